Background: an optimization exercise with open tools, aiming at small area, a short achievable clock period and few clock cycles. Do not read the settings as production practice. Function was checked by simulation only, so behaviour that the tests miss may differ from the original. Runs are listed by start time; runs that overlapped did not see each other's results, and the first one shown may already differ from the original design. The series may have gaps, and a smaller design here may also do less where the tests do not look. No activity file was given, so power comes from the tool's default toggle rates.

## flow/run.sh

```bash
#!/bin/bash
# synth_recipe.tcl (not shown) runs the flow's synth.tcl, then flattens the netlist and writes it again
# the make line also repeats each setting of config.mk as NAME=value (left out here)
make -C /OpenROAD-flow-scripts/flow DESIGN_CONFIG=/design/flow/config.mk WORK_HOME=/design/flow/orfs CLKGATE_MAP_FILE= SYNTH_SCRIPT=/design/flow/synth_recipe.tcl finish
```

## flow/config.mk

```make
export PLATFORM = sky130hd
export DESIGN_NAME = pif_interp
export DESIGN_NICKNAME = pif_interp
export VERILOG_FILES = /design/flow/design.v
export SDC_FILE = /design/flow/constraint.sdc
export NUM_CORES = 4
export LEC_CHECK = 0
export CAP_MARGIN = 20
export CORE_MARGIN = 2
export CORE_UTILIZATION = 40
export SLEW_MARGIN = 20
```

## flow/constraint.sdc

```tcl
create_clock -name core_clock -period 22.0 [get_ports {clk}]
set_input_delay 4.4000 -clock core_clock [delete_from_list [all_inputs] [get_ports {clk}]]
set_output_delay 4.4000 -clock core_clock [all_outputs]
set_load 0.01 [all_outputs]
```

## flow/design.v

```verilog
module pif_fadd (
    input  wire [31:0] a,
    input  wire [31:0] b,
    input  wire        sub,
    output reg  [31:0] y
);
    wire        sa = a[31];
    wire        sb = b[31] ^ sub;
    wire [7:0]  ea = a[30:23];
    wire [7:0]  eb = b[30:23];
    wire [22:0] fa = a[22:0];
    wire [22:0] fb = b[22:0];
    wire a_nan = (ea == 8'hFF) && (fa != 0);
    wire b_nan = (eb == 8'hFF) && (fb != 0);
    wire a_inf = (ea == 8'hFF) && (fa == 0);
    wire b_inf = (eb == 8'hFF) && (fb == 0);
    wire        swap = (b[30:0] > a[30:0]);
    wire        s_big   = swap ? sb : sa;
    wire [7:0]  e_big   = swap ? eb : ea;
    wire [7:0]  e_small = swap ? ea : eb;
    wire [22:0] f_big   = swap ? fb : fa;
    wire [22:0] f_small = swap ? fa : fb;
    wire [7:0]  e_big_eff   = (e_big == 0) ? 8'd1 : e_big;
    wire [7:0]  e_small_eff = (e_small == 0) ? 8'd1 : e_small;
    wire [23:0] m_big   = {e_big != 0, f_big};
    wire [23:0] m_small = {e_small != 0, f_small};
    wire [7:0] diff = e_big_eff - e_small_eff;
    reg [26:0] m_small_al;
    reg [49:0] shifted;
    always @(*) begin
        shifted = {m_small, 26'd0} >> diff;
        if (diff >= 8'd27)
            m_small_al = {26'd0, |m_small};
        else
            m_small_al = {shifted[49:24], |shifted[23:0]};
    end
    wire        eff_sub = sa ^ sb;
    wire [27:0] sum = eff_sub ? ({1'b0, m_big, 3'b000} - {1'b0, m_small_al})
                              : ({1'b0, m_big, 3'b000} + {1'b0, m_small_al});
    reg [4:0] lz;
    integer i;
    always @(*) begin
        lz = 5'd28;
        for (i = 0; i < 28; i = i + 1)
            if (sum[i]) lz = 27 - i;
    end
    reg [26:0] norm;
    reg [8:0]  e_res;
    reg [4:0]  shl;
    always @(*) begin
        shl = 0;
        if (sum[27]) begin
            norm  = {sum[27:2], sum[1] | sum[0]};
            e_res = {1'b0, e_big_eff} + 9'd1;
        end else begin
            if ({4'd0, lz - 5'd1} > {1'b0, e_big_eff - 8'd1})
                shl = e_big_eff[4:0] - 5'd1;
            else
                shl = lz - 5'd1;
            norm  = sum[26:0] << shl;
            e_res = norm[26] ? ({1'b0, e_big_eff} - {4'd0, shl}) : 9'd0;
        end
    end
    wire        rnd = norm[2] & (norm[1] | norm[0] | norm[3]);
    wire [30:0] mag = {e_res[7:0], norm[25:3]} + {30'd0, rnd};
    always @(*) begin
        if (a_nan || b_nan || (a_inf && b_inf && eff_sub))
            y = 32'h7FC00000;
        else if (a_inf)
            y = {sa, 8'hFF, 23'd0};
        else if (b_inf)
            y = {sb, 8'hFF, 23'd0};
        else if (sum == 0)
            y = {sa & sb, 31'd0};
        else if (e_res >= 9'd255)
            y = {s_big, 8'hFF, 23'd0};
        else
            y = {s_big, mag};
    end
endmodule
module pif_fmul (
    input  wire [31:0] a,
    input  wire [31:0] b,
    output reg  [31:0] y
);
    wire        s  = a[31] ^ b[31];
    wire [7:0]  ea = a[30:23];
    wire [7:0]  eb = b[30:23];
    wire [22:0] fa = a[22:0];
    wire [22:0] fb = b[22:0];
    wire a_nan  = (ea == 8'hFF) && (fa != 0);
    wire b_nan  = (eb == 8'hFF) && (fb != 0);
    wire a_inf  = (ea == 8'hFF) && (fa == 0);
    wire b_inf  = (eb == 8'hFF) && (fb == 0);
    wire a_zero = (a[30:0] == 0);
    wire b_zero = (b[30:0] == 0);
    wire [23:0] ma = {ea != 0, fa};
    wire [23:0] mb = {eb != 0, fb};
    wire [9:0]  ea_eff = (ea == 0) ? 10'd1 : {2'b00, ea};
    wire [9:0]  eb_eff = (eb == 0) ? 10'd1 : {2'b00, eb};
    wire [47:0] p = ma * mb;
    reg [5:0] lz;
    integer i;
    always @(*) begin
        lz = 6'd48;
        for (i = 0; i < 48; i = i + 1)
            if (p[i]) lz = 47 - i;
    end
    wire [47:0] pn = p << lz;
    wire signed [11:0] e_n = $signed({2'b00, ea_eff}) + $signed({2'b00, eb_eff})
                           - $signed({6'd0, lz}) - 12'sd126;
    reg [95:0] wide;
    reg [7:0]  e_field;
    reg [11:0] rsh;
    always @(*) begin
        rsh = 12'd1 - e_n;
        if (e_n >= 12'sd1) begin
            wide    = {pn, 48'd0};
            e_field = e_n[7:0];
        end else begin
            wide    = (rsh > 12'd50) ? {48'd0, 47'd0, |pn} : ({pn, 48'd0} >> rsh[5:0]);
            e_field = 8'd0;
        end
    end
    wire [23:0] m_keep = wide[95:72];
    wire        g      = wide[71];
    wire        st     = |wide[70:0];
    wire        rnd    = g & (st | m_keep[0]);
    wire [30:0] mag = {e_field, m_keep[22:0]} + {30'd0, rnd};
    always @(*) begin
        if (a_nan || b_nan || (a_inf && b_zero) || (b_inf && a_zero))
            y = 32'h7FC00000;
        else if (a_inf || b_inf)
            y = {s, 8'hFF, 23'd0};
        else if (a_zero || b_zero)
            y = {s, 31'd0};
        else if (e_n >= 12'sd255)
            y = {s, 8'hFF, 23'd0};
        else
            y = {s, mag};
    end
endmodule
module pif_interp (
    input  wire        clk,
    input  wire        rst,
    input  wire        start,
    input  wire [1:0]  mode,        
    input  wire [31:0] pos,         
    input  wire [31:0] frac,        
    input  wire [31:0] dly_base,    
    input  wire [31:0] dly_len,     
    output wire        ready,
    output reg         done,
    output reg         fault,
    output reg  [1:0]  fault_cause,  
    output reg  [31:0] result,
    output reg         mem_en,
    output reg  [14:0] mem_addr,
    input  wire [31:0] mem_rdata
);
    localparam [32:0] DLY_SIZE = 33'd32768;
    localparam [2:0] S_IDLE  = 3'd0,
                     S_DIV   = 3'd1,
                     S_INDEX = 3'd2,
                     S_FETCH = 3'd3,
                     S_CALC  = 3'd4;
    localparam [31:0] HALF = 32'h3F000000;
    reg [2:0]  state;
    reg [1:0]  op_mode;
    reg [31:0] op_pos;
    reg [31:0] op_frac;
    reg [14:0] op_base;
    reg [15:0] op_len;
    reg [16:0] rem;
    reg [5:0]  div_cnt;
    wire [16:0] rem_sh  = {rem[15:0], op_pos[31]};
    wire        rem_ge  = (rem_sh >= {1'b0, op_len});
    reg [15:0] idx_m1, idx_0, idx_p1, idx_p2;
    reg [2:0]  fetch_cnt;    
    reg        rd_pending;
    reg [1:0]  rd_slot;
    reg [31:0] xm1, x0, x1, x2;
    reg [3:0]  step;
    reg [31:0] c, v, w, a, bneg, tmp;
    reg [31:0] add_y_hold, mul_hold;    
    reg  [31:0] add_a, add_b, mul_a, mul_b;
    reg         add_sub;
    wire [31:0] add_y, mul_y;
    pif_fadd u_fadd (.a(add_a), .b(add_b), .sub(add_sub), .y(add_y));
    pif_fmul u_fmul (.a(mul_a), .b(mul_b), .y(mul_y));
    assign ready = (state == S_IDLE);
    wire [32:0] win_end = {1'b0, dly_base} + {1'b0, dly_len};
    wire        win_bad = (dly_len == 0) || (win_end > DLY_SIZE);
    wire [2:0] taps_needed = (op_mode == 2'd2) ? 3'd4 :
                             (op_mode == 2'd1) ? 3'd2 : 3'd1;
    reg [15:0] fetch_idx;
    always @(*) begin
        case (fetch_cnt[1:0])
            2'd0: fetch_idx = idx_0;
            2'd1: fetch_idx = idx_p1;
            2'd2: fetch_idx = idx_m1;
            default: fetch_idx = idx_p2;
        endcase
    end
    always @(*) begin
        add_a = 32'd0; add_b = 32'd0; add_sub = 1'b0;
        mul_a = 32'd0; mul_b = 32'd0;
        if (op_mode == 2'd1) begin
            case (step)
                4'd0: begin add_a = x1;  add_b = x0;  add_sub = 1'b1; end  
                4'd1: begin mul_a = op_frac; mul_b = tmp; end              
                default: begin add_a = x0; add_b = tmp; end                
            endcase
        end else begin
            case (step)
                4'd0:  begin add_a = x1;  add_b = xm1; add_sub = 1'b1; end  
                4'd1:  begin mul_a = tmp; mul_b = HALF; end                
                4'd2:  begin add_a = x0;  add_b = x1;  add_sub = 1'b1; end  
                4'd3:  begin add_a = c;   add_b = v;   end                  
                4'd4:  begin add_a = w;   add_b = v;   end                  
                4'd5:  begin add_a = x2;  add_b = x0;  add_sub = 1'b1; end  
                4'd6:  begin mul_a = add_y_hold; mul_b = HALF; end          
                4'd7:  begin add_a = tmp; add_b = mul_hold; end             
                4'd8:  begin add_a = w;   add_b = a;   end                  
                4'd9:  begin mul_a = a;   mul_b = op_frac; end              
                4'd10: begin add_a = tmp; add_b = bneg; add_sub = 1'b1; end
                4'd11: begin mul_a = tmp; mul_b = op_frac; end
                4'd12: begin add_a = tmp; add_b = c;   end
                4'd13: begin mul_a = tmp; mul_b = op_frac; end
                default: begin add_a = tmp; add_b = x0; end
            endcase
        end
    end
    always @(posedge clk) begin
        if (rst) begin
            state       <= S_IDLE;
            done        <= 1'b0;
            fault       <= 1'b0;
            fault_cause <= 2'd0;
            mem_en      <= 1'b0;
            rd_pending  <= 1'b0;
        end else begin
            done   <= 1'b0;
            mem_en <= 1'b0;
            case (state)
                S_IDLE: begin
                    if (start) begin
                        op_mode <= mode;
                        op_pos  <= pos;
                        op_frac <= frac;
                        op_base <= dly_base[14:0];
                        op_len  <= dly_len[15:0];
                        rem     <= 17'd0;
                        div_cnt <= 6'd0;
                        if (mode == 2'd3) begin
                            done        <= 1'b1;
                            fault       <= 1'b1;
                            fault_cause <= 2'd1;
                        end else if (win_bad) begin
                            done        <= 1'b1;
                            fault       <= 1'b1;
                            fault_cause <= 2'd2;
                        end else begin
                            fault       <= 1'b0;
                            fault_cause <= 2'd0;
                            state       <= S_DIV;
                        end
                    end
                end
                S_DIV: begin
                    rem     <= rem_ge ? (rem_sh - {1'b0, op_len}) : rem_sh;
                    op_pos  <= {op_pos[30:0], 1'b0};
                    div_cnt <= div_cnt + 6'd1;
                    if (div_cnt == 6'd31)
                        state <= S_INDEX;
                end
                S_INDEX: begin
                    idx_0  <= rem[15:0];
                    idx_m1 <= (rem[15:0] == 16'd0) ? (op_len - 16'd1) : (rem[15:0] - 16'd1);
                    if (rem[15:0] + 16'd1 == op_len) begin
                        idx_p1 <= 16'd0;
                        idx_p2 <= (op_len == 16'd1) ? 16'd0 : 16'd1;
                    end else begin
                        idx_p1 <= rem[15:0] + 16'd1;
                        idx_p2 <= (rem[15:0] + 16'd2 == op_len) ? 16'd0 : (rem[15:0] + 16'd2);
                    end
                    fetch_cnt <= 3'd0;
                    state     <= S_FETCH;
                end
                S_FETCH: begin
                    if (rd_pending && !mem_en) begin
                        rd_pending <= 1'b0;
                        case (rd_slot)
                            2'd0: x0  <= mem_rdata;
                            2'd1: x1  <= mem_rdata;
                            2'd2: xm1 <= mem_rdata;
                            default: x2 <= mem_rdata;
                        endcase
                        if (fetch_cnt == taps_needed) begin
                            step <= 4'd0;
                            if (op_mode == 2'd0) begin
                                result <= mem_rdata;
                                done   <= 1'b1;
                                state  <= S_IDLE;
                            end else begin
                                state <= S_CALC;
                            end
                        end
                    end else if (!rd_pending) begin
                        mem_en     <= 1'b1;
                        mem_addr   <= op_base + fetch_idx[14:0];
                        rd_pending <= 1'b1;
                        rd_slot    <= fetch_cnt[1:0];
                        fetch_cnt  <= fetch_cnt + 3'd1;
                    end
                end
                S_CALC: begin
                    step <= step + 4'd1;
                    if (op_mode == 2'd1) begin
                        case (step)
                            4'd0: tmp <= add_y;
                            4'd1: tmp <= mul_y;
                            default: begin
                                result <= add_y;
                                done   <= 1'b1;
                                state  <= S_IDLE;
                            end
                        endcase
                    end else begin
                        case (step)
                            4'd0:  tmp <= add_y;
                            4'd1:  c   <= mul_y;
                            4'd2:  v   <= add_y;
                            4'd3:  w   <= add_y;
                            4'd4:  tmp <= add_y;
                            4'd5:  add_y_hold <= add_y;
                            4'd6:  mul_hold <= mul_y;
                            4'd7:  a   <= add_y;
                            4'd8:  bneg <= add_y;
                            4'd9:  tmp <= mul_y;
                            4'd10: tmp <= add_y;
                            4'd11: tmp <= mul_y;
                            4'd12: tmp <= add_y;
                            4'd13: tmp <= mul_y;
                            default: begin
                                result <= add_y;
                                done   <= 1'b1;
                                state  <= S_IDLE;
                            end
                        endcase
                    end
                end
                default: state <= S_IDLE;
            endcase
        end
    end
endmodule
```

==> results of run 1 <==
-- path summary, 6_finish.rpt --
check | endpoint | slack, ns | depth (start not counted)
worst max-delay path | tmp[14] | 2.00 | 56
worst min-delay path | op_pos[1] | 0.50 | 2
worst max register to register | tmp[14] | 2.00 | 56
worst min register to register | op_pos[1] | 0.50 | 2
-- cell usage in the layout, fill, tap and decap left out, types with 57 or more instances in the layout --
cell type | synthesis | routed
sky130_fd_sc_hd__edfxtp_1 | 619 | 619
sky130_fd_sc_hd__a211oi_1 | 121 | 119
sky130_fd_sc_hd__a21o_1 | 101 | 101
sky130_fd_sc_hd__nor3_1 | 193 | 185
sky130_fd_sc_hd__clkbuf_16 | 0 | 70
sky130_fd_sc_hd__nand2_1 | 750 | 748
sky130_fd_sc_hd__nand3_1 | 250 | 250
sky130_fd_sc_hd__nand4_1 | 90 | 90
sky130_fd_sc_hd__fa_1 | 490 | 490
sky130_fd_sc_hd__and2_1 | 60 | 59
sky130_fd_sc_hd__a21oi_1 | 441 | 427
sky130_fd_sc_hd__o211ai_1 | 95 | 95
sky130_fd_sc_hd__ha_1 | 378 | 370
sky130_fd_sc_hd__a31oi_1 | 70 | 70
sky130_fd_sc_hd__o21ai_0 | 440 | 439
sky130_fd_sc_hd__mux2i_1 | 153 | 152
sky130_fd_sc_hd__nor2_1 | 987 | 976
sky130_fd_sc_hd__a221oi_1 | 71 | 71
sky130_fd_sc_hd__nand2b_1 | 87 | 87
sky130_fd_sc_hd__inv_1 | 733 | 730
sky130_fd_sc_hd__o31ai_1 | 60 | 60
sky130_fd_sc_hd__xor2_1 | 82 | 80
sky130_fd_sc_hd__a22oi_1 | 117 | 102
sky130_fd_sc_hd__a32oi_1 | 57 | 57
sky130_fd_sc_hd__xnor2_1 | 169 | 167
sky130_fd_sc_hd__buf_4 | 14 | 365
sky130_fd_sc_hd__clkdlybuf4s50_1 | 0 | 217
sky130_fd_sc_hd__nor4_1 | 75 | 69
sky130_fd_sc_hd__and3_1 | 75 | 74
-- cells in the mapped netlist, drive strengths merged, types with 89 or more instances --
| master | instances | area share (%) |
|---|---|---|
| a211oi | 128 | 1.3 |
| a21o | 101 | 1.0 |
| a21oi | 447 | 3.1 |
| a22oi | 122 | 1.3 |
| buf | 158 | 1.2 |
| clkbuf | 388 | 2.0 |
| edfxtp | 619 | 25 |
| fa | 490 | 13 |
| ha | 378 | 6.4 |
| inv | 740 | 3.7 |
| mux2i | 155 | 2.1 |
| nand2 | 750 | 3.8 |
| nand2b | 89 | 0.77 |
| nand3 | 254 | 1.7 |
| nand4 | 90 | 0.76 |
| nor2 | 988 | 5.0 |
| nor3 | 197 | 1.4 |
| o211ai | 96 | 0.99 |
| o21ai | 484 | 3.3 |
| xnor2 | 171 | 2.0 |
-- report_power, final --
group,internal (mW),switching [mW]
Clock,0.691,0.504
Sequential,1.40,0.0113
Combinational,0.691,1.35
-- flip-flops by register name, summed over array words and instances (netlist names), 16 cells and up --
signal      cells
a              32
add_y_hold     32
bneg           32
c              32
mul_hold       32
op_frac        32
op_pos         32
result         32
tmp            32
v              32
w              32
x0             32
x1             32
x2             32
xm1            32
op_len         16
rem            16
-- metrics by stage --
step | cell area (µm²) | power, mW | instances
3_3_place_gp | 80600 | 3.41 | 11092
4_1_cts | 82800 | 4.59 | 11213
5_1_grt | 82900 | 4.81 | 11221
2_1_floorplan | 74300 | 2.62 | 8567
6_report | 82900 | 4.64 | 11225
3_5_place_dp | 80600 | 3.40 | 11093
-- routing by layer --
layer	up-vias	track usage (%)	share of wire [%]
li1	31580	-	-
met2	4582	50.6	43
met3	736	7.14	11
met1	35905	47.1	41
met5	-	0	0.014
met4	6	15.5	5.3
-- cells by family after synthesis --
kind of cell / after synthesis
xor+xnor: 253
fa+ha+maj: 868
compound gates: 2384
mux: 247
flops: 628
simple gates: 2897
buf+inv: 1290
-- critical path, delay by kind of cell, from the launching register on --
kind / cells / cell delay [ns]
AND/OR/NAND/NOR: 18 / 5.39
adder cells (fa/ha/maj): 11 / 5.12
AO/OA/AOI/OAI: 16 / 4.99
XOR/XNOR: 4 / 1.84
buffers and inverters: 7 / 1.73
flip-flops: 1 / 0.62
-- area by class of cell --
type	instances	area, µm²
multi-input combinational	6649	50800
timing repair buffer	596	5120
clock buffer	75	1770
tap	2480	3100
inverter	744	2800
fill	18119	102000
clock inverter	45	494
sequential	628	18800
antenna	8	20.0
==> results.yml, run 1 <==
yosys:
  synthesis.area_um2: 74300
  mappedNetlistNets: 9600
  dominantRegCellSynth: "sky130_fd_sc_hd__edfxtp_1"
  synth-compound-area-share_pct: 22.8
  synth-async-reset-ratio_pct: 0
  xor_xnor_cell_area_share_of_the_yosys_netlist_pct: 3.00
  synth_simple_gate_area_share_pct: 18.5
  synth_mux_area_share_pct: 3.96
  synth_enable_flop_cells: 619
  yosys_warnings: 3
  synth-adder-area-share_pct: 19.6
  netlist_instances: 8567
  synth.lib_cells_used.distinct: 138
  syn_area_per_cell_um2: 8.67
  yosys_reg_bits: 628
  dominant_combinational_cell_family_by_area_after_synthesis: "compound AO/OA/AOI/OAI gates"
  share_of_synthesized_area_occupied_by_flip_flops_and_latches_pct: 25.3
clocking:
  clk_latency_ns: 0.66
  ctsHtreeMaxLevel: 3
  hold_buffer_count_at_cts: 0
  cts_setup_buffers: 0
  clock_tree.root_cell: "sky130_fd_sc_hd__clkbuf_16"
  tritoncts_sinks: 628
  post_cts_resized: 0
  path_clk_slew_ns: 0.07
  tritoncts.num_buffers: 68
  clock_tree_from_tritoncts: "built"
  cts_buffer_depth: 3
global_routing:
  vias_in_the_first_global_route: 69368
  grt-ovfl-total: 0
  grt_max_degree: 100
  globalRouteTotalUtil_pct: 34.0
  grt_first_pass_wirelength_mm: 482
  antenna_found_initial: 13
power:
  power.static_leakage_nw: 30.9
  ir_worst_vdd_mv: 0.0492
  power_density_nw_per_um2: 56.0
layout:
  finish.net_count: 9720
  fraction_of_layout_cells_with_a_size_suffix_above_1_pct: 9.60
  post-route-util_pct: 44.9
  syn2layout_area_growth_pct: 11.7
min_path:
  hold_path.startpoint: "op_pos[0]"
  timing.hold.worst.class: "flip-flop to flip-flop"
floorplanning:
  fp.dieW_um: 435
  design.portCount: 218
  die_height_um: 435
  design.core.area_um2: 185000
  floorplan_die_area_um2: 189000
  row_count: 158
  initial_utilization_pct: 40.2
place:
  place_ws_ns: 2.78
  place.port_buffers: 217
  globalplace.congestion: 1.00
  dpl.hpwl_mm: 256
sta:
  final_max_slew_viol_count: 0
  timing_worst_slew_pin_value_ns: 1.30
  final_hold_viol_count: 0
  final_sum_of_negative_setup_slack_ns: 0
  grt_setup_unrepaired: "no"
  post-route-worst-setup-slack_ns: 2.00
  worst_hold_slack_ns: 0.497
  slew_headroom_pct: 13.3
  post-route-min-period_ns: 20.00
  layout_worst_path_cycle_share_pct: 90.9
  clock-skew-final_ns: 0.0391
  setup_viol: 0
  maxClockFrequency_mhz: 50.0
worst_setup_path:
  timing.critical_path.required_ns: 22.47
  critical_path.startpoint_type: "flip-flop"
  reg2reg_from: "step[2]"
  timing.critical_path.from: "step[2]"
  worst_path_most_repeated_cell: "sky130_fd_sc_hd__fa_1"
  crit_slowest_cell: "sky130_fd_sc_hd__a222oi_1"
  end_kind: "flip-flop"
  critical_path_arrival_ns: 20.47
  crit_fanout: 99
  setup.worst_path.class: "flip-flop to flip-flop"
  critical_path.max_stage_delay_ns: 1.08
routing:
  wirelength_mm: 333
  dr.pass1.iters: 10
  wl_per_cell_um: 29.7
  detail-route-antenna-nets: 0
  detail_route.iter0.violations: 10471
  drcViolationCount: 0
  vias: 72809
  vias_per_std_cell: 6.49
job:
  max_cap_violations: 0
status:
  outcome: "complete, no violations"
Testbench counts, summed over its fixed seeds: cycles 332,308.
==> inputs of run 2 (changes only) <==
==> flow/design.v (replaced) <==
module pif_fadd (
    input  wire [31:0] a,
    input  wire [31:0] b,
    input  wire        sub,
    output reg  [31:0] y
);
    wire        sa = a[31];
    wire        sb = b[31] ^ sub;
    wire [7:0]  ea = a[30:23];
    wire [7:0]  eb = b[30:23];
    wire [22:0] fa = a[22:0];
    wire [22:0] fb = b[22:0];
    wire a_nan = (ea == 8'hFF) && (fa != 0);
    wire b_nan = (eb == 8'hFF) && (fb != 0);
    wire a_inf = (ea == 8'hFF) && (fa == 0);
    wire b_inf = (eb == 8'hFF) && (fb == 0);
    wire        swap    = (b[30:0] > a[30:0]);
    wire        s_big   = swap ? sb : sa;
    wire [30:0] bgg     = swap ? b[30:0] : a[30:0];
    wire [30:0] sml   = swap ? a[30:0] : b[30:0];
    wire        big_n   = (bgg[30:23] != 0);
    wire        small_n = (sml[30:23] != 0);
    wire [7:0]  e_big   = {bgg[30:24], bgg[23] | !big_n};
    wire [7:0]  e_small = {sml[30:24], sml[23] | !small_n};
    wire [23:0] m_big   = {big_n, bgg[22:0]};
    wire [23:0] m_small = {small_n, sml[22:0]};
    wire [7:0] diff = e_big - e_small;
    reg [26:0] al;
    integer k;
    always @(*) begin
        al = {m_small, 3'b000};
        if (diff[4]) al = {16'd0, al[26:17], |al[16:0]};
        if (diff[3]) al = {8'd0,  al[26:9],  |al[8:0]};
        if (diff[2]) al = {4'd0,  al[26:5],  |al[4:0]};
        if (diff[1]) al = {2'd0,  al[26:3],  |al[2:0]};
        if (diff[0]) al = {1'd0,  al[26:2],  |al[1:0]};
        if (diff[7:5] != 0) al = {26'd0, |m_small};
    end
    wire        eff_sub = sa ^ sb;
    wire [27:0] sum = eff_sub ? ({1'b0, m_big, 3'b000} - {1'b0, al})
                              : ({1'b0, m_big, 3'b000} + {1'b0, al});
    reg [4:0] lz;
    integer i;
    always @(*) begin
        lz = 5'd27;
        for (i = 0; i < 27; i = i + 1)
            if (sum[i]) lz = 26 - i;
    end
    wire [7:0]  ebm1 = e_big - 8'd1;
    wire        lim  = ({3'd0, lz} > ebm1);
    wire [4:0]  shl  = lim ? ebm1[4:0] : lz;
    reg [26:0] norm;
    reg [8:0]  e_res;
    always @(*) begin
        if (sum[27]) begin
            norm  = {sum[27:2], sum[1] | sum[0]};
            e_res = {1'b0, e_big} + 9'd1;
        end else begin
            norm  = sum[26:0] << shl;
            e_res = norm[26] ? ({1'b0, e_big} - {4'd0, shl}) : 9'd0;
        end
    end
    wire        rnd = norm[2] & (norm[1] | norm[0] | norm[3]);
    wire [30:0] mag = {e_res[7:0], norm[25:3]} + {30'd0, rnd};
    always @(*) begin
        if (a_nan || b_nan || (a_inf && b_inf && eff_sub))
            y = 32'h7FC00000;
        else if (a_inf)
            y = {sa, 8'hFF, 23'd0};
        else if (b_inf)
            y = {sb, 8'hFF, 23'd0};
        else if (sum == 0)
            y = {sa & sb, 31'd0};
        else if (e_res[8] || e_res[7:0] == 8'hFF)
            y = {s_big, 8'hFF, 23'd0};
        else
            y = {s_big, mag};
    end
endmodule
module pif_fmul (
    input  wire [31:0] a,
    input  wire [31:0] b,
    output reg  [31:0] y
);
    wire        s  = a[31] ^ b[31];
    wire [7:0]  ea = a[30:23];
    wire [7:0]  eb = b[30:23];
    wire [22:0] fa = a[22:0];
    wire [22:0] fb = b[22:0];
    wire a_nan  = (ea == 8'hFF) && (fa != 0);
    wire b_nan  = (eb == 8'hFF) && (fb != 0);
    wire a_inf  = (ea == 8'hFF) && (fa == 0);
    wire b_inf  = (eb == 8'hFF) && (fb == 0);
    wire a_zero = (a[30:0] == 0);
    wire b_zero = (b[30:0] == 0);
    wire [23:0] ma = {ea != 0, fa};
    wire [23:0] mb = {eb != 0, fb};
    wire [47:0] p = ma * mb;
    wire signed [10:0] e0 = $signed({3'b000, ea[7:1], ea[0] | (ea == 0)})
                          + $signed({3'b000, eb[7:1], eb[0] | (eb == 0)}) - 11'sd126;
    wire signed [10:0] em1 = e0 - 11'sd1;
    reg [4:0] lz;
    integer i;
    always @(*) begin
        lz = 5'd25;
        for (i = 23; i < 48; i = i + 1)
            if (p[i]) lz = 47 - i;
    end
    wire        under = em1[10];                        
    wire        lim   = !under && ($signed({6'd0, lz}) > em1);  
    wire [4:0]  sl    = under ? 5'd0 : (lim ? em1[4:0] : lz);
    wire [47:0] pn = p << sl;
    wire [24:0] w0 = pn[47:23];
    wire        s0 = |pn[22:0];
    wire [10:0] rr = 11'd0 - em1;        
    reg  [24:0] w;
    reg         st;
    always @(*) begin
        if (!under) begin
            w  = w0;
            st = s0;
        end else if (rr > 11'd25) begin
            w  = 25'd0;
            st = s0 | (|w0);
        end else begin
            w  = w0 >> rr[4:0];
            st = s0 | (|(w0 & ~(25'h1FFFFFF << rr[4:0])));
        end
    end
    wire [10:0] e_n     = e0 - {6'd0, lz};
    wire        is_norm = w[24];
    wire [7:0]  e_field = is_norm ? e_n[7:0] : 8'd0;
    wire        ovf     = is_norm && !e_n[10] && (e_n[9:0] >= 10'd255);
    wire        rnd     = w[0] & (st | w[1]);
    wire [30:0] mag     = {e_field, w[23:1]} + {30'd0, rnd};
    always @(*) begin
        if (a_nan || b_nan || (a_inf && b_zero) || (b_inf && a_zero))
            y = 32'h7FC00000;
        else if (a_inf || b_inf)
            y = {s, 8'hFF, 23'd0};
        else if (a_zero || b_zero)
            y = {s, 31'd0};
        else if (ovf)
            y = {s, 8'hFF, 23'd0};
        else
            y = {s, mag};
    end
endmodule
module pif_interp (
    input  wire        clk,
    input  wire        rst,
    input  wire        start,
    input  wire [1:0]  mode,        
    input  wire [31:0] pos,         
    input  wire [31:0] frac,        
    input  wire [31:0] dly_base,    
    input  wire [31:0] dly_len,     
    output wire        ready,
    output reg         done,
    output reg         fault,
    output reg  [1:0]  fault_cause,  
    output reg  [31:0] result,
    output wire        mem_en,
    output wire [14:0] mem_addr,
    input  wire [31:0] mem_rdata
);
    localparam integer K = 4;               
    localparam [2:0] F_IDLE = 3'd0,
                     F_PREP = 3'd1,
                     F_DIV  = 3'd2,
                     F_IDX  = 3'd3,
                     F_READ = 3'd4,
                     F_WAIT = 3'd5,
                     F_HOLD = 3'd6;
    localparam [31:0] HALF = 32'h3F000000;
    reg [2:0]  f_state;
    reg [1:0]  op_mode;
    reg [31:0] op_pos;
    reg [31:0] op_frac;
    reg [14:0] op_base;
    reg [15:0] op_len;
    reg        op_hibad;       
    reg        op_fault;
    reg [1:0]  op_cause;
    reg [15:0] ri;             
    reg [3:0]  div_cnt;
    reg [1:0]  rd_cnt;
    reg        cap_v;
    reg [1:0]  cap_slot;
    reg [31:0] tx0, tx1, tx2, tx3;    
    reg        b_busy;
    reg [1:0]  b_mode;
    reg [3:0]  b_step;
    reg [31:0] bt, bx0, rc, rw, r1, r2;
    wire herm_op = (op_mode == 2'd2);
    wire take    = (f_state == F_HOLD) && !b_busy;
    assign ready = (f_state == F_IDLE) || take;
    wire in_hibad = (|dly_base[31:15]) || (|dly_len[31:16]) || (dly_len == 32'd0);
    wire [16:0] win_end = {2'b00, op_base} + {1'b0, op_len};
    wire        win_bad = op_hibad || (win_end > 17'd32768);
    wire        pos_hi0 = (op_pos[31:16] == 16'd0);
    wire        lt1     = pos_hi0 && (op_pos[15:0] < op_len);
    wire        lt2     = (op_pos[31:17] == 15'd0) && (op_pos[16:0] < {op_len, 1'b0});
    wire [15:0] pm1     = op_pos[15:0] - 16'd1;
    wire [15:0] pml     = op_pos[15:0] - op_len;
    wire [15:0] pmlm1   = op_pos[15:0] - op_len - 16'd1;
    wire [15:0] lenm1   = op_len - 16'd1;
    wire [15:0] idx_lt1 = !herm_op ? op_pos[15:0] :
                          (op_pos[15:0] == 16'd0) ? lenm1 : pm1;
    wire [15:0] idx_lt2 = !herm_op ? pml :
                          (op_pos[15:0] == op_len) ? lenm1 : pmlm1;
    reg [15:0] dr;
    reg [16:0] ds;
    integer    j;
    always @(*) begin
        dr = ri;
        for (j = 0; j < K; j = j + 1) begin
            ds = {dr, op_pos[31 - j]};
            if (ds >= {1'b0, op_len}) ds = ds - {1'b0, op_len};
            dr = ds[15:0];
        end
    end
    wire [15:0] idx_rem = !herm_op ? ri : (ri == 16'd0) ? lenm1 : (ri - 16'd1);
    wire [15:0] ri_inc  = ri + 16'd1;
    wire [15:0] idx_nxt = (ri_inc == op_len) ? 16'd0 : ri_inc;
    wire [1:0] last_rd = herm_op ? 2'd3 : (op_mode == 2'd1) ? 2'd1 : 2'd0;
    assign mem_en   = (f_state == F_READ);
    assign mem_addr = op_base + ri[14:0];
    always @(posedge clk) begin
        if (rst) begin
            f_state <= F_IDLE;
            cap_v   <= 1'b0;
        end else begin
            cap_v <= 1'b0;
            case (f_state)
                F_PREP: begin
                    op_fault <= 1'b1;
                    if (op_mode == 2'd3) begin
                        op_cause <= 2'd1;
                        f_state  <= F_HOLD;
                    end else if (win_bad) begin
                        op_cause <= 2'd2;
                        f_state  <= F_HOLD;
                    end else begin
                        op_fault <= 1'b0;
                        rd_cnt   <= 2'd0;
                        if (lt1) begin
                            ri      <= idx_lt1;
                            f_state <= F_READ;
                        end else if (lt2) begin
                            ri      <= idx_lt2;
                            f_state <= F_READ;
                        end else begin
                            ri      <= 16'd0;
                            f_state <= F_DIV;
                            if (pos_hi0) begin
                                op_pos  <= {op_pos[15:0], 16'd0};
                                div_cnt <= 16 / K - 1;
                            end else begin
                                div_cnt <= 32 / K - 1;
                            end
                        end
                    end
                end
                F_DIV: begin
                    ri      <= dr;
                    op_pos  <= op_pos << K;
                    div_cnt <= div_cnt - 4'd1;
                    if (div_cnt == 4'd0)
                        f_state <= F_IDX;
                end
                F_IDX: begin
                    ri      <= idx_rem;
                    f_state <= F_READ;
                end
                F_READ: begin
                    ri       <= idx_nxt;
                    rd_cnt   <= rd_cnt + 2'd1;
                    cap_v    <= 1'b1;
                    cap_slot <= herm_op ? rd_cnt : rd_cnt + 2'd1;
                    if (rd_cnt == last_rd)
                        f_state <= F_WAIT;
                end
                F_WAIT: f_state <= F_HOLD;
                default: ;    
            endcase
            if (ready) begin
                if (start) begin
                    op_mode  <= mode;
                    op_pos   <= pos;
                    op_frac  <= frac;
                    op_base  <= dly_base[14:0];
                    op_len   <= dly_len[15:0];
                    op_hibad <= in_hibad;
                    f_state  <= F_PREP;
                end else begin
                    f_state  <= F_IDLE;
                end
            end
        end
        if (cap_v) begin
            case (cap_slot)
                2'd0: tx0 <= mem_rdata;
                2'd1: tx1 <= mem_rdata;
                2'd2: tx2 <= mem_rdata;
                default: tx3 <= mem_rdata;
            endcase
        end
    end
    reg  [31:0] add_a, add_b, mul_a, mul_b;
    reg         add_sub;
    wire [31:0] add_y, mul_y;
    pif_fadd u_fadd (.a(add_a), .b(add_b), .sub(add_sub), .y(add_y));
    pif_fmul u_fmul (.a(mul_a), .b(mul_b), .y(mul_y));
    wire b_herm = (b_mode == 2'd2);
    always @(*) begin
        add_a = r1; add_b = bx0; add_sub = 1'b0;
        mul_a = r1; mul_b = bt;
        if (!b_busy) begin
            add_a = tx2; add_b = herm_op ? tx0 : tx1; add_sub = 1'b1;
        end else if (b_herm) begin
            case (b_step)
                4'd1:  begin add_a = tx3; add_b = bx0; add_sub = 1'b1; mul_b = HALF; end
                4'd2:  begin add_a = bx0; add_b = tx2; add_sub = 1'b1; mul_a = r2; mul_b = HALF; end
                4'd3:  add_b = rc;
                4'd4:  add_b = rw;
                4'd5:  add_b = r2;
                4'd6:  add_b = rw;
                4'd7:  begin add_b = rw; add_sub = 1'b1; end
                4'd9:  add_b = rc;
                default: ;
            endcase
        end
    end
    always @(posedge clk) begin
        if (rst) begin
            b_busy <= 1'b0;
            done   <= 1'b0;
        end else begin
            done <= 1'b0;
            if (!b_busy) begin
                if (take) begin
                    b_mode <= op_mode;
                    bt     <= op_frac;
                    bx0    <= tx1;
                    r1     <= add_y;
                    b_step <= 4'd1;
                    if (op_fault || op_mode == 2'd0) begin
                        done        <= 1'b1;
                        fault       <= op_fault;
                        fault_cause <= op_cause;
                        result      <= tx1;
                    end else begin
                        b_busy <= 1'b1;
                    end
                end
            end else begin
                b_step <= b_step + 4'd1;
                if (!b_herm) begin
                    if (b_step == 4'd1) begin
                        r1 <= mul_y;
                    end else begin
                        result <= add_y;
                        fault  <= 1'b0;
                        done   <= 1'b1;
                        b_busy <= 1'b0;
                    end
                end else begin
                    case (b_step)
                        4'd1:  begin r2 <= add_y; rc <= mul_y; end    
                        4'd2:  begin r1 <= add_y; r2 <= mul_y; end    
                        4'd3:  rw <= add_y;                           
                        4'd4:  r1 <= add_y;                           
                        4'd5:  r1 <= add_y;                           
                        4'd6:  begin rw <= add_y; r1 <= mul_y; end    
                        4'd7:  r1 <= add_y;                           
                        4'd8:  r1 <= mul_y;
                        4'd9:  r1 <= add_y;                           
                        4'd10: r1 <= mul_y;
                        default: begin                                
                            result <= add_y;
                            fault  <= 1'b0;
                            done   <= 1'b1;
                            b_busy <= 1'b0;
                        end
                    endcase
                end
            end
        end
    end
endmodule
==> run 2 against run 1 <==
  * Via count shrank 5.4%
  * Flip-flop and latch count shrank 136
  * Die area shrank 6.8%
  * Critical endpoint is now r1[22]
  * Count of clock-buffer cells in the layout shrank 4
  * Clock skew is essentially flat
  * Maximum frequency shrank 4.5%
  * Synthesized cell count shrank 1.3%
  * First-iteration DRC count shrank 16%
  * Utilization shrank 0.35 points
==> results.yml, run 2 <==
clocking:
  clk_latency_ns: 0.72
  ctsHtreeMaxLevel: 2
  hold_buffer_count_at_cts: 0
  path_clk_slew_ns: 0.07
  clock_tree_from_tritoncts: "built"
  clock_tree.root_cell: "sky130_fd_sc_hd__clkbuf_16"
  tritoncts_sinks: 492
  cts_buffer_depth: 3
  tritoncts.num_buffers: 59
yosys:
  mappedNetlistNets: 9548
  yosys_reg_bits: 492
  share_of_synthesized_area_occupied_by_flip_flops_and_latches_pct: 21.3
  synth.lib_cells_used.distinct: 127
  synth_top_cell_area_share_pct: 21.1
  netlist_instances: 8452
  synthesis.area_um2: 69100
  synth_top_cells_by_count: "1038 x sky130_fd_sc_hd__nand2_1, 860 x sky130_fd_sc_hd__nor2_1, 797 x sky130_fd_sc_hd__inv_1, 501 x sky130_fd_sc_hd__a21oi_1, 493 x sky130_fd_sc_hd__fa_1"
  syn_area_per_cell_um2: 8.18
  synth-async-reset-ratio_pct: 0
  synth.area.top_cells: "sky130_fd_sc_hd__edfxtp_1 21%, sky130_fd_sc_hd__fa_1 14%, sky130_fd_sc_hd__ha_1 7.9%, sky130_fd_sc_hd__nand2_1 5.6%, sky130_fd_sc_hd__nor2_1 4.7%"
  yosys_warnings: 3
  synth.largest_area_cell: "sky130_fd_sc_hd__edfxtp_1"
  dominantRegCellSynth: "sky130_fd_sc_hd__edfxtp_1"
  post-synth-top-count-cell: "sky130_fd_sc_hd__nand2_1"
  synth_enable_flop_cells: 486
floorplanning:
  die_height_um: 420
  design.core.area_um2: 172000
  design.portCount: 218
  initial_utilization_pct: 40.3
  fp.dieW_um: 420
  row_count: 152
  floorplan_die_area_um2: 176000
worst_setup_path:
  setup.worst_path.class: "flip-flop to flip-flop"
  reg2reg_from: "b_step[2]"
  critical_path.n_buffers_inverters: 9
  worst_path_most_repeated_cell: "sky130_fd_sc_hd__fa_1"
  timing.critical_path.required_ns: 22.44
  critical_path.startpoint_type: "flip-flop"
  crit_fanout: 47
  critical_path.max_stage_delay_ns: 0.77
  crit_slowest_cell: "sky130_fd_sc_hd__o21a_1"
  timing.critical_path.from: "b_step[2]"
  end_kind: "flip-flop"
  critical_path_arrival_ns: 21.39
  timing.critical_path.max_delay_family: "compound AO/OA/AOI/OAI gates"
sta:
  post-route-worst-setup-slack_ns: 1.05
  setup_viol: 0
  grt_setup_unrepaired: "no"
  post-route-min-period_ns: 20.95
  final_max_slew_viol_count: 0
  final_sum_of_negative_setup_slack_ns: 0
  final_hold_viol_count: 0
  worst_hold_slack_ns: 0.412
  timing_worst_slew_pin_value_ns: 1.15
  layout_worst_path_cycle_share_pct: 95.2
  maxClockFrequency_mhz: 47.7
  slew_headroom_pct: 21.0
  clock-skew-final_ns: 0.0389
global_routing:
  grt_first_pass_wirelength_mm: 442
  vias_in_the_first_global_route: 66084
  globalRouteTotalUtil_pct: 33.6
  antenna_found_initial: 9
  grt-ovfl-total: 0
  grt_max_degree: 97
place:
  place.port_buffers: 217
  place_ws_ns: 1.08
  dpl-instance-area_um2: 74400
  globalplace.congestion: 1.00
  dpl.hpwl_mm: 236
routing:
  met1Wirelength_mm: 125
  drcViolationCount: 0
  wirelength_mm: 303
  wl_met2_mm: 132
  detail_route.iter0.violations: 8810
  vias_per_std_cell: 6.34
  detail-route-antenna-nets: 0
  wl_per_cell_um: 28.0
  routed-wl-met3_mm: 31.4
  dr.pass1.iters: 7
  routed.top_layer: "met5"
  vias: 68873
layout:
  finish.net_count: 9591
  most_common_library_cell_in_the_layout_ignoring_fill_and_taps: "sky130_fd_sc_hd__nand2_1"
  syn2layout_area_growth_pct: 10.5
  layout.cells.most_common_list: "1033 x sky130_fd_sc_hd__nand2_1, 850 x sky130_fd_sc_hd__nor2_1, 796 x sky130_fd_sc_hd__inv_1"
  fraction_of_layout_cells_with_a_size_suffix_above_1_pct: 7.19
  fin_area_um2: 76400
job:
  max_cap_violations: 0
min_path:
  timing.hold.worst.class: "flip-flop to flip-flop"
  hold_path.startpoint: "op_cause[1]"
status:
  outcome: "complete, no violations"
[run 2: area by class of cell]
cell class                      count  area, µm²
Antenna cell                        3       7.51
Clock buffer                       71       1530
Clock inverter                     39        409
Fill cell                       17037      95300
Inverter                          806       3030
Multi-Input combinational cell   6679      49800
Sequential cell                   492      14700
Tap cell                         2310       2890
Timing Repair Buffer              457       4000
[run 2: logic make-up (layout without fill, tap and decap cells)]
family	Yosys count	in the layout	synth area share, %
AOI/OAI and AO/OA	2174	2174	21.5
xor gates and xnor gates	282	282	3.62
adders and majority gates	933	933	22.2
buffers and inverters	1281	1373	7.12
DFF	492	492	21.3
muxes	268	268	4.08
other	0	3	0
and+or+nand+nor	3022	3022	20.2
[run 2: metal layers]
layer	up-vias	track usage, %
met5	-	0.306
met4	2	14.3
met3	729	6.51
li1	30338	-
met1	33638	45.9
met2	4166	51.5
[run 2: repair_timing]
| action | 4_1_cts | 5_1_grt |
|---|---|---|
| setup buffers | 0 | 8 |
| endpoints found under the setup margin | 0 | 105 |
| resized for setup | 0 | 11 |
[run 2: worst paths after layout]
path | to | slack [ns] | cells after the start
worst max-delay path | r1[22] | 1.05 | 58
worst max register to register | r1[22] | 1.05 | 58
worst min register to register | fault_cause[1] | 0.41 | 0
worst min-delay path | fault_cause[1] | 0.41 | 0
[run 2: metrics by stage]
stage,std cells,util (%)
after global routing,10854,44.5
after CTS,10844,44.4
after floorplan,8452,-
after detailed placement,10734,43.3
final,10857,44.5
after global placement,10734,43.3
Testbench counts for the RTL of run 2, summed over its fixed seeds: cycles 73,062.
Power of run 2 is left out: the tool's default activity adds up to more than one toggle a clock period on the data nets, which glitch-free logic cannot reach.
==> inputs of run 3 (changes only) <==
--- a/flow/design.v
+++ b/flow/design.v
@@ -167,22 +167,28 @@
     localparam integer K = 4;               
-    localparam [2:0] F_IDLE = 3'd0,
-                     F_PREP = 3'd1,
-                     F_DIV  = 3'd2,
-                     F_IDX  = 3'd3,
-                     F_READ = 3'd4,
-                     F_WAIT = 3'd5,
-                     F_HOLD = 3'd6;
+    localparam [1:0] R_IDLE = 2'd0,
+                     R_READ = 2'd1,
+                     R_WAIT = 2'd2,
+                     R_HOLD = 2'd3;
     localparam [31:0] HALF = 32'h3F000000;
-    reg [2:0]  f_state;
-    reg [1:0]  op_mode;
-    reg [31:0] op_pos;
-    reg [31:0] op_frac;
-    reg [14:0] op_base;
-    reg [15:0] op_len;
-    reg        op_hibad;       
-    reg        op_fault;
-    reg [1:0]  op_cause;
-    reg [15:0] ri;             
-    reg [3:0]  div_cnt;
-    reg [1:0]  rd_cnt;
+    reg        d_v;            
+    reg        d_rdy;          
+    reg        d_idx;          
+    reg [1:0]  d_mode;
+    reg [31:0] d_pos;
+    reg [31:0] d_frac;
+    reg [14:0] d_base;
+    reg [15:0] d_len;
+    reg        d_fault;
+    reg [1:0]  d_cause;
+    reg [15:0] d_ri;           
+    reg [3:0]  d_cnt;
+    reg [1:0]  r_state;
+    reg [1:0]  r_mode;
+    reg [31:0] r_frac;
+    reg [14:0] r_base;
+    reg [15:0] r_len;
+    reg        r_fault;
+    reg [1:0]  r_cause;
+    reg [15:0] r_ri;           
+    reg [1:0]  r_cnt;
     reg        cap_v;
@@ -194,19 +200,21 @@
     reg [31:0] bt, bx0, rc, rw, r1, r2;
-    wire herm_op = (op_mode == 2'd2);
-    wire take    = (f_state == F_HOLD) && !b_busy;
-    assign ready = (f_state == F_IDLE) || take;
-    wire in_hibad = (|dly_base[31:15]) || (|dly_len[31:16]) || (dly_len == 32'd0);
-    wire [16:0] win_end = {2'b00, op_base} + {1'b0, op_len};
-    wire        win_bad = op_hibad || (win_end > 17'd32768);
-    wire        pos_hi0 = (op_pos[31:16] == 16'd0);
-    wire        lt1     = pos_hi0 && (op_pos[15:0] < op_len);
-    wire        lt2     = (op_pos[31:17] == 15'd0) && (op_pos[16:0] < {op_len, 1'b0});
-    wire [15:0] pm1     = op_pos[15:0] - 16'd1;
-    wire [15:0] pml     = op_pos[15:0] - op_len;
-    wire [15:0] pmlm1   = op_pos[15:0] - op_len - 16'd1;
-    wire [15:0] lenm1   = op_len - 16'd1;
-    wire [15:0] idx_lt1 = !herm_op ? op_pos[15:0] :
-                          (op_pos[15:0] == 16'd0) ? lenm1 : pm1;
-    wire [15:0] idx_lt2 = !herm_op ? pml :
-                          (op_pos[15:0] == op_len) ? lenm1 : pmlm1;
+    wire herm_op = (r_mode == 2'd2);
+    wire lin_op  = (r_mode == 2'd1);
+    wire take    = !b_busy && ((r_state == R_HOLD) || (r_state == R_WAIT && !lin_op));
+    wire r_free  = (r_state == R_IDLE) || take;
+    wire xfer    = d_v && d_rdy && r_free;
+    assign ready = !d_v || xfer;
+    wire [16:0] in_end   = {2'b00, dly_base[14:0]} + {1'b0, dly_len[15:0]};
+    wire        in_bad   = (|dly_base[31:15]) || (|dly_len[31:16]) || (dly_len[15:0] == 16'd0) ||
+                           (in_end > 17'd32768);
+    wire        in_herm  = (mode == 2'd2);
+    wire        in_hi0   = (pos[31:16] == 16'd0);
+    wire        in_lt1   = in_hi0 && (pos[15:0] < dly_len[15:0]);
+    wire        in_lt2   = (pos[31:17] == 15'd0) && (pos[16:0] < {dly_len[15:0], 1'b0});
+    wire [15:0] in_lenm1 = dly_len[15:0] - 16'd1;
+    wire [15:0] in_pml   = pos[15:0] - dly_len[15:0];
+    wire [15:0] idx_lt1  = !in_herm ? pos[15:0] :
+                           (pos[15:0] == 16'd0) ? in_lenm1 : (pos[15:0] - 16'd1);
+    wire [15:0] idx_lt2  = !in_herm ? in_pml :
+                           (pos[15:0] == dly_len[15:0]) ? in_lenm1 : (in_pml - 16'd1);
     reg [15:0] dr;
@@ -215,6 +223,6 @@
     always @(*) begin
-        dr = ri;
+        dr = d_ri;
         for (j = 0; j < K; j = j + 1) begin
-            ds = {dr, op_pos[31 - j]};
-            if (ds >= {1'b0, op_len}) ds = ds - {1'b0, op_len};
+            ds = {dr, d_pos[31 - j]};
+            if (ds >= {1'b0, d_len}) ds = ds - {1'b0, d_len};
             dr = ds[15:0];
@@ -222,41 +230,46 @@
     end
-    wire [15:0] idx_rem = !herm_op ? ri : (ri == 16'd0) ? lenm1 : (ri - 16'd1);
-    wire [15:0] ri_inc  = ri + 16'd1;
-    wire [15:0] idx_nxt = (ri_inc == op_len) ? 16'd0 : ri_inc;
-    wire [1:0] last_rd = herm_op ? 2'd3 : (op_mode == 2'd1) ? 2'd1 : 2'd0;
-    assign mem_en   = (f_state == F_READ);
-    assign mem_addr = op_base + ri[14:0];
+    wire [15:0] d_lenm1 = d_len - 16'd1;
+    wire [15:0] idx_rem = (d_mode != 2'd2) ? d_ri : (d_ri == 16'd0) ? d_lenm1 : (d_ri - 16'd1);
     always @(posedge clk) begin
         if (rst) begin
-            f_state <= F_IDLE;
-            cap_v   <= 1'b0;
+            d_v <= 1'b0;
         end else begin
-            cap_v <= 1'b0;
-            case (f_state)
-                F_PREP: begin
-                    op_fault <= 1'b1;
-                    if (op_mode == 2'd3) begin
-                        op_cause <= 2'd1;
-                        f_state  <= F_HOLD;
-                    end else if (win_bad) begin
-                        op_cause <= 2'd2;
-                        f_state  <= F_HOLD;
+            if (d_v && !d_rdy) begin
+                if (d_idx) begin
+                    d_ri  <= idx_rem;
+                    d_rdy <= 1'b1;
+                end else begin
+                    d_ri  <= dr;
+                    d_pos <= d_pos << K;
+                    d_cnt <= d_cnt - 4'd1;
+                    if (d_cnt == 4'd0)
+                        d_idx <= 1'b1;
+                end
+            end
+            if (ready) begin
+                d_v <= start;
+                if (start) begin
+                    d_mode  <= mode;
+                    d_frac  <= frac;
+                    d_base  <= dly_base[14:0];
+                    d_len   <= dly_len[15:0];
+                    d_fault <= (mode == 2'd3) || in_bad;
+                    d_cause <= (mode == 2'd3) ? 2'd1 : 2'd2;
+                    d_idx   <= 1'b0;
+                    d_rdy   <= 1'b1;
+                    if (mode == 2'd3 || in_bad) begin
+                        d_ri <= 16'd0;
+                    end else if (in_lt1) begin
+                        d_ri <= idx_lt1;
+                    end else if (in_lt2) begin
+                        d_ri <= idx_lt2;
                     end else begin
-                        op_fault <= 1'b0;
-                        rd_cnt   <= 2'd0;
-                        if (lt1) begin
-                            ri      <= idx_lt1;
-                            f_state <= F_READ;
-                        end else if (lt2) begin
-                            ri      <= idx_lt2;
-                            f_state <= F_READ;
+                        d_ri  <= 16'd0;
+                        d_rdy <= 1'b0;
+                        if (in_hi0) begin
+                            d_pos <= {pos[15:0], 16'd0};
+                            d_cnt <= 16 / K - 1;
                         end else begin
-                            ri      <= 16'd0;
-                            f_state <= F_DIV;
-                            if (pos_hi0) begin
-                                op_pos  <= {op_pos[15:0], 16'd0};
-                                div_cnt <= 16 / K - 1;
-                            end else begin
-                                div_cnt <= 32 / K - 1;
-                            end
+                            d_pos <= pos;
+                            d_cnt <= 32 / K - 1;
                         end
@@ -264,35 +277,40 @@
                 end
-                F_DIV: begin
-                    ri      <= dr;
-                    op_pos  <= op_pos << K;
-                    div_cnt <= div_cnt - 4'd1;
-                    if (div_cnt == 4'd0)
-                        f_state <= F_IDX;
-                end
-                F_IDX: begin
-                    ri      <= idx_rem;
-                    f_state <= F_READ;
-                end
-                F_READ: begin
-                    ri       <= idx_nxt;
-                    rd_cnt   <= rd_cnt + 2'd1;
+            end
+        end
+    end
+    wire [15:0] ri_inc  = r_ri + 16'd1;
+    wire [15:0] idx_nxt = (ri_inc == r_len) ? 16'd0 : ri_inc;
+    wire [1:0]  last_rd = herm_op ? 2'd3 : lin_op ? 2'd1 : 2'd0;
+    assign mem_en   = (r_state == R_READ);
+    assign mem_addr = r_base + r_ri[14:0];
+    always @(posedge clk) begin
+        if (rst) begin
+            r_state <= R_IDLE;
+            cap_v   <= 1'b0;
+        end else begin
+            cap_v <= 1'b0;
+            case (r_state)
+                R_READ: begin
+                    r_ri     <= idx_nxt;
+                    r_cnt    <= r_cnt + 2'd1;
                     cap_v    <= 1'b1;
-                    cap_slot <= herm_op ? rd_cnt : rd_cnt + 2'd1;
-                    if (rd_cnt == last_rd)
-                        f_state <= F_WAIT;
+                    cap_slot <= herm_op ? r_cnt : r_cnt + 2'd1;
+                    if (r_cnt == last_rd)
+                        r_state <= R_WAIT;
                 end
-                F_WAIT: f_state <= F_HOLD;
-                default: ;    
+                R_WAIT: r_state <= R_HOLD;
+                default: ;
             endcase
-            if (ready) begin
-                if (start) begin
-                    op_mode  <= mode;
-                    op_pos   <= pos;
-                    op_frac  <= frac;
-                    op_base  <= dly_base[14:0];
-                    op_len   <= dly_len[15:0];
-                    op_hibad <= in_hibad;
-                    f_state  <= F_PREP;
-                end else begin
-                    f_state  <= F_IDLE;
+            if (r_free) begin
+                r_state <= R_IDLE;
+                if (xfer) begin
+                    r_mode  <= d_mode;
+                    r_frac  <= d_frac;
+                    r_base  <= d_base;
+                    r_len   <= d_len;
+                    r_ri    <= d_ri;
+                    r_fault <= d_fault;
+                    r_cause <= d_cause;
+                    r_cnt   <= 2'd0;
+                    r_state <= d_fault ? R_HOLD : R_READ;
                 end
@@ -317,9 +335,9 @@
         add_a = r1; add_b = bx0; add_sub = 1'b0;
-        mul_a = r1; mul_b = bt;
+        mul_a = r2; mul_b = HALF;
         if (!b_busy) begin
-            add_a = tx2; add_b = herm_op ? tx0 : tx1; add_sub = 1'b1;
+            add_a = herm_op ? tx1 : tx2; add_b = herm_op ? tx2 : tx1; add_sub = 1'b1;
         end else if (b_herm) begin
             case (b_step)
-                4'd1:  begin add_a = tx3; add_b = bx0; add_sub = 1'b1; mul_b = HALF; end
-                4'd2:  begin add_a = bx0; add_b = tx2; add_sub = 1'b1; mul_a = r2; mul_b = HALF; end
+                4'd1:  begin add_a = tx2; add_b = tx0; add_sub = 1'b1; end
+                4'd2:  begin add_a = tx3; add_sub = 1'b1; end
                 4'd3:  add_b = rc;
@@ -327,7 +345,11 @@
                 4'd5:  add_b = r2;
-                4'd6:  add_b = rw;
+                4'd6:  begin add_b = rw; mul_a = r1; mul_b = bt; end
                 4'd7:  begin add_b = rw; add_sub = 1'b1; end
+                4'd8:  begin mul_a = r1; mul_b = bt; end
                 4'd9:  add_b = rc;
+                4'd10: begin mul_a = r1; mul_b = bt; end
                 default: ;
             endcase
+        end else begin
+            mul_a = r1; mul_b = bt;
         end
@@ -342,4 +364,4 @@
                 if (take) begin
-                    b_mode <= op_mode;
-                    bt     <= op_frac;
+                    b_mode <= r_mode;
+                    bt     <= r_frac;
                     bx0    <= tx1;
@@ -347,7 +369,7 @@
                     b_step <= 4'd1;
-                    if (op_fault || op_mode == 2'd0) begin
+                    if (r_fault || r_mode == 2'd0) begin
                         done        <= 1'b1;
-                        fault       <= op_fault;
-                        fault_cause <= op_cause;
-                        result      <= tx1;
+                        fault       <= r_fault;
+                        fault_cause <= r_cause;
+                        result      <= (r_state == R_WAIT) ? mem_rdata : tx1;
                     end else begin
@@ -369,5 +391,5 @@
                     case (b_step)
-                        4'd1:  begin r2 <= add_y; rc <= mul_y; end    
-                        4'd2:  begin r1 <= add_y; r2 <= mul_y; end    
-                        4'd3:  rw <= add_y;                           
+                        4'd1:  r2 <= add_y;                           
+                        4'd2:  begin r2 <= add_y; rc <= mul_y; end    
+                        4'd3:  begin rw <= add_y; r2 <= mul_y; end    
                         4'd4:  r1 <= add_y;                           
--- a/flow/config.mk
+++ b/flow/config.mk
@@ -10,2 +10,3 @@
 export CORE_UTILIZATION = 40
+export SETUP_SLACK_MARGIN = 5
 export SLEW_MARGIN = 20
==> run 3 against run 2 <==
  * Critical path type unchanged
  * Worst hold slack worse by 0.0069 ns
  * Critical endpoint is now r1[26]
  * Clock skew is 0.0031 ns higher
  * Worst setup slack better by 4.4 ns
  * Die area increased by 4.2%
  * Register-to-register slack better by 4.4 ns
  * Final cell count increased by 2.3%
  * Highest routed layer unchanged
  * Maximum frequency up 26%
  * Utilization rose by 2.7 points
  * Still clean on timing, DRC and antenna
  * First-iteration DRC count decreased by 1.6%
  * Critical path depth increased by 4
  * Sequential share of layout area grew 1.2 points
==> results.yml, run 3 <==
yosys:
  dominantRegCellSynth: "sky130_fd_sc_hd__edfxtp_1"
  yosys_warnings: 3
  synth.lib_cells_used.distinct: 126
  synth_top_cells_by_count: "926 x sky130_fd_sc_hd__nand2_1, 810 x sky130_fd_sc_hd__inv_1, 606 x sky130_fd_sc_hd__nor2_1, 571 x sky130_fd_sc_hd__edfxtp_1, 493 x sky130_fd_sc_hd__fa_1"
  syn_area_per_cell_um2: 8.53
  synth-adder-area-share_pct: 21.3
  synth.area.top_cells: "sky130_fd_sc_hd__edfxtp_1 24%, sky130_fd_sc_hd__fa_1 14%, sky130_fd_sc_hd__ha_1 7.6%, sky130_fd_sc_hd__nand2_1 4.8%, sky130_fd_sc_hd__inv_1 4.2%"
  synth_enable_flop_cells: 571
  yosys_reg_bits: 577
  share_of_synthesized_area_occupied_by_flip_flops_and_latches_pct: 24.0
  synthesis.area_um2: 72100
  synth_mux_area_share_pct: 4.66
  post-synth-top-count-cell: "sky130_fd_sc_hd__nand2_1"
  synth-compound-area-share_pct: 20.7
  netlist_instances: 8444
  dominant_combinational_cell_family_by_area_after_synthesis: "adder cells"
  synth-async-reset-ratio_pct: 0
  synth.largest_area_cell: "sky130_fd_sc_hd__edfxtp_1"
  synth_top_cell_area_share_pct: 23.8
  synth_simple_gate_area_share_pct: 19.3
  mappedNetlistNets: 9537
  xor_xnor_cell_area_share_of_the_yosys_netlist_pct: 3.24
power:
  power.static_leakage_nw: 33.8
  ir_worst_vdd_mv: 0.0641
  power_density_nw_per_um2: 77.2
floorplanning:
  design.core.area_um2: 179000
  row_count: 155
  initial_utilization_pct: 40.3
  die_height_um: 428
  fp.dieW_um: 428
  design.portCount: 218
  floorplan_die_area_um2: 184000
sta:
  post-route-min-period_ns: 16.58
  final_hold_viol_count: 0
  final_max_slew_viol_count: 0
  clock-skew-final_ns: 0.0420
  slew_headroom_pct: 26.9
  layout_worst_path_cycle_share_pct: 75.4
  post-route-worst-setup-slack_ns: 5.42
  setup_viol: 0
  grt_setup_unrepaired: "no"
  maxClockFrequency_mhz: 60.3
  final_sum_of_negative_setup_slack_ns: 0
  timing_worst_slew_pin_value_ns: 1.10
  worst_hold_slack_ns: 0.405
layout:
  seqCellArea_um2: 17300
  finish.net_count: 9780
  fillCellCount: 17338
  fraction_of_layout_cells_with_a_size_suffix_above_1_pct: 13.3
  most_common_library_cell_in_the_layout_ignoring_fill_and_taps: "sky130_fd_sc_hd__nand2_1"
  syn2layout_area_growth_pct: 17.1
  post-route-util_pct: 47.2
  multi_input_gate_area_in_the_final_layout_um2: 52600
  layout.cells.most_common_list: "905 x sky130_fd_sc_hd__nand2_1, 804 x sky130_fd_sc_hd__inv_1, 571 x sky130_fd_sc_hd__edfxtp_1"
  finish.cell_count_without_fillers: 11112
global_routing:
  globalRouteTotalUtil_pct: 33.0
  antenna_found_initial: 25
  grt_max_degree: 73
  grt_first_pass_wirelength_mm: 459
  vias_in_the_first_global_route: 68523
  grt-ovfl-total: 0
clocking:
  clk_latency_ns: 0.71
  tritoncts_sinks: 577
  ctsHtreeMaxLevel: 3
  clock_tree_from_tritoncts: "built"
  hold_buffer_count_at_cts: 0
  cts_buffer_depth: 3
  tritoncts.num_buffers: 69
  clock_tree.root_cell: "sky130_fd_sc_hd__clkbuf_16"
  path_clk_slew_ns: 0.06
routing:
  dr.pass1.iters: 9
  vias_per_std_cell: 6.37
  wirelength_mm: 315
  vias: 70745
  detail_route.iter0.violations: 8669
  detail-route-antenna-nets: 0
  wl_per_cell_um: 28.4
  drcViolationCount: 0
job:
  max_cap_violations: 0
worst_setup_path:
  worst_path_most_repeated_cell: "sky130_fd_sc_hd__fa_1"
  crit_fanout: 21
  critical_path_arrival_ns: 17.03
  setup.worst_path.class: "flip-flop to flip-flop"
  crit_slowest_cell: "sky130_fd_sc_hd__or4b_2"
  critical_path.startpoint_type: "flip-flop"
  timing.critical_path.required_ns: 22.45
  critical_path.max_stage_delay_ns: 0.67
  end_kind: "flip-flop"
place:
  globalplace.congestion: 1.02
  numPlacedInstances: 10754
  place.port_buffers: 217
  dpl.hpwl_mm: 238
  place_ws_ns: 0.327
min_path:
  timing.hold.worst.class: "flip-flop to flip-flop"
status:
  outcome: "complete, no violations"
==> run 3: changes by cell type in the layout (fill, tap and decap cells not counted), moves of 39 or more <==
cell,change
sky130_fd_sc_hd__and2_1,+102
sky130_fd_sc_hd__nand2_1,-128
sky130_fd_sc_hd__mux2_2,-39
sky130_fd_sc_hd__o211ai_1,+63
sky130_fd_sc_hd__nor2b_1,+44
sky130_fd_sc_hd__a211oi_1,+42
sky130_fd_sc_hd__nor3_1,-72
sky130_fd_sc_hd__a21oi_1,-47
sky130_fd_sc_hd__nor2_1,-281
sky130_fd_sc_hd__mux2i_1,+58
sky130_fd_sc_hd__edfxtp_1,+85
sky130_fd_sc_hd__buf_4,+141
sky130_fd_sc_hd__and3_1,+110
==> run 3: metrics by stage <==
step                instance area [µm²]  power, mW
floorplan                         72200       3.56
global placement                  77300       4.83
detailed placement                77300       4.84
CTS                               81700       6.26
global route                      84400       6.80
finish                            84400       6.52
==> run 3: power breakdown <==
group          switching, mW  internal (mW)
Combinational           2.48           1.36
Sequential            0.0676           1.34
Clock                  0.526          0.742
Total                   3.07           3.44
==> run 3: repair_timing <==
item	4_1_cts	5_1_grt
resized for setup	307	344
endpoints found under the setup margin	175	169
pin swaps	48	108
gates cloned	8	6
setup buffers	75	128
==> run 3: logic make-up (layout without fill, tap and decap cells) <==
logic type | after synthesis | after routing
buf+inv | 1314 | 1604
flops | 577 | 577
mux | 317 | 317
compound gates | 2194 | 2196
other cells | 0 | 15
fa+ha+maj | 928 | 928
xor+xnor | 264 | 264
simple gates | 2850 | 2856
==> run 3: path summary, 6_finish.rpt <==
| kind | from | end | slack (ns) | cells past startpoint |
|---|---|---|---|---|
| max | b_step[0] | r1[26] | 5.42 | 62 |
| min | d_base[11] | r_base[11] | 0.40 | 0 |
| max reg2reg | b_step[0] | r1[26] | 5.42 | 62 |
| min reg2reg | d_base[11] | r_base[11] | 0.40 | 0 |
==> run 3: layout make-up <==
class	count	share of cell area, %
sequential	577	20.5
clock buffer	79	2.14
antenna	15	0.0445
timing repair buffer	656	7.05
multi-input combinational	6561	62.4
tap	2355	3.49
clock inverter	47	0.752
inverter	822	3.68
==> run 3: layer usage <==
metal  global-route usage (%)  part of all wire, %  up-vias
met4                     15.1                  5.3        6
met1                     43.9                   40    35079
li1                         -                    -    30889
met5                        0                0.015        -
met3                     6.29                  9.7      777
met2                     51.9                   45     3994
==> run 3: worst max-delay path: cells and delay by family (launching register included) <==
kind | cells | cell delay (ns)
compound gates | 18 | 4.49
xor+xnor | 2 | 0.27
fa+ha+maj | 11 | 4.50
buf+inv | 11 | 1.46
flops | 1 | 0.45
mux | 2 | 0.98
simple gates | 18 | 4.09
Testbench counts for the RTL of run 3, summed over its fixed seeds: cycles 58,081.
==> inputs of run 4 (changes only) <==
==> flow/design.v (replaced) <==
module pif_fadd_s1 (
    input  wire [31:0] a,
    input  wire [31:0] b,
    input  wire        sub,
    input  wire        nega,
    output wire [1:0]  sp,       
    output wire        sgn,      
    output wire        zs,       
    output wire [7:0]  eb,       
    output wire [27:0] sum       
);
    wire sa = a[31] ^ nega;
    wire sb = b[31] ^ sub;
    wire a_max = (a[30:23] == 8'hFF);
    wire b_max = (b[30:23] == 8'hFF);
    wire a_nan = a_max && (a[22:0] != 0);
    wire b_nan = b_max && (b[22:0] != 0);
    wire a_inf = a_max && (a[22:0] == 0);
    wire b_inf = b_max && (b[22:0] == 0);
    wire eff_sub = sa ^ sb;
    wire swap;
    wire [30:0] cmp_unused;
    pif_ks #(.W(31)) u_cmp (.a(b[30:0]), .b(~a[30:0]), .ci(1'b0), .s(cmp_unused), .co(swap));
    wire        a_n  = (a[30:23] != 0);
    wire        b_n  = (b[30:23] != 0);
    wire [7:0]  ea   = {a[30:24], a[23] | !a_n};
    wire [7:0]  ebx  = {b[30:24], b[23] | !b_n};
    wire [7:0]  d_ab = ea - ebx;
    wire [7:0]  d_ba = ebx - ea;
    wire [7:0]  diff = swap ? d_ba : d_ab;
    wire [23:0] ma   = {a_n, a[22:0]};
    wire [23:0] mb   = {b_n, b[22:0]};
    wire [23:0] m_big = swap ? mb : ma;
    wire [23:0] m_sml = swap ? ma : mb;
    reg [26:0] al;
    always @(*) begin
        al = {m_sml, 3'b000};
        if (diff[4]) al = {16'd0, al[26:17], |al[16:0]};
        if (diff[3]) al = {8'd0,  al[26:9],  |al[8:0]};
        if (diff[2]) al = {4'd0,  al[26:5],  |al[4:0]};
        if (diff[1]) al = {2'd0,  al[26:3],  |al[2:0]};
        if (diff[0]) al = {1'd0,  al[26:2],  |al[1:0]};
        if (diff[7:5] != 0) al = {26'd0, |m_sml};
    end
    wire co_unused;
    pif_ks #(.W(28)) u_sum (.a({1'b0, m_big, 3'b000}), .b(eff_sub ? ~{1'b0, al} : {1'b0, al}),
                            .ci(eff_sub), .s(sum), .co(co_unused));
    assign sp  = (a_nan || b_nan || (a_inf && b_inf && eff_sub)) ? 2'd1 :
                 (a_inf || b_inf) ? 2'd2 : 2'd0;
    assign sgn = a_inf ? sa : b_inf ? sb : (swap ? sb : sa);
    assign zs  = sa & sb;
    assign eb  = swap ? ebx : ea;
endmodule
module pif_fadd_s2 (
    input  wire [1:0]  sp,
    input  wire        sgn,
    input  wire        zs,
    input  wire [7:0]  eb,
    input  wire [27:0] sum,
    output reg  [31:0] y
);
    wire [5:0] lz6;
    pif_lzc32 u_lzc (.x({sum[26:0], 5'b11111}), .n(lz6));
    wire [4:0] lz   = lz6[4:0];
    wire [7:0] ebm1 = eb - 8'd1;
    wire       lim  = ({3'd0, lz} > ebm1);           
    wire [4:0] shl  = lim ? ebm1[4:0] : lz;
    wire [26:0] nsh  = sum[26:0] << shl;
    wire [26:0] norm = sum[27] ? {sum[27:2], sum[1] | sum[0]} : nsh;
    wire [7:0]  e_up = eb + 8'd1;
    wire [7:0]  e_dn = eb - {3'd0, lz};
    wire [7:0]  e_res = sum[27] ? e_up : lim ? 8'd0 : e_dn;
    wire        ovf   = sum[27] && (eb == 8'd254);
    wire        rnd = norm[2] & (norm[1] | norm[0] | norm[3]);
    wire [30:0] mag;
    wire        co_unused;
    pif_ks #(.W(31)) u_rnd (.a({e_res, norm[25:3]}), .b(31'd0), .ci(rnd), .s(mag), .co(co_unused));
    always @(*) begin
        if (sp == 2'd1)
            y = 32'h7FC00000;
        else if (sp == 2'd2 || ovf)
            y = {sgn, 8'hFF, 23'd0};
        else if (sum == 28'd0)
            y = {zs, 31'd0};
        else
            y = {sgn, mag};
    end
endmodule
module pif_fadd (
    input  wire [31:0] a,
    input  wire [31:0] b,
    input  wire        sub,
    output wire [31:0] y
);
    wire [1:0] sp; wire sgn, zs; wire [7:0] eb; wire [27:0] sum;
    pif_fadd_s1 u1 (.a(a), .b(b), .sub(sub), .nega(1'b0), .sp(sp), .sgn(sgn), .zs(zs), .eb(eb), .sum(sum));
    pif_fadd_s2 u2 (.sp(sp), .sgn(sgn), .zs(zs), .eb(eb), .sum(sum), .y(y));
endmodule
module pif_ks #(parameter integer W = 28) (
    input  wire [W-1:0] a,
    input  wire [W-1:0] b,
    input  wire         ci,
    output wire [W-1:0] s,
    output wire         co
);
    localparam integer L = (W < 2) ? 1 : (W < 4) ? 2 : (W < 8) ? 3 : (W < 16) ? 4 : (W < 32) ? 5 : 6;
    wire [W:0] g [0:L];
    wire [W:0] p [0:L];
    assign g[0] = {a & b, ci};
    assign p[0] = {a ^ b, 1'b0};
    genvar l, i;
    generate
        for (l = 0; l < L; l = l + 1) begin : lv
            for (i = 0; i <= W; i = i + 1) begin : bt
                if (i >= (1 << l)) begin : cmb
                    assign g[l+1][i] = g[l][i] | (p[l][i] & g[l][i - (1 << l)]);
                    assign p[l+1][i] = p[l][i] & p[l][i - (1 << l)];
                end else begin : pas
                    assign g[l+1][i] = g[l][i];
                    assign p[l+1][i] = p[l][i];
                end
            end
        end
    endgenerate
    assign s  = (a ^ b) ^ g[L][W-1:0];
    assign co = g[L][W];
endmodule
module pif_lzc32 (
    input  wire [31:0] x,
    output wire [5:0]  n
);
    wire [15:0] v1; wire [15:0] c1;
    wire [7:0]  v2; wire [15:0] c2;
    wire [3:0]  v3; wire [11:0] c3;
    wire [1:0]  v4; wire [7:0]  c4;
    wire        v5; wire [4:0]  c5;
    genvar i;
    generate
        for (i = 0; i < 16; i = i + 1) begin : l1
            assign v1[i] = x[2*i+1] | x[2*i];
            assign c1[i] = !x[2*i+1];
        end
        for (i = 0; i < 8; i = i + 1) begin : l2
            assign v2[i] = v1[2*i+1] | v1[2*i];
            assign c2[2*i+1:2*i] = v1[2*i+1] ? {1'b0, c1[2*i+1]} : {1'b1, c1[2*i]};
        end
        for (i = 0; i < 4; i = i + 1) begin : l3
            assign v3[i] = v2[2*i+1] | v2[2*i];
            assign c3[3*i+2:3*i] = v2[2*i+1] ? {1'b0, c2[4*i+3:4*i+2]} : {1'b1, c2[4*i+1:4*i]};
        end
        for (i = 0; i < 2; i = i + 1) begin : l4
            assign v4[i] = v3[2*i+1] | v3[2*i];
            assign c4[4*i+3:4*i] = v3[2*i+1] ? {1'b0, c3[6*i+5:6*i+3]} : {1'b1, c3[6*i+2:6*i]};
        end
    endgenerate
    assign v5 = v4[1] | v4[0];
    assign c5 = v4[1] ? {1'b0, c4[7:4]} : {1'b1, c4[3:0]};
    assign n  = v5 ? {1'b0, c5} : 6'd32;
endmodule
module pif_fmul_s1 (
    input  wire [31:0] a,
    input  wire [31:0] b,
    output wire [1:0]  sp,       
    output wire        s,
    output wire [10:0] e0,       
    output wire [47:0] p
);
    wire [7:0] ea = a[30:23];
    wire [7:0] eb = b[30:23];
    wire a_max  = (ea == 8'hFF);
    wire b_max  = (eb == 8'hFF);
    wire a_nan  = a_max && (a[22:0] != 0);
    wire b_nan  = b_max && (b[22:0] != 0);
    wire a_inf  = a_max && (a[22:0] == 0);
    wire b_inf  = b_max && (b[22:0] == 0);
    wire a_zero = (a[30:0] == 0);
    wire b_zero = (b[30:0] == 0);
    assign s  = a[31] ^ b[31];
    pif_mul24 u_mul (.a({ea != 0, a[22:0]}), .b({eb != 0, b[22:0]}), .p(p));
    assign e0 = {3'b000, ea[7:1], ea[0] | (ea == 0)} + {3'b000, eb[7:1], eb[0] | (eb == 0)} - 11'd126;
    assign sp = (a_nan || b_nan || (a_inf && b_zero) || (b_inf && a_zero)) ? 2'd1 :
                (a_inf || b_inf) ? 2'd2 : (a_zero || b_zero) ? 2'd3 : 2'd0;
endmodule
module pif_fmul_s2 (
    input  wire [1:0]  sp,
    input  wire        s,
    input  wire [10:0] e0,
    input  wire [47:0] p,
    output reg  [31:0] y
);
    wire [5:0]  lz6;
    pif_lzc32 u_lzc (.x({p[47:23], 7'b1111111}), .n(lz6));
    wire [4:0]  lz    = lz6[4:0];
    wire [10:0] em1   = e0 - 11'd1;
    wire        under = em1[10];                           
    wire        lim   = !under && ({6'd0, lz} > em1);      
    wire [4:0]  sl    = lim ? em1[4:0] : lz;
    wire [47:0] po;
    genvar i;
    generate
        for (i = 0; i < 48; i = i + 1) begin : por
            if (i == 0) begin : b0
                assign po[0] = p[0];
            end else begin : bn
                assign po[i] = po[i-1] | p[i];
            end
        end
    endgenerate
    wire [47:0] pn  = p << sl;
    wire        sl_st = (sl > 5'd22) ? 1'b0 : po[5'd22 - sl];
    wire [10:0] rr  = 11'd0 - em1;
    wire [24:0] wr  = (rr > 11'd25) ? 25'd0 : (p[47:23] >> rr[4:0]);
    wire        rr_st = (rr > 11'd25) ? po[47] : po[6'd22 + {1'b0, rr[4:0]}];
    wire [24:0] w   = under ? wr : pn[47:23];
    wire        st  = under ? rr_st : sl_st;
    wire [10:0] e_n     = e0 - {6'd0, lz};
    wire        is_norm = !under && !lim;
    wire [7:0]  e_field = is_norm ? e_n[7:0] : 8'd0;
    wire        ovf     = is_norm && (e_n[9:0] >= 10'd255);
    wire        rnd     = w[0] & (st | w[1]);
    wire [30:0] mag;
    wire        co_unused;
    pif_ks #(.W(31)) u_rnd (.a({e_field, w[23:1]}), .b(31'd0), .ci(rnd), .s(mag), .co(co_unused));
    always @(*) begin
        if (sp == 2'd1)
            y = 32'h7FC00000;
        else if (sp == 2'd2 || (sp == 2'd0 && ovf))
            y = {s, 8'hFF, 23'd0};
        else if (sp == 2'd3)
            y = {s, 31'd0};
        else
            y = {s, mag};
    end
endmodule
module pif_fmul (
    input  wire [31:0] a,
    input  wire [31:0] b,
    output wire [31:0] y
);
    wire [1:0] sp; wire s; wire [10:0] e0; wire [47:0] p;
    pif_fmul_s1 u1 (.a(a), .b(b), .sp(sp), .s(s), .e0(e0), .p(p));
    pif_fmul_s2 u2 (.sp(sp), .s(s), .e0(e0), .p(p), .y(y));
endmodule
module pif_mul24 (
    input  wire [23:0] a,
    input  wire [23:0] b,
    output wire [47:0] p
);
    wire [26:0] bx = {2'b00, b, 1'b0};
    wire [47:0] row [0:12];
    wire [12:0] ng;
    genvar i;
    generate
        for (i = 0; i < 13; i = i + 1) begin : r
            wire [2:0]  d   = bx[2*i+2:2*i];
            wire        neg = d[2] & !(d[1] & d[0]);
            wire        one = d[1] ^ d[0];
            wire        two = (d == 3'b011) | (d == 3'b100);
            wire [24:0] mag = ({25{one}} & {1'b0, a}) | ({25{two}} & {a, 1'b0});
            wire [24:0] low = mag ^ {25{neg}};
            wire [25:0] rv  = {!neg, low};
            assign row[i] = {22'd0, rv} << (2 * i);
            assign ng[i]  = neg;
        end
    endgenerate
    wire [47:0] negs;
    genvar k;
    generate
        for (k = 0; k < 48; k = k + 1) begin : nb
            if (k % 2 == 0 && k / 2 < 13) begin : on
                assign negs[k] = ng[k / 2];
            end else begin : off
                assign negs[k] = 1'b0;
            end
        end
    endgenerate
    wire [47:0] kc;
    assign kc = 48'd0 - (48'h000002000000 + 48'h000008000000 + 48'h000020000000 + 48'h000080000000 +
                         48'h000200000000 + 48'h000800000000 + 48'h002000000000 + 48'h008000000000 +
                         48'h020000000000 + 48'h080000000000 + 48'h200000000000 + 48'h800000000000 +
                         48'h000000000000);
    wire [47:0] l0 [0:14];
    genvar q;
    generate
        for (q = 0; q < 13; q = q + 1) begin : cp
            assign l0[q] = row[q];
        end
    endgenerate
    assign l0[13] = negs;
    assign l0[14] = kc;
    wire [47:0] l1 [0:9];
    generate
        for (q = 0; q < 5; q = q + 1) begin : c1
            assign l1[2*q]   = l0[3*q] ^ l0[3*q+1] ^ l0[3*q+2];
            assign l1[2*q+1] = ((l0[3*q] & l0[3*q+1]) | (l0[3*q] & l0[3*q+2]) | (l0[3*q+1] & l0[3*q+2])) << 1;
        end
    endgenerate
    wire [47:0] l2 [0:6];
    generate
        for (q = 0; q < 3; q = q + 1) begin : c2
            assign l2[2*q]   = l1[3*q] ^ l1[3*q+1] ^ l1[3*q+2];
            assign l2[2*q+1] = ((l1[3*q] & l1[3*q+1]) | (l1[3*q] & l1[3*q+2]) | (l1[3*q+1] & l1[3*q+2])) << 1;
        end
    endgenerate
    assign l2[6] = l1[9];
    wire [47:0] l3 [0:4];
    generate
        for (q = 0; q < 2; q = q + 1) begin : c3
            assign l3[2*q]   = l2[3*q] ^ l2[3*q+1] ^ l2[3*q+2];
            assign l3[2*q+1] = ((l2[3*q] & l2[3*q+1]) | (l2[3*q] & l2[3*q+2]) | (l2[3*q+1] & l2[3*q+2])) << 1;
        end
    endgenerate
    assign l3[4] = l2[6];
    wire [47:0] l4 [0:3];
    assign l4[0] = l3[0] ^ l3[1] ^ l3[2];
    assign l4[1] = ((l3[0] & l3[1]) | (l3[0] & l3[2]) | (l3[1] & l3[2])) << 1;
    assign l4[2] = l3[3];
    assign l4[3] = l3[4];
    wire [47:0] l5 [0:2];
    assign l5[0] = l4[0] ^ l4[1] ^ l4[2];
    assign l5[1] = ((l4[0] & l4[1]) | (l4[0] & l4[2]) | (l4[1] & l4[2])) << 1;
    assign l5[2] = l4[3];
    wire [47:0] fs = l5[0] ^ l5[1] ^ l5[2];
    wire [47:0] fc = ((l5[0] & l5[1]) | (l5[0] & l5[2]) | (l5[1] & l5[2])) << 1;
    wire        co_unused;
    pif_ks #(.W(48)) u_fin (.a(fs), .b(fc), .ci(1'b0), .s(p), .co(co_unused));
endmodule
module pif_interp (
    input  wire        clk,
    input  wire        rst,
    input  wire        start,
    input  wire [1:0]  mode,        
    input  wire [31:0] pos,         
    input  wire [31:0] frac,        
    input  wire [31:0] dly_base,    
    input  wire [31:0] dly_len,     
    output wire        ready,
    output reg         done,
    output reg         fault,
    output reg  [1:0]  fault_cause,  
    output reg  [31:0] result,
    output wire        mem_en,
    output wire [14:0] mem_addr,
    input  wire [31:0] mem_rdata
);
    localparam integer K  = 4;              
    localparam integer NT = 3;              
    localparam integer QW = 2;              
    localparam integer NQ = 1 << QW;
    localparam [31:0] HALF = 32'h3F000000;
    reg        d_v;            
    reg        d_rdy;          
    reg [1:0]  d_mode;
    reg [31:0] d_pos;
    reg [31:0] d_frac;
    reg [14:0] d_base;
    reg [15:0] d_len;
    reg [17:0] d_len3;         
    reg        d_fault;
    reg [1:0]  d_cause;
    reg [15:0] d_ri;           
    reg [3:0]  d_cnt;
    wire [16:0] in_end   = {2'b00, dly_base[14:0]} + {1'b0, dly_len[15:0]};
    wire        in_bad   = (|dly_base[31:15]) || (|dly_len[31:16]) || (dly_len[15:0] == 16'd0) ||
                           (in_end > 17'd32768);
    wire [15:0] in_len   = dly_len[15:0];
    wire        in_lt1   = (pos[31:16] == 16'd0) && (pos[15:0] < in_len);
    wire        in_lt2   = (pos[31:17] == 15'd0) && (pos[16:0] < {in_len, 1'b0});
    wire        in_t16   = (pos[31:16] < in_len);
    wire        in_t20   = ({4'd0, pos[31:20]} < in_len);
    wire        in_t24   = ({8'd0, pos[31:24]} < in_len);
    wire        in_t28   = ({12'd0, pos[31:28]} < in_len);
    wire [15:0] dr [0:K/2];
    assign dr[0] = d_ri;
    genvar jj;
    generate
        for (jj = 0; jj < K / 2; jj = jj + 1) begin : dstep
            wire [17:0] dx = {dr[jj], d_pos[31 - 2*jj], d_pos[30 - 2*jj]};
            wire [17:0] d1, d2, d3;
            wire        g1, g2, g3;
            pif_ks #(.W(18)) u_s1 (.a(dx), .b(~{2'b00, d_len}), .ci(1'b1), .s(d1), .co(g1));
            pif_ks #(.W(18)) u_s2 (.a(dx), .b(~{1'b0, d_len, 1'b0}), .ci(1'b1), .s(d2), .co(g2));
            pif_ks #(.W(18)) u_s3 (.a(dx), .b(~d_len3), .ci(1'b1), .s(d3), .co(g3));
            assign dr[jj+1] = g3 ? d3[15:0] : g2 ? d2[15:0] : g1 ? d1[15:0] : dx[15:0];
        end
    endgenerate
    wire [15:0] d_first = (d_mode != 2'd2) ? d_ri : (d_ri == 16'd0) ? (d_len - 16'd1) : (d_ri - 16'd1);
    wire xfer;
    assign ready = !d_v || xfer;
    always @(posedge clk) begin
        if (rst) begin
            d_v <= 1'b0;
        end else begin
            if (d_v && !d_rdy) begin
                d_ri  <= dr[K/2];
                d_pos <= d_pos << K;
                d_cnt <= d_cnt - 4'd1;
                if (d_cnt == 4'd0)
                    d_rdy <= 1'b1;
            end
            if (ready) begin
                d_v <= start;
                if (start) begin
                    d_mode  <= mode;
                    d_frac  <= frac;
                    d_base  <= dly_base[14:0];
                    d_len   <= dly_len[15:0];
                    d_len3  <= {2'b00, dly_len[15:0]} + {1'b0, dly_len[15:0], 1'b0};
                    d_fault <= (mode == 2'd3) || in_bad;
                    d_cause <= (mode == 2'd3) ? 2'd1 : 2'd2;
                    d_rdy   <= 1'b1;
                    if (mode == 2'd3 || in_bad) begin
                        d_ri <= 16'd0;
                    end else if (in_lt1) begin
                        d_ri <= pos[15:0];
                    end else if (in_lt2) begin
                        d_ri <= pos[15:0] - in_len;
                    end else begin
                        d_rdy <= 1'b0;
                        if (in_t16) begin
                            d_ri  <= pos[31:16];
                            d_pos <= {pos[15:0], 16'd0};
                            d_cnt <= 4'd3;
                        end else if (in_t20) begin
                            d_ri  <= {4'd0, pos[31:20]};
                            d_pos <= {pos[19:0], 12'd0};
                            d_cnt <= 4'd4;
                        end else if (in_t24) begin
                            d_ri  <= {8'd0, pos[31:24]};
                            d_pos <= {pos[23:0], 8'd0};
                            d_cnt <= 4'd5;
                        end else if (in_t28) begin
                            d_ri  <= {12'd0, pos[31:28]};
                            d_pos <= {pos[27:0], 4'd0};
                            d_cnt <= 4'd6;
                        end else begin
                            d_ri  <= 16'd0;
                            d_pos <= pos;
                            d_cnt <= 4'd7;
                        end
                    end
                end
            end
        end
    end
    reg        q_v   [0:NQ-1];
    reg        q_f   [0:NQ-1];
    reg [1:0]  q_c   [0:NQ-1];
    reg [31:0] q_r   [0:NQ-1];
    reg [QW-1:0] q_head, q_tail;
    reg [QW:0]   q_cnt;        
    reg        t_busy [0:NT-1];
    reg        t_go   [0:NT-1];   
    reg        t_herm [0:NT-1];
    reg [QW-1:0] t_tag [0:NT-1];
    reg [3:0]  t_step [0:NT-1];
    reg [31:0] t_ra   [0:NT-1];   
    reg [31:0] t_rb   [0:NT-1];   
    reg [31:0] t_rc   [0:NT-1];   
    reg [31:0] t_rd   [0:NT-1];   
    reg [31:0] t_re   [0:NT-1];   
    reg        r_act;
    reg        r_none;
    reg [1:0]  r_thr;
    reg [QW-1:0] r_tag;
    reg [14:0] r_base;
    reg [15:0] r_len;
    reg [15:0] r_ri;
    reg [1:0]  r_cnt;
    reg [1:0]  r_last;
    reg        r_herm;
    reg        cap_v;
    reg        cap_none;
    reg [1:0]  cap_thr;
    reg [1:0]  cap_slot;       
    reg [QW-1:0] cap_tag;
    wire r_free    = !r_act || (r_cnt == r_last);
    wire need_thr  = !d_fault && (d_mode != 2'd0);
    reg  [1:0] new_thr;
    reg        any_free;
    integer    f;
    always @(*) begin
        new_thr  = 2'd0;
        any_free = 1'b0;
        for (f = NT - 1; f >= 0; f = f - 1)
            if (!t_busy[f]) begin
                new_thr  = f;
                any_free = 1'b1;
            end
    end
    assign xfer    = d_v && d_rdy && r_free && (q_cnt != NQ) && (!need_thr || any_free);
    wire [15:0] ri_inc  = r_ri + 16'd1;
    wire [15:0] idx_nxt = (ri_inc == r_len) ? 16'd0 : ri_inc;
    assign mem_en   = r_act;
    assign mem_addr = r_base + r_ri[14:0];
    reg        pa_v, pm_v;
    reg [1:0]  p_thr;
    reg        p_herm;
    reg [3:0]  p_step;
    reg [1:0]  pa_sp;  reg pa_sgn, pa_zs; reg [7:0] pa_eb; reg [27:0] pa_sum;
    reg [1:0]  pm_sp;  reg pm_s; reg [10:0] pm_e0; reg [47:0] pm_p;
    reg         s_act, s_add, s_mul, s_sub, s_mhalf, s_herm;
    reg  [1:0]  s_thr;
    reg  [3:0]  s_step;
    reg         s_nega;
    reg  [3:0]  s_asel [0:NT-1];    
    reg  [2:0]  s_bsel [0:NT-1];    
    reg  [2:0]  s_msel [0:NT-1];    
    reg  [NQ-1:0] s_tsel;           
    reg  [QW-1:0] age [0:NT-1];
    reg  [3:0]  nstep [0:NT-1];
    reg  [NT-1:0] elig;
    reg         now;
    integer     h;
    always @(*)
        for (h = 0; h < NT; h = h + 1) begin
            now      = s_act && (s_thr == h);
            age[h]   = t_tag[h] - q_head;
            nstep[h] = now ? (s_step + 4'd1) : t_step[h];
            elig[h]  = t_busy[h] &&
                       (!now || (t_herm[h] && (nstep[h] == 4'd1 || nstep[h] == 4'd2))) &&
                       (t_go[h] || (cap_v && !cap_none && cap_slot == 2'd2 && cap_thr == h)) &&
                       (t_herm[h] ? (nstep[h] != 4'd12) : (nstep[h] != 4'd3));
        end
    reg  [1:0]  n_thr;
    reg         n_act;
    reg  [QW-1:0] best_age;
    integer     g;
    always @(*) begin
        n_thr    = 2'd0;
        n_act    = 1'b0;
        best_age = {QW{1'b1}};
        for (g = 0; g < NT; g = g + 1)
            if (elig[g] && (!n_act || age[g] < best_age)) begin
                n_thr    = g;
                n_act    = 1'b1;
                best_age = age[g];
            end
    end
    wire        n_herm = t_herm[n_thr];
    wire [3:0]  n_step = nstep[n_thr];
    reg         n_add, n_mul, n_sub, n_nega, n_mhalf;
    reg  [3:0]  n_asel;
    reg  [2:0]  n_bsel;
    reg  [2:0]  n_msel;
    always @(*) begin
        n_add = 1'b0; n_mul = 1'b0; n_sub = 1'b0; n_nega = 1'b0; n_mhalf = 1'b0;
        n_asel = 4'b0010; n_bsel = 3'b100; n_msel = 3'b100;
        if (n_herm) begin
            case (n_step)
                4'd0:  begin n_add = 1'b1; n_nega = 1'b1; n_asel = 4'b0001; n_bsel = 3'b001; end
                4'd1:  begin n_add = 1'b1; n_sub = 1'b1; n_asel = 4'b0010; n_bsel = 3'b001; end
                4'd2:  begin n_add = 1'b1; n_nega = 1'b1; n_asel = 4'b0010; n_bsel = 3'b010;
                             n_mul = 1'b1; n_msel = 3'b001; n_mhalf = 1'b1; end
                4'd3:  begin n_add = 1'b1; n_asel = 4'b0100;
                             n_mul = 1'b1; n_msel = 3'b010; n_mhalf = 1'b1; end
                4'd4:  begin n_add = 1'b1; n_asel = 4'b0001; end
                4'd5:  begin n_add = 1'b1; n_asel = 4'b1000; end
                4'd6:  begin n_add = 1'b1; n_asel = 4'b0001; n_mul = 1'b1; end
                4'd7:  begin n_add = 1'b1; n_nega = 1'b1; n_asel = 4'b0001; end
                4'd8:  n_mul = 1'b1;
                4'd9:  begin n_add = 1'b1; n_asel = 4'b0100; end
                4'd10: n_mul = 1'b1;
                default: begin n_add = 1'b1; n_asel = 4'b0010; end
            endcase
        end else begin
            case (n_step)
                4'd0:  begin n_add = 1'b1; n_nega = 1'b1; n_asel = 4'b0010; n_bsel = 3'b001; end
                4'd1:  n_mul = 1'b1;
                default: begin n_add = 1'b1; n_asel = 4'b0010; end
            endcase
        end
    end
    reg  [31:0] i_aa, i_ab, i_ma, i_mb;
    integer     u;
    always @(*) begin
        i_aa = 32'd0; i_ab = 32'd0; i_ma = 32'd0;
        i_mb = s_mhalf ? HALF : 32'd0;
        for (u = 0; u < NT; u = u + 1) begin
            i_aa = i_aa | ({32{s_asel[u][0]}} & t_ra[u]) | ({32{s_asel[u][1]}} & t_rb[u]) |
                          ({32{s_asel[u][2]}} & t_rc[u]) | ({32{s_asel[u][3]}} & t_rd[u]);
            i_ab = i_ab | ({32{s_bsel[u][0]}} & t_rc[u]) | ({32{s_bsel[u][1]}} & t_rd[u]) |
                          ({32{s_bsel[u][2]}} & t_re[u]);
            i_ma = i_ma | ({32{s_msel[u][0]}} & t_ra[u]) | ({32{s_msel[u][1]}} & t_rd[u]) |
                          ({32{s_msel[u][2]}} & t_re[u]);
        end
        for (u = 0; u < NQ; u = u + 1)
            i_mb = i_mb | ({32{s_tsel[u]}} & q_r[u]);
    end
    wire [1:0]  a1_sp; wire a1_sgn, a1_zs; wire [7:0] a1_eb; wire [27:0] a1_sum;
    wire [1:0]  m1_sp; wire m1_s; wire [10:0] m1_e0; wire [47:0] m1_p;
    wire [31:0] add_y, mul_y;
    pif_fadd_s1 u_fadd1 (.a(i_aa), .b(i_ab), .sub(s_sub), .nega(s_nega), .sp(a1_sp), .sgn(a1_sgn), .zs(a1_zs),
                         .eb(a1_eb), .sum(a1_sum));
    pif_fadd_s2 u_fadd2 (.sp(pa_sp), .sgn(pa_sgn), .zs(pa_zs), .eb(pa_eb), .sum(pa_sum), .y(add_y));
    pif_fmul_s1 u_fmul1 (.a(i_ma), .b(i_mb), .sp(m1_sp), .s(m1_s), .e0(m1_e0),
                         .p(m1_p));
    pif_fmul_s2 u_fmul2 (.sp(pm_sp), .s(pm_s), .e0(pm_e0), .p(pm_p), .y(mul_y));
    wire w_ra  = pa_v && p_herm && (p_step == 4'd0 || p_step == 4'd3 || p_step == 4'd6);
    wire w_rd  = (pa_v && p_herm && p_step == 4'd2) || (pm_v && p_step == 4'd3);
    wire w_rc  = pm_v && p_herm && (p_step == 4'd2);
    wire w_rem = pm_v && (p_step == 4'd6 || p_step == 4'd8 || p_step == 4'd10 || !p_herm);
    wire w_rea = pa_v && (p_herm ? (p_step == 4'd1 || p_step == 4'd4 || p_step == 4'd5 ||
                                    p_step == 4'd7 || p_step == 4'd9)
                                 : (p_step == 4'd0));
    wire w_fin = pa_v && (p_herm ? (p_step == 4'd11) : (p_step == 4'd2));
    always @(*) begin
        done        = q_v[q_head];
        fault       = q_f[q_head];
        fault_cause = q_c[q_head];
        result      = q_r[q_head];
    end
    integer k;
    always @(posedge clk) begin
        if (rst) begin
            pa_v   <= 1'b0;
            pm_v   <= 1'b0;
            s_act  <= 1'b0;
            s_add  <= 1'b0;
            s_mul  <= 1'b0;
            for (k = 0; k < NT; k = k + 1) begin
                s_asel[k] <= 4'd0;
                s_bsel[k] <= 3'd0;
                s_msel[k] <= 3'd0;
            end
            for (k = 0; k < NQ; k = k + 1)
                s_tsel[k] <= 1'b0;
            r_act  <= 1'b0;
            cap_v  <= 1'b0;
            q_head <= {QW{1'b0}};
            q_tail <= {QW{1'b0}};
            q_cnt  <= {(QW+1){1'b0}};
            for (k = 0; k < NT; k = k + 1) begin
                t_busy[k] <= 1'b0;
                t_go[k]   <= 1'b0;
            end
            for (k = 0; k < NQ; k = k + 1)
                q_v[k] <= 1'b0;
        end else begin
            s_act   <= n_act;
            s_thr   <= n_thr;
            s_herm  <= n_herm;
            s_step  <= n_step;
            s_add   <= n_act && n_add;
            s_mul   <= n_act && n_mul;
            s_sub   <= n_sub;
            s_nega  <= n_nega;
            s_mhalf <= n_mhalf;
            for (k = 0; k < NT; k = k + 1) begin
                s_asel[k] <= (n_act && n_add && n_thr == k) ? n_asel : 4'd0;
                s_bsel[k] <= (n_act && n_add && n_thr == k) ? n_bsel : 3'd0;
                s_msel[k] <= (n_act && n_mul && n_thr == k) ? n_msel : 3'd0;
            end
            for (k = 0; k < NQ; k = k + 1)
                s_tsel[k] <= n_act && n_mul && !n_mhalf && t_tag[n_thr] == k;
            pa_v   <= s_add;
            pm_v   <= s_mul;
            p_thr  <= s_thr;
            p_herm <= s_herm;
            p_step <= s_step;
            if (s_act)
                t_step[s_thr] <= s_step + 4'd1;
            if (w_ra)  t_ra[p_thr] <= add_y;
            if (w_rd)  t_rd[p_thr] <= (pa_v && p_step == 4'd2) ? add_y : mul_y;
            if (w_rc)  t_rc[p_thr] <= mul_y;
            if (w_rem) t_re[p_thr] <= mul_y;
            if (w_rea) t_re[p_thr] <= add_y;
            if (w_fin) begin
                t_busy[p_thr] <= 1'b0;
                t_go[p_thr]   <= 1'b0;
                q_v[t_tag[p_thr]] <= 1'b1;
                q_f[t_tag[p_thr]] <= 1'b0;
                q_r[t_tag[p_thr]] <= add_y;
            end
            cap_v <= 1'b0;
            if (cap_v) begin
                if (cap_none) begin
                    q_v[cap_tag] <= 1'b1;
                    q_f[cap_tag] <= 1'b0;
                    q_r[cap_tag] <= mem_rdata;
                end else begin
                    case (cap_slot)
                        2'd0: t_ra[cap_thr] <= mem_rdata;
                        2'd1: t_rb[cap_thr] <= mem_rdata;
                        2'd2: begin t_rc[cap_thr] <= mem_rdata; t_go[cap_thr] <= 1'b1; end
                        default: t_rd[cap_thr] <= mem_rdata;
                    endcase
                end
            end
            if (r_act) begin
                r_ri     <= idx_nxt;
                r_cnt    <= r_cnt + 2'd1;
                cap_v    <= 1'b1;
                cap_none <= r_none;
                cap_thr  <= r_thr;
                cap_tag  <= r_tag;
                cap_slot <= r_herm ? r_cnt : r_cnt + 2'd1;
                if (r_cnt == r_last)
                    r_act <= 1'b0;
            end
            if (xfer) begin
                q_tail <= q_tail + 1'b1;
                if (d_fault) begin
                    q_v[q_tail] <= 1'b1;
                    q_f[q_tail] <= 1'b1;
                    q_c[q_tail] <= d_cause;
                end else begin
                    r_act  <= 1'b1;
                    r_none <= (d_mode == 2'd0);
                    r_thr  <= new_thr;
                    r_tag  <= q_tail;
                    r_base <= d_base;
                    r_len  <= d_len;
                    r_ri   <= d_first;
                    r_cnt  <= 2'd0;
                    r_herm <= (d_mode == 2'd2);
                    r_last <= (d_mode == 2'd2) ? 2'd3 : (d_mode == 2'd1) ? 2'd1 : 2'd0;
                    if (d_mode != 2'd0) begin
                        t_busy[new_thr] <= 1'b1;
                        t_go[new_thr]   <= 1'b0;
                        t_herm[new_thr] <= (d_mode == 2'd2);
                        t_tag[new_thr]  <= q_tail;
                        t_step[new_thr] <= 4'd0;
                        q_r[q_tail]     <= d_frac;
                    end
                end
            end
            if (q_v[q_head]) begin
                q_v[q_head] <= 1'b0;
                q_head      <= q_head + 1'b1;
            end
            q_cnt <= q_cnt + xfer - q_v[q_head];
        end
        pa_sp <= a1_sp; pa_sgn <= a1_sgn; pa_zs <= a1_zs; pa_eb <= a1_eb; pa_sum <= a1_sum;
        pm_sp <= m1_sp; pm_s <= m1_s; pm_e0 <= m1_e0; pm_p <= m1_p;
    end
endmodule
==> flow/flow/run.sh (new file) <==
#!/bin/bash
set -euo pipefail
bash standard.sh SETUP_SLACK_MARGIN=12 finish > standard_flow.log 2>&1
==> flow/standard.sh (new file) <==
#!/bin/bash
# synth_recipe.tcl (not shown) runs the flow's synth.tcl, then flattens the netlist and writes it again
# the make line also repeats each setting of config.mk as NAME=value (left out here)
make -C /OpenROAD-flow-scripts/flow DESIGN_CONFIG=/design/flow/config.mk WORK_HOME=/design/flow/orfs CLKGATE_MAP_FILE= SYNTH_SCRIPT=/design/flow/synth_recipe.tcl "${@:-finish}"
--- a/flow/config.mk
+++ b/flow/config.mk
@@ -10,3 +10,3 @@
 export CORE_UTILIZATION = 40
-export SETUP_SLACK_MARGIN = 5
+export PLACE_DENSITY = 0.5
 export SLEW_MARGIN = 20
removed: flow/run.sh
==> run 4 against run 3 <==
  * Global-route usage is 0.83 points higher
  * Wire length up 25%
  * Flip-flop and latch count rose by 446
  * Largest power group unchanged
==> results.yml, run 4 <==
clocking:
  clock_tree.root_cell: "sky130_fd_sc_hd__clkbuf_16"
  path_clk_slew_ns: 0.06
  ctsHtreeMaxLevel: 3
  cts_setup_buffers: 0
  cts_buffer_depth: 3
  clock_tree_from_tritoncts: "built"
  tritoncts_sinks: 1023
  hold_buffer_count_at_cts: 0
  tritoncts.num_buffers: 120
  clk_latency_ns: 0.87
power:
  power_density_nw_per_um2: 70.7
  p_sw_share_pct: 37.6
  power.share.combinational_pct: 35.8
  p_seq_share_pct: 34.0
  switching_power_mw: 2.63
  ir_worst_vdd_mv: 0.0923
  p_int_mw: 4.36
  power.clock.fraction_pct: 30.1
  power.static_leakage_nw: 38.7
  finalPower_mw: 6.99
place:
  place.port_buffers: 217
  globalplace.congestion: 0.959
  dpl-instance-area_um2: 94600
  dpl.hpwl_mm: 275
worst_setup_path:
  reg2reg_from: "s_msel[1][2]"
  critical_path.n_buffers_inverters: 5
  setup.worst_path.class: "flip-flop to flip-flop"
  critical_path.max_stage_delay_ns: 0.63
  r2r.worst_path.cells: 32
  worst_path_most_repeated_cell: "sky130_fd_sc_hd__fa_1"
  crit_slowest_cell: "sky130_fd_sc_hd__a221oi_2"
  timing.critical_path.required_ns: 22.68
  critical_path.startpoint_type: "flip-flop"
  critical_path_arrival_ns: 10.36
  end_kind: "flip-flop"
  worstReg2RegEnd: "pm_p[45]"
  timing.critical_path.max_delay_family: "adder cells"
  crit_fanout: 32
  r2r_slack_ns: 12.32
layout:
  fraction_of_layout_cells_with_a_size_suffix_above_1_pct: 8.47
  largest_reg_flops: 128
  layout.cells.most_common_list: "1103 x sky130_fd_sc_hd__nand2_1, 844 x sky130_fd_sc_hd__edfxtp_1, 812 x sky130_fd_sc_hd__nor2_1"
  post-route-util_pct: 44.6
  most_flop_heavy_register: "q_r"
  finish.net_count: 10693
  most_common_library_cell_in_the_layout_ignoring_fill_and_taps: "sky130_fd_sc_hd__nand2_1"
  syn2layout_area_growth_pct: 10.9
  fin_area_um2: 98900
min_path:
  timing.hold.worst.class: "flip-flop to flip-flop"
  timing.hold.worst_endpoint: "r_base[11]"
  hold_path.startpoint: "d_base[11]"
  worst_hold_path.num_cells: 0
sta:
  final_hold_viol_count: 0
  post-route-min-period_ns: 9.68
  worst_hold_slack_ns: 0.414
  setup_viol: 0
  slew_headroom_pct: 17.0
  maxClockFrequency_mhz: 103
  timing_worst_slew_pin_value_ns: 1.24
  layout_worst_path_cycle_share_pct: 44.0
  final_max_slew_viol_count: 0
  final_sum_of_negative_setup_slack_ns: 0
  grt_setup_unrepaired: "yes"
  clock-skew-final_ns: 0.143
yosys:
  netlist_instances: 9806
  synth_top_cells_by_count: "1120 x sky130_fd_sc_hd__nand2_1, 844 x sky130_fd_sc_hd__edfxtp_1, 832 x sky130_fd_sc_hd__nor2_1, 648 x sky130_fd_sc_hd__inv_1, 534 x sky130_fd_sc_hd__clkbuf_1"
  share_of_synthesized_area_occupied_by_flip_flops_and_latches_pct: 32.5
  synth_enable_flop_cells: 844
  synth.largest_area_cell: "sky130_fd_sc_hd__edfxtp_1"
  yosys_reg_bits: 1023
  mappedNetlistNets: 10769
  synth-async-reset-ratio_pct: 0
  post-synth-top-count-cell: "sky130_fd_sc_hd__nand2_1"
  dominantRegCellSynth: "sky130_fd_sc_hd__edfxtp_1"
  synth_top_cell_area_share_pct: 28.4
  synth.lib_cells_used.distinct: 120
  synth.area.top_cells: "sky130_fd_sc_hd__edfxtp_1 28%, sky130_fd_sc_hd__ha_1 7.4%, sky130_fd_sc_hd__fa_1 6.2%, sky130_fd_sc_hd__nand2_1 4.7%, sky130_fd_sc_hd__xnor2_1 4.1%"
  syn_area_per_cell_um2: 9.09
  synthesis.area_um2: 89100
  yosys_warnings: 15
routing:
  dr.pass1.iters: 10
  wirelength_mm: 395
  drcViolationCount: 0
  detail-route-antenna-nets: 0
  vias_per_std_cell: 6.39
  wl_per_cell_um: 30.8
  vias: 81968
  detail_route.iter0.violations: 12079
floorplanning:
  row_count: 173
  design.portCount: 218
  initial_utilization_pct: 40.2
  design.core.area_um2: 222000
  die_height_um: 476
  fp.dieW_um: 476
  floorplan_die_area_um2: 227000
global_routing:
  vias_in_the_first_global_route: 77669
  antenna_found_initial: 36
  grt_max_degree: 66
  grt_first_pass_wirelength_mm: 560
  globalRouteTotalUtil_pct: 33.8
  grt-ovfl-total: 0
job:
  max_cap_violations: 0
status:
  outcome: "complete, no violations"
## run 4: cell families (layout without fill, tap and decap cells)
| kind of cell | count (synthesis) | in the layout | synth area share [%] |
|---|---|---|---|
| and+or+nand+nor | 2858 | 2858 | 14.4 |
| other | 0 | 16 | 0 |
| buffers and inverters | 1335 | 1365 | 5.88 |
| AOI/OAI and AO/OA | 2723 | 2723 | 21.2 |
| adders and majority gates | 798 | 798 | 13.5 |
| muxes | 479 | 479 | 6.74 |
| DFF | 1023 | 1023 | 32.5 |
| xor gates and xnor gates | 590 | 590 | 5.81 |
## run 4: per-stage QoR
step	setup WS, ns	cells
3_5_place_dp	11.57	12582
5_1_grt	11.96	12824
2_1_floorplan	12.88	9806
6_report	12.32	12827
3_3_place_gp	11.45	12580
4_1_cts	12.04	12810
## run 4: worst max-delay path by stage
stage                      start         to  slack [ns]  cells past startpoint
floorplan                    rst  d_base[0]       12.88                      4
global placement       s_tsel[0]   pm_p[46]       11.45                     35
detailed placement    dly_len[0]   d_pos[0]       11.57                     23
CTS                    s_tsel[0]   pm_p[45]       12.04                     36
global route        s_msel[0][2]   pm_p[46]       11.96                     33
finish              s_msel[1][2]   pm_p[45]       12.32                     32
## run 4: repair_timing
| action | in CTS | in global routing |
|---|---|---|
| resized for setup | 4 | 22 |
| hold endpoints to repair | 0 | 0 |
| endpoints found under the setup margin | 6 | 19 |
## run 4: power by group through the flow
stage	Sequential, mW	Clock (mW)	Combinational, mW
3_5_place_dp	2.41	0	2.44
6_report	2.38	2.11	2.51
4_1_cts	2.37	2.13	2.46
2_1_floorplan	2.30	0	1.72
5_1_grt	2.38	2.20	2.73
3_3_place_gp	2.41	0	2.43
## run 4: layer usage
layer | GRT usage, % | part of all wire (%) | vias up
li1 | - | - | 35841
met1 | 46.8 | 41 | 40217
met2 | 49.8 | 42 | 5013
met3 | 8.18 | 11 | 879
met4 | 15.2 | 5.1 | 18
met5 | 0 | 0.028 | -
## run 4: final cells by class
type                    count  area, µm²
fillers                 21476     123000
well taps                2975       3720
inverters                 663       2490
clock inverters            77        928
repair buffers            474       4110
diodes                     16       40.0
multi-input cells        7448      55500
clock buffers             151       3170
flip-flops and latches   1023      28900
## run 4: worst reg2reg max path, delay by kind of cell, from the launching register on
family / cells / cell delay [ns]
and+or+nand+nor: 6 / 1.04
adders and majority gates: 7 / 3.52
xor gates and xnor gates: 2 / 0.34
AOI/OAI and AO/OA: 12 / 3.54
buffers and inverters: 5 / 0.75
DFF: 1 / 0.30
Testbench counts for the RTL of run 4, summed over its fixed seeds: cycles 53,127.
==> inputs of run 5 (changes only) <==
--- a/flow/design.v
+++ b/flow/design.v
@@ -497,2 +497,3 @@
     reg [1:0]  p_thr;
+    reg [QW-1:0] p_tag;
     reg        p_herm;
@@ -503,2 +504,3 @@
     reg  [1:0]  s_thr;
+    reg  [QW-1:0] s_tag;
     reg  [3:0]  s_step;
@@ -640,10 +642,4 @@
             s_act   <= n_act;
-            s_thr   <= n_thr;
-            s_herm  <= n_herm;
-            s_step  <= n_step;
             s_add   <= n_act && n_add;
             s_mul   <= n_act && n_mul;
-            s_sub   <= n_sub;
-            s_nega  <= n_nega;
-            s_mhalf <= n_mhalf;
             for (k = 0; k < NT; k = k + 1) begin
@@ -657,7 +653,8 @@
             pm_v   <= s_mul;
-            p_thr  <= s_thr;
-            p_herm <= s_herm;
-            p_step <= s_step;
             if (s_act)
                 t_step[s_thr] <= s_step + 4'd1;
+            if (s_act && (s_herm ? (s_step == 4'd11) : (s_step == 4'd2))) begin
+                t_busy[s_thr] <= 1'b0;
+                t_go[s_thr]   <= 1'b0;
+            end
             if (w_ra)  t_ra[p_thr] <= add_y;
@@ -668,7 +665,5 @@
             if (w_fin) begin
-                t_busy[p_thr] <= 1'b0;
-                t_go[p_thr]   <= 1'b0;
-                q_v[t_tag[p_thr]] <= 1'b1;
-                q_f[t_tag[p_thr]] <= 1'b0;
-                q_r[t_tag[p_thr]] <= add_y;
+                q_v[p_tag] <= 1'b1;
+                q_f[p_tag] <= 1'b0;
+                q_r[p_tag] <= add_y;
             end
@@ -733,2 +728,13 @@
         end
+        s_thr   <= n_thr;
+        s_tag   <= t_tag[n_thr];
+        s_herm  <= n_herm;
+        s_step  <= n_step;
+        s_sub   <= n_sub;
+        s_nega  <= n_nega;
+        s_mhalf <= n_mhalf;
+        p_thr   <= s_thr;
+        p_tag   <= s_tag;
+        p_herm  <= s_herm;
+        p_step  <= s_step;
         pa_sp <= a1_sp; pa_sgn <= a1_sgn; pa_zs <= a1_zs; pa_eb <= a1_eb; pa_sum <= a1_sum;
==> flow/flow/run.sh (replaced) <==
#!/bin/bash
set -euo pipefail
bash standard.sh SETUP_SLACK_MARGIN=14 finish > standard_flow.log 2>&1
==> run 5 against run 4 <==
  * Still clean on timing, DRC and antenna
  * Global-route usage is 1.5 points higher
  * Wire length is 4.7% higher
  * Sequential share of layout area is 1.8 points lower
  * Via count is 3.1% higher
  * Non-clock buffer count is 290 higher
  * Flip-flop and latch count is 4 higher
  * Worst setup slack better by 1.3 ns
  * Final cell count is 1.7% higher
  * Combinational power is 29% higher
  * Critical path type unchanged
  * Largest cell class unchanged
==> results.yml, run 5 <==
clocking:
  clock_tree.root_cell: "sky130_fd_sc_hd__clkbuf_16"
  clk_latency_ns: 0.83
  hold_buffer_count_at_cts: 0
  clock_tree_from_tritoncts: "built"
  cts_buffer_depth: 3
  tritoncts.num_buffers: 132
  path_clk_slew_ns: 0.06
  ctsHtreeMaxLevel: 4
  tritoncts_sinks: 1027
worst_setup_path:
  critical_path.startpoint_type: "flip-flop"
  r2r.worst_path.cells: 34
  worst_path_most_repeated_cell: "sky130_fd_sc_hd__fa_1"
  reg2reg_from: "s_msel[2][1]"
  setup.worst_path.class: "flip-flop to flip-flop"
  timing.critical_path.required_ns: 22.67
  crit_fanout: 32
  r2r_slack_ns: 13.62
  end_kind: "flip-flop"
  worstReg2RegEnd: "pm_p[46]"
  crit_slowest_cell: "sky130_fd_sc_hd__fa_1"
  critical_path_arrival_ns: 9.05
  critical_path.max_stage_delay_ns: 0.55
yosys:
  synth_simple_gate_area_share_pct: 13.7
  synthesis.area_um2: 88700
  synth.largest_area_cell: "sky130_fd_sc_hd__edfxtp_1"
  yosys_reg_bits: 1027
  synth_top_cells_by_count: "977 x sky130_fd_sc_hd__nand2_1, 827 x sky130_fd_sc_hd__edfxtp_1, 749 x sky130_fd_sc_hd__nor2_1, 643 x sky130_fd_sc_hd__inv_1, 602 x sky130_fd_sc_hd__o21ai_0"
  synth-adder-area-share_pct: 13.5
  synth_top_cell_area_share_pct: 28.0
  netlist_instances: 9717
  mappedNetlistNets: 10677
  synth-async-reset-ratio_pct: 0
  synth.lib_cells_used.distinct: 115
  synth_mux_area_share_pct: 7.22
  yosys_warnings: 14
  synth_enable_flop_cells: 827
  share_of_synthesized_area_occupied_by_flip_flops_and_latches_pct: 32.5
  syn_area_per_cell_um2: 9.13
  post-synth-top-count-cell: "sky130_fd_sc_hd__nand2_1"
  dominantRegCellSynth: "sky130_fd_sc_hd__edfxtp_1"
  xor_xnor_cell_area_share_of_the_yosys_netlist_pct: 5.79
  synth-compound-area-share_pct: 21.5
  dominant_combinational_cell_family_by_area_after_synthesis: "compound AO/OA/AOI/OAI gates"
  synth.area.top_cells: "sky130_fd_sc_hd__edfxtp_1 28%, sky130_fd_sc_hd__ha_1 7.4%, sky130_fd_sc_hd__fa_1 6.2%, sky130_fd_sc_hd__dfxtp_1 4.5%, sky130_fd_sc_hd__xnor2_1 4.2%"
sta:
  maxClockFrequency_mhz: 119
  grt_setup_unrepaired: "yes"
  slew_headroom_pct: 11.7
  post-route-min-period_ns: 8.38
  worst_hold_slack_ns: 0.327
  layout_worst_path_cycle_share_pct: 38.1
  clock-skew-final_ns: 0.0533
  final_sum_of_negative_setup_slack_ns: 0
  final_hold_viol_count: 0
  timing_worst_slew_pin_value_ns: 1.32
  setup_viol: 0
  final_max_slew_viol_count: 0
global_routing:
  antenna_found_initial: 36
  vias_in_the_first_global_route: 80123
  grt-ovfl-total: 0
  globalRouteTotalUtil_pct: 35.3
  grt_max_degree: 66
  grt_first_pass_wirelength_mm: 580
layout:
  largest_reg_flops: 128
  finish.net_count: 10917
  most_flop_heavy_register: "q_r"
  fillCellCount: 20925
  layout.cells.most_common_list: "955 x sky130_fd_sc_hd__nand2_1, 827 x sky130_fd_sc_hd__edfxtp_1, 709 x sky130_fd_sc_hd__nor2_1"
  fraction_of_layout_cells_with_a_size_suffix_above_1_pct: 15.3
  syn2layout_area_growth_pct: 18.7
  seqCellArea_um2: 28900
  post-route-util_pct: 47.9
  multi_input_gate_area_in_the_final_layout_um2: 57900
  most_common_library_cell_in_the_layout_ignoring_fill_and_taps: "sky130_fd_sc_hd__nand2_1"
  finish.cell_count_without_fillers: 13041
floorplanning:
  design.core.area_um2: 220000
  initial_utilization_pct: 40.3
  design.portCount: 218
  die_height_um: 475
  floorplan_die_area_um2: 225000
  row_count: 172
  fp.dieW_um: 475
routing:
  wirelength_mm: 413
  detail-route-antenna-nets: 0
  drcViolationCount: 0
  wl_per_cell_um: 31.7
  dr.pass1.iters: 8
  detail_route.iter0.violations: 12074
  vias_per_std_cell: 6.48
  vias: 84476
place:
  dpl.hpwl_mm: 271
  place.port_buffers: 217
  globalplace.congestion: 0.933
  numPlacedInstances: 12458
status:
  outcome: "complete, no violations"
power:
  power_density_nw_per_um2: 74.9
  power.static_leakage_nw: 41.2
  finalPower_mw: 7.89
  ir_worst_vdd_mv: 0.0793
job:
  max_cap_violations: 0
min_path:
  timing.hold.worst_endpoint: "p_tag[1]"
  worst_hold_path.num_cells: 0
  timing.hold.worst.class: "flip-flop to flip-flop"
  hold_path.startpoint: "s_tag[1]"
run 5: how the worst max path moves through the flow:
stage               cells after the start         start  slack, ns  endpoint
floorplan                              23    dly_len[1]      13.84  d_cnt[2]
global placement                       21    dly_len[1]      11.43  d_pos[1]
detailed placement                     21    dly_len[1]      11.57  d_pos[0]
CTS                                    37     s_tsel[0]      13.73  pm_p[46]
global route                           35     s_tsel[0]      13.36  pm_p[46]
finish                                 34  s_msel[2][1]      13.62  pm_p[46]
run 5: cells by family (layout without fill, tap and decap cells):
kind of cell / Yosys count / after routing
AOI/OAI and AO/OA: 2785 / 2786
and+or+nand+nor: 2674 / 2680
buffers and inverters: 1329 / 1662
DFF: 1027 / 1027
adders and majority gates: 795 / 795
xor gates and xnor gates: 586 / 586
muxes: 521 / 528
other: 0 / 19
run 5: critical path: cells and delay by family, from the launching register on:
kind / cells / cell delay (ns)
adder cells (fa/ha/maj): 7 / 2.96
AO/OA/AOI/OAI: 11 / 2.31
AND/OR/NAND/NOR: 8 / 1.72
buffers and inverters: 6 / 0.63
flip-flops: 1 / 0.31
XOR/XNOR: 2 / 0.23
run 5: metrics by stage:
step	cell area, µm²	setup slack (ns)
floorplan	89200	13.84
global placement	94400	11.43
detailed placement	94400	11.57
CTS	103000	13.73
global route	105000	13.36
finish	105000	13.62
run 5: what timing repair did:
item | CTS | global route
setup buffers | 181 | 106
setup endpoints to repair | 521 | 407
gates resized for setup | 476 | 329
hold endpoints to repair | 0 | 0
pin swaps | 192 | 125
gates cloned | 29 | 6
run 5: layout make-up:
| cell class | instances | area share (%) |
|---|---|---|
| Antenna cell | 19 | 0.0452 |
| Clock buffer | 179 | 3.48 |
| Clock inverter | 62 | 0.885 |
| Inverter | 654 | 2.41 |
| Multi-Input combinational cell | 7375 | 55.0 |
| Sequential cell | 1027 | 27.5 |
| Tap cell | 2958 | 3.52 |
| Timing Repair Buffer | 764 | 7.18 |
| Timing Repair inverter | 3 | 0.0250 |
run 5: per-layer routing:
metal	up-vias	track usage [%]	wire length, µm
li1	36355	-	-
met1	41458	47.4	165000
met2	5513	52.4	175000
met3	1136	8.60	48100
met4	14	18.2	25200
met5	-	0	146
run 5: where the power goes:
| part | switching, mW | leakage [nW] | internal [mW] | total, mW |
|---|---|---|---|---|
| Sequential | 0.109 | 9.36 | 2.23 | 2.34 |
| Clock | 0.958 | 2.22 | 1.36 | 2.32 |
| Combinational | 2.03 | 29.6 | 1.20 | 3.23 |
Testbench counts for the RTL of run 5, summed over its fixed seeds: cycles 52,995.
==> inputs of run 6 (changes only) <==
--- a/flow/config.mk
+++ b/flow/config.mk
@@ -7,2 +7,3 @@
 export LEC_CHECK = 0
+export ABC_AREA = 1
 export CAP_MARGIN = 20
==> run 6 against run 5 <==
  * Still clean
  * Count of clock-buffer cells in the layout is 16 lower
  * Sequential share of layout area is 0.18 points higher
  * Clock skew grew 0.11 ns
  * Wire length is 3.7% higher
  * Combinational power is 94% higher
  * Sequential power up 12%
  * Register-to-register slack improved by 0.48 ns
  * Critical endpoint is now mem_addr[14]
==> results.yml, run 6 <==
layout:
  layout.cells.most_common_list: "2883 x sky130_fd_sc_hd__nand2_1, 1309 x sky130_fd_sc_hd__inv_1, 969 x sky130_fd_sc_hd__o21ai_0"
  largest_reg_flops: 128
  syn2layout_area_growth_pct: 15.6
  fillCellCount: 22640
  most_common_library_cell_in_the_layout_ignoring_fill_and_taps: "sky130_fd_sc_hd__nand2_1"
  finish.net_count: 13190
  fin_area_um2: 104000
  most_flop_heavy_register: "q_r"
  finish.cell_count_without_fillers: 15340
  fraction_of_layout_cells_with_a_size_suffix_above_1_pct: 9.64
routing:
  dr.pass1.iters: 6
  drcViolationCount: 0
  vias_per_std_cell: 5.99
  detail_route.iter0.violations: 11915
  detail-route-antenna-nets: 0
  wirelength_mm: 429
  wl_per_cell_um: 28.0
  vias: 91873
clocking:
  clock_tree.root_cell: "sky130_fd_sc_hd__clkbuf_16"
  clk_latency_ns: 0.88
  clock_tree_from_tritoncts: "built"
  hold_buffer_count_at_cts: 0
  ctsHtreeMaxLevel: 3
  tritoncts.num_buffers: 121
  tritoncts_sinks: 1027
  path_clk_slew_ns: 0.06
  cts_buffer_depth: 3
global_routing:
  grt_max_degree: 102
  grt_first_pass_wirelength_mm: 604
  vias_in_the_first_global_route: 86100
  grt-ovfl-total: 0
  antenna_found_initial: 23
  globalRouteTotalUtil_pct: 35.7
yosys:
  synth-adder-area-share_pct: 13.3
  dominant_combinational_cell_family_by_area_after_synthesis: "simple AND/OR/NAND/NOR gates"
  synth-compound-area-share_pct: 17.2
  synth_enable_flop_cells: 827
  yosys_reg_bits: 1027
  synth-async-reset-ratio_pct: 0
  post-synth-top-count-cell: "sky130_fd_sc_hd__nand2_1"
  synth.largest_area_cell: "sky130_fd_sc_hd__edfxtp_1"
  syn_area_per_cell_um2: 7.52
  synth.area.top_cells: "sky130_fd_sc_hd__edfxtp_1 27%, sky130_fd_sc_hd__nand2_1 12%, sky130_fd_sc_hd__ha_1 7.2%, sky130_fd_sc_hd__fa_1 6.1%, sky130_fd_sc_hd__inv_1 5.6%"
  yosys_warnings: 14
  mappedNetlistNets: 12985
  dominantRegCellSynth: "sky130_fd_sc_hd__edfxtp_1"
  synth.lib_cells_used.distinct: 80
  synth_simple_gate_area_share_pct: 23.2
  netlist_instances: 12025
  synthesis.area_um2: 90400
  synth_mux_area_share_pct: 0.234
  xor_xnor_cell_area_share_of_the_yosys_netlist_pct: 5.67
  synth_top_cell_area_share_pct: 27.5
  synth_top_cells_by_count: "2909 x sky130_fd_sc_hd__nand2_1, 1359 x sky130_fd_sc_hd__inv_1, 1006 x sky130_fd_sc_hd__o21ai_0, 827 x sky130_fd_sc_hd__edfxtp_1, 796 x sky130_fd_sc_hd__nand3_1"
  share_of_synthesized_area_occupied_by_flip_flops_and_latches_pct: 31.9
sta:
  post-route-worst-setup-slack_ns: 13.95
  final_max_slew_viol_count: 0
  timing_worst_slew_pin_value_ns: 1.20
  slew_headroom_pct: 19.1
  setup_viol: 0
  grt_setup_unrepaired: "yes"
  final_sum_of_negative_setup_slack_ns: 0
  maxClockFrequency_mhz: 124
  final_hold_viol_count: 0
  layout_worst_path_cycle_share_pct: 36.6
  post-route-min-period_ns: 8.05
  clock-skew-final_ns: 0.163
place:
  dpl-instance-area_um2: 96000
  numPlacedInstances: 14870
  globalplace.congestion: 0.964
  place.port_buffers: 217
  dpl.hpwl_mm: 298
  place_ws_ns: 11.19
worst_setup_path:
  end_kind: "output port"
  critical_path.startpoint_type: "flip-flop"
  worstReg2RegEnd: "pm_p[47]"
  crit_fanout: 2
  critical_path_arrival_ns: 3.65
  timing.critical_path.required_ns: 17.60
  r2r_slack_ns: 14.10
  r2r.worst_path.cells: 37
  setup.worst_path.class: "flip-flop to output port"
  reg2reg_from: "s_msel[0][0]"
floorplanning:
  row_count: 174
  die_height_um: 479
  fp.dieW_um: 479
  design.core.area_um2: 225000
  design.portCount: 218
  floorplan_die_area_um2: 230000
  initial_utilization_pct: 40.2
job:
  max_cap_violations: 0
power:
  finalPower_mw: 11.0
  power.static_leakage_nw: 45.4
  ir_worst_vdd_mv: 0.115
  power_density_nw_per_um2: 106
min_path:
  timing.hold.worst.class: "flip-flop to flip-flop"
  worst_hold_path.num_cells: 0
  hold_path.startpoint: "s_tag[0]"
  timing.hold.worst_endpoint: "p_tag[0]"
status:
  outcome: "complete, no violations"
[run 6: cell types whose count changed after synthesis, moves of 326 or more]
| cell | delta |
|---|---|
| sky130_fd_sc_hd__nand2_1 | +1932 |
| sky130_fd_sc_hd__inv_1 | +716 |
| sky130_fd_sc_hd__nand3_1 | +589 |
| sky130_fd_sc_hd__a22oi_1 | -416 |
| sky130_fd_sc_hd__o21ai_0 | +404 |
| sky130_fd_sc_hd__xnor2_1 | -352 |
| sky130_fd_sc_hd__xor2_1 | +345 |
| sky130_fd_sc_hd__o22ai_1 | +326 |
[run 6: final cells by class]
class	count	area, µm²	share of cell area, %
timing repair buffer	640	6160	5.90
sequential	1027	28900	27.6
tap	2992	3740	3.58
clock inverter	68	716	0.685
multi-input combinational	8991	55800	53.4
inverter	1425	5530	5.29
timing repair inverter	24	174	0.167
clock buffer	163	3480	3.33
antenna	10	25.0	0.0240
[run 6: worst max path at each step]
| stage | startpoint | endpoint | slack, ns | cells after the start |
|---|---|---|---|---|
| 3_3_place_gp | dly_len[0] | d_cnt[2] | 11.22 | 19 |
| 2_1_floorplan | s_msel[0][1] | pm_p[47] | 14.01 | 34 |
| 6_report | r_ri[0] | mem_addr[14] | 13.95 | 20 |
| 5_1_grt | r_ri[0] | mem_addr[14] | 13.67 | 20 |
| 3_5_place_dp | dly_len[0] | d_cnt[2] | 11.19 | 19 |
| 4_1_cts | r_ri[0] | mem_addr[14] | 13.72 | 20 |
[run 6: kinds of logic after synthesis]
logic type	Yosys count
simple gates	4977
compound gates	2616
buf+inv	2007
flops	1027
fa+ha+maj	795
xor+xnor	582
mux	21
[run 6: metrics by stage]
| stage | hold WS (ns) | utilization (%) |
|---|---|---|
| detailed placement | 0.318 | 42.7 |
| global route | 0.344 | 46.5 |
| floorplan | 0.310 | - |
| CTS | 0.333 | 45.5 |
| finish | 0.329 | 46.5 |
| global placement | 0.315 | 42.7 |
[run 6: layer usage]
metal	global-route usage [%]	wire, µm	part of all wire, %	up-vias
li1	-	-	-	41311
met1	49.0	176000	41	44069
met2	52.6	179000	42	5492
met3	7.79	47700	11	987
met4	18.5	26100	6.1	14
met5	0	127	0.030	-
[run 6: report_power, final]
part	leakage (nW)	internal (mW)	switching, mW
registers	9.54	2.50	0.129
clock network	2.05	1.19	0.944
logic	33.8	1.81	4.45
[run 6: what timing repair did]
| action | 4_1_cts | 5_1_grt |
|---|---|---|
| cloned | 22 | 16 |
| pin swaps | 36 | 116 |
| resized for setup | 269 | 267 |
| setup buffers | 91 | 100 |
| endpoints found under the setup margin | 141 | 110 |
[run 6: critical path: stages, from the launching register on]
cell	delay [ns]
sky130_fd_sc_hd__edfxtp_1	0.43
sky130_fd_sc_hd__ha_2	0.21
sky130_fd_sc_hd__inv_2	0.05
sky130_fd_sc_hd__fa_2	0.21
sky130_fd_sc_hd__inv_2	0.05
sky130_fd_sc_hd__a31oi_4	0.15
sky130_fd_sc_hd__nor2_1	0.07
sky130_fd_sc_hd__o21ai_1	0.12
sky130_fd_sc_hd__nand2_1	0.09
sky130_fd_sc_hd__a21o_1	0.22
sky130_fd_sc_hd__a21oi_2	0.17
sky130_fd_sc_hd__o21ai_2	0.07
sky130_fd_sc_hd__a21oi_2	0.15
sky130_fd_sc_hd__o21bai_1	0.08
sky130_fd_sc_hd__a21o_1	0.17
sky130_fd_sc_hd__nand2_1	0.07
sky130_fd_sc_hd__inv_2	0.04
sky130_fd_sc_hd__o21ai_2	0.10
sky130_fd_sc_hd__nand2_1	0.07
sky130_fd_sc_hd__xor2_1	0.16
sky130_fd_sc_hd__buf_2	0.16
==> inputs of run 7 (changes only) <==
--- a/flow/design.v
+++ b/flow/design.v
@@ -468,2 +468,3 @@
     reg [15:0] r_ri;
+    reg [14:0] r_addr;         
     reg [1:0]  r_cnt;
@@ -494,3 +495,3 @@
     assign mem_en   = r_act;
-    assign mem_addr = r_base + r_ri[14:0];
+    assign mem_addr = r_addr;
     reg        pa_v, pm_v;
@@ -686,2 +687,3 @@
                 r_ri     <= idx_nxt;
+                r_addr   <= (ri_inc == r_len) ? r_base : (r_addr + 15'd1);
                 r_cnt    <= r_cnt + 2'd1;
@@ -709,2 +711,3 @@
                     r_ri   <= d_first;
+                    r_addr <= d_base + d_first[14:0];
                     r_cnt  <= 2'd0;
--- a/flow/config.mk
+++ b/flow/config.mk
@@ -7,3 +7,2 @@
 export LEC_CHECK = 0
-export ABC_AREA = 1
 export CAP_MARGIN = 20
==> run 7 against run 6 <==
  * Clock power grew 4%
  * Design area grew 2.1%
  * Power fell by 35%
  * Combinational power down 59%
  * Critical endpoint is now pm_p[47]
  * Largest power group unchanged
  * Highest routed layer unchanged
==> results.yml, run 7 <==
sta:
  final_sum_of_negative_setup_slack_ns: 0
  post-route-min-period_ns: 8.35
  layout_worst_path_cycle_share_pct: 38.0
  setup_viol: 0
  timing_worst_slew_pin_value_ns: 1.22
  clock-skew-final_ns: 0.0678
  grt_setup_unrepaired: "yes"
  final_max_slew_viol_count: 0
  final_hold_viol_count: 0
  maxClockFrequency_mhz: 120
  post-route-worst-setup-slack_ns: 13.65
  slew_headroom_pct: 18.4
power:
  ir_worst_vdd_mv: 0.0801
  power.static_leakage_nw: 42.0
  power_density_nw_per_um2: 67.2
floorplanning:
  fp.dieW_um: 476
  design.core.area_um2: 222000
  floorplan_die_area_um2: 226000
  design.portCount: 218
  row_count: 173
  initial_utilization_pct: 40.2
  die_height_um: 476
yosys:
  synthesis.area_um2: 89000
  synth.lib_cells_used.distinct: 103
  synth-async-reset-ratio_pct: 0
  post-synth-top-count-cell: "sky130_fd_sc_hd__nand2_1"
  yosys_reg_bits: 1042
  dominantRegCellSynth: "sky130_fd_sc_hd__edfxtp_1"
  netlist_instances: 9725
  synth.area.top_cells: "sky130_fd_sc_hd__edfxtp_1 28%, sky130_fd_sc_hd__ha_1 7.3%, sky130_fd_sc_hd__fa_1 6.2%, sky130_fd_sc_hd__mux2i_1 4.7%, sky130_fd_sc_hd__nand2_1 4.6%"
  synth_top_cells_by_count: "1082 x sky130_fd_sc_hd__nand2_1, 842 x sky130_fd_sc_hd__edfxtp_1, 747 x sky130_fd_sc_hd__nor2_1, 625 x sky130_fd_sc_hd__inv_1, 601 x sky130_fd_sc_hd__o21ai_0"
  mappedNetlistNets: 10686
  yosys_warnings: 14
  synth_enable_flop_cells: 842
  syn_area_per_cell_um2: 9.15
  share_of_synthesized_area_occupied_by_flip_flops_and_latches_pct: 32.9
  synth_top_cell_area_share_pct: 28.4
  synth.largest_area_cell: "sky130_fd_sc_hd__edfxtp_1"
worst_setup_path:
  reg2reg_from: "s_tsel[0]"
  r2r_slack_ns: 13.65
  critical_path.endpoint: "pm_p[47]"
  critical_path.max_stage_delay_ns: 0.62
  timing.critical_path.from: "s_tsel[0]"
  worstReg2RegEnd: "pm_p[47]"
  worst_path_most_repeated_cell: "sky130_fd_sc_hd__buf_4"
  setup.worst_path.class: "flip-flop to flip-flop"
  end_kind: "flip-flop"
  crit_fanout: 8
  r2r.worst_path.cells: 41
  timing.critical_path.required_ns: 22.70
  critical_path_arrival_ns: 9.05
  critical_path.startpoint_type: "flip-flop"
  crit_slowest_cell: "sky130_fd_sc_hd__fa_1"
layout:
  fin_area_um2: 107000
  finish.net_count: 10992
  finish.cell_count_without_fillers: 13126
  syn2layout_area_growth_pct: 19.8
  multi_input_gate_area_in_the_final_layout_um2: 58800
  largest_reg_flops: 128
  most_common_library_cell_in_the_layout_ignoring_fill_and_taps: "sky130_fd_sc_hd__nand2_1"
  fraction_of_layout_cells_with_a_size_suffix_above_1_pct: 15.9
  layout.cells.most_common_list: "1048 x sky130_fd_sc_hd__nand2_1, 842 x sky130_fd_sc_hd__edfxtp_1, 702 x sky130_fd_sc_hd__nor2_1"
  post-route-util_pct: 48.1
  seqCellArea_um2: 29300
  most_flop_heavy_register: "q_r"
  fillCellCount: 20784
place:
  dpl-instance-area_um2: 95000
  place.port_buffers: 217
  place_ws_ns: 11.86
  numPlacedInstances: 12515
  globalplace.congestion: 0.947
  dpl.hpwl_mm: 271
routing:
  detail-route-antenna-nets: 0
  vias: 83712
  dr.pass1.iters: 13
  vias_per_std_cell: 6.38
  wirelength_mm: 411
  wl_per_cell_um: 31.3
  drcViolationCount: 0
  detail_route.iter0.violations: 11757
clocking:
  clock_tree_from_tritoncts: "built"
  path_clk_slew_ns: 0.05
  hold_buffer_count_at_cts: 0
  clk_latency_ns: 0.83
  tritoncts.num_buffers: 130
  cts_buffer_depth: 3
  tritoncts_sinks: 1042
  clock_tree.root_cell: "sky130_fd_sc_hd__clkbuf_16"
  ctsHtreeMaxLevel: 4
min_path:
  timing.hold.worst.class: "flip-flop to flip-flop"
  hold_path.startpoint: "s_tag[0]"
global_routing:
  globalRouteTotalUtil_pct: 35.1
  antenna_found_initial: 23
  grt_first_pass_wirelength_mm: 580
  vias_in_the_first_global_route: 79708
  grt-ovfl-total: 0
  grt_max_degree: 66
job:
  max_cap_violations: 0
status:
  outcome: "complete, no violations"
==> run 7: through the flow <==
step                total power [mW]  hold slack, ns
CTS                             6.98           0.325
global placement                4.59           0.310
detailed placement              4.60           0.312
finish                          7.16           0.325
global route                    7.45           0.342
floorplan                       3.89           0.310
==> run 7: cells by family after synthesis <==
kind of cell	count (synthesis)	share of synthesized area [%]
simple gates	2715	13.7
xor+xnor	563	5.54
buf+inv	1286	5.55
flops	1042	32.9
fa+ha+maj	796	13.5
compound gates	2722	20.6
mux	601	8.18
==> run 7: worst min path at each step <==
stage               cells past startpoint  slack (ns)       end
finish                                  0        0.32  p_tag[0]
global route                            0        0.34  p_tag[0]
CTS                                     0        0.32  p_tag[1]
detailed placement                      0        0.31  p_tag[0]
global placement                        0        0.31  p_tag[0]
floorplan                               0        0.31  p_tag[0]
==> run 7: critical path: cells and delay by family (launching register included) <==
family	cells	cell delay [ns]
AOI/OAI and AO/OA	7	1.50
xor gates and xnor gates	1	0.13
adders and majority gates	6	2.54
buffers and inverters	23	2.91
DFF	1	0.37
and+or+nand+nor	4	0.80
==> run 7: cell type report <==
type,instances,share of cell area [%]
timing repair buffer,808,7.40
sequential,1042,27.5
antenna,14,0.0329
multi-input combinational,7411,55.1
tap,2975,3.49
inverter,638,2.33
clock inverter,67,0.785
clock buffer,171,3.32
==> run 7: report_power, final <==
part,internal [mW],leakage [nW],switching (mW),total (mW)
combinational,1.01,30.3,1.57,2.58
clock,1.25,2.10,0.979,2.23
sequential,2.23,9.61,0.121,2.35
total,4.49,42.0,2.67,7.16
==> run 7: metal layers <==
metal / vias up / GRT usage [%] / share of wire [%]
met3: 1086 / 8.23 / 11
li1: 36365 / - / -
met1: 41015 / 46.7 / 40
met2: 5230 / 53.4 / 43
met5: - / 0 / 0.025
met4: 16 / 17.5 / 5.9
==> run 7: repair_timing <==
action | CTS | global route
cloned | 30 | 8
setup endpoints to repair | 554 | 364
pin swaps | 148 | 175
resized for setup | 547 | 363
setup buffers | 207 | 114
Testbench counts for the RTL of run 7, summed over its fixed seeds: cycles 52,995.

port drivers added, routing unchanged:
Ports are ideal in the flow. The routed layouts listed here were re-timed in OpenROAD.
Step 1, drivers: a clkbuf_16 drives clk and a buf_2 each remaining input, both assumed.
Step 2 also shifts input and output timing later by t, the mid clock arrival at the registers, as if the neighbouring blocks saw the same clock.
Slacks: ideal ports / drivers / drivers and shift; pairs: ideal ports / drivers.
run | t (ns) | slack for setup (ns) | worst hold slack (ns)
run 1 | 0.714 | 1.998 / 1.998 / 1.998 | 0.497 / 0.497 / 0.497
run 2 | 0.790 | 1.047 / 1.047 / 1.047 | 0.412 / 0.412 / 0.412
run 3 | 0.771 | 5.420 / 5.420 / 5.420 | 0.405 / 0.405 / 0.405
run 4 | 0.892 | 12.318 / 12.318 / 11.865 | 0.414 / 0.414 / 0.414
run 5 | 0.902 | 13.620 / 13.620 / 13.290 | 0.327 / 0.327 / 0.327
run 6 | 0.901 | 13.950 / 13.850 / 13.329 | 0.329 / 0.329 / 0.329
run 7 | 0.890 | 13.647 / 13.647 / 13.265 | 0.325 / 0.325 / 0.325
After both steps every run listed still meets setup and hold. The setup slack of run 6, which loses most, moves by -0.100 ns with the drivers and by -0.621 ns with both steps.
